This is an optimization exercise on Yosys and OpenROAD, whose aim is small area, not a production implementation. RTL that was checked went through simulation tests only; none was proved equivalent to the original. The runs stand in the order in which they began. Some may have run side by side, so a run need not build on the results above it, and the first need not be the original design. Not every run is shown, and edits may drop behaviour that the tests do not exercise. No functional check of the RTL was part of runs 3 to 7.

File: config.mk
export PLATFORM = sky130hd
export DESIGN_NAME = pgrf
export DESIGN_NICKNAME = pgrf
export VERILOG_FILES = /design/flow/design.v
export SDC_FILE = /design/flow/constraint.sdc
export NUM_CORES = 4
export LEC_CHECK = 0
export CAP_MARGIN = 20
export CORE_MARGIN = 2
export CORE_UTILIZATION = 40
export PLACE_DENSITY = 0.6
export SLEW_MARGIN = 20
File: design.v
module pgrf (
    input  wire        clk,
    input  wire        rst,
    input  wire        req_valid,
    output wire        req_ready,
    input  wire [31:0] req_cmd,
    input  wire [63:0] req_data,
    output wire        rsp_valid,
    input  wire        rsp_ready,
    output wire [1:0]  rsp_status,
    output wire [63:0] rsp_data
);
    localparam [7:0] OPC_CLR   = 8'h01;
    localparam [7:0] OPC_GET   = 8'h02;
    localparam [7:0] OPC_SET   = 8'h03;
    localparam [7:0] OPC_GRAV  = 8'h04;
    localparam [7:0] OPC_GPASS = 8'h05;
    localparam [7:0] OPC_XPOSE = 8'h06;
    localparam [7:0] OPC_RDLO  = 8'h07;
    localparam [7:0] OPC_RDHI  = 8'h08;
    localparam [1:0] ST_OK      = 2'd0;
    localparam [1:0] ST_ERR_ARG = 2'd1;
    localparam [1:0] ST_ERR_OPC = 2'd2;
    localparam [1:0] ST_ERR_RSV = 2'd3;
    localparam [1:0] PH_IDLE = 2'd0;
    localparam [1:0] PH_BUSY = 2'd1;
    localparam [1:0] PH_RESP = 2'd2;
    reg [1:0]  phase;
    reg [63:0] lo, hi;           
    reg [31:0] cmd_q;            
    reg [63:0] data_q;           
    reg [1:0]  rsp_status_q;
    reg [63:0] rsp_data_q;
    reg [2:0]  row_q;            
    reg [5:0]  moves_q;          
    reg [3:0]  passes_q;         
    assign req_ready  = (phase == PH_IDLE) && !rst;
    assign rsp_valid  = (phase == PH_RESP);
    assign rsp_status = rsp_status_q;
    assign rsp_data   = rsp_data_q;
    wire accept = req_valid && req_ready;
    wire take   = rsp_valid && rsp_ready;
    wire [7:0] opc   = cmd_q[7:0];
    wire [7:0] f_row = cmd_q[15:8];
    wire [7:0] f_col = cmd_q[23:16];
    wire [7:0] f_val = cmd_q[31:24];
    wire opc_legal  = (opc >= OPC_CLR) && (opc <= OPC_RDHI);
    wire rsv_bad    = (opc == OPC_GET) ? (f_val != 8'd0)
                    : (opc == OPC_SET) ? 1'b0
                    : (cmd_q[31:8] != 24'd0);
    wire arg_bad    = (opc == OPC_GET) ? (f_row >= 8'd8 || f_col >= 8'd8)
                    : (opc == OPC_SET) ? (f_row >= 8'd8 || f_col >= 8'd8 || f_val >= 8'd4)
                    : 1'b0;
    wire [1:0] dec_status = !opc_legal ? ST_ERR_OPC
                          : rsv_bad    ? ST_ERR_RSV
                          : arg_bad    ? ST_ERR_ARG
                          :              ST_OK;
    wire dec_ok   = (dec_status == ST_OK);
    wire is_grav  = dec_ok && (opc == OPC_GRAV);
    wire is_gpass = dec_ok && (opc == OPC_GPASS);
    wire [5:0] cell_idx = {f_row[2:0], f_col[2:0]};
    function [63:0] delta_swap;
        input [63:0] m;
        input [63:0] k;
        input integer d;
        reg   [63:0] t;
        begin
            t = k & (m ^ (m << d));
            delta_swap = m ^ t ^ (t >> d);
        end
    endfunction
    wire [63:0] x1 = delta_swap(data_q, 64'h5500550055005500, 7);
    wire [63:0] x2 = delta_swap(x1,     64'h3333000033330000, 14);
    wire [63:0] xpose_out = delta_swap(x2, 64'h0f0f0f0f00000000, 28);
    wire [63:0] occ = lo | hi;
    reg  [63:0] src;             
    reg  [3:0]  step_moves;
    reg         below_full;
    reg         found;
    integer     c, r;
    always @(*) begin
        src = 64'd0;
        step_moves = 4'd0;
        below_full = 1'b1;
        found = 1'b0;
        for (c = 0; c < 8; c = c + 1) begin
            below_full = 1'b1;
            for (r = 0; r < 7; r = r + 1)
                if (r < row_q && !occ[r*8 + c])
                    below_full = 1'b0;
            if (!occ[row_q*8 + c] && below_full) begin
                found = 1'b0;
                for (r = 1; r < 8; r = r + 1)
                    if (r > row_q && !found && occ[r*8 + c]) begin
                        src[r*8 + c] = 1'b1;
                        found = 1'b1;
                    end
                if (found)
                    step_moves = step_moves + 4'd1;
            end
        end
    end
    wire [63:0] lo_step = (lo & ~src) | ((lo & src) >> 8);
    wire [63:0] hi_step = (hi & ~src) | ((hi & src) >> 8);
    wire [5:0]  pass_moves = moves_q + {2'b00, step_moves};
    wire        last_row   = (row_q == 3'd6);
    always @(posedge clk) begin
        if (rst) begin
            phase    <= PH_IDLE;
            lo       <= 64'd0;
            hi       <= 64'd0;
            row_q    <= 3'd0;
            moves_q  <= 6'd0;
            passes_q <= 4'd0;
        end else begin
            case (phase)
            PH_IDLE: begin
                if (accept) begin
                    cmd_q    <= req_cmd;
                    data_q   <= req_data;
                    row_q    <= 3'd0;
                    moves_q  <= 6'd0;
                    passes_q <= 4'd0;
                    phase    <= PH_BUSY;
                end
            end
            PH_BUSY: begin
                if (is_grav || is_gpass) begin
                    lo <= lo_step;
                    hi <= hi_step;
                    if (!last_row) begin
                        row_q   <= row_q + 3'd1;
                        moves_q <= pass_moves;
                    end else if (is_gpass) begin
                        rsp_status_q <= ST_OK;
                        rsp_data_q   <= {58'd0, pass_moves};
                        phase        <= PH_RESP;
                    end else if (pass_moves == 6'd0) begin
                        rsp_status_q <= ST_OK;
                        rsp_data_q   <= {60'd0, passes_q};
                        phase        <= PH_RESP;
                    end else begin
                        row_q    <= 3'd0;
                        moves_q  <= 6'd0;
                        passes_q <= passes_q + 4'd1;
                    end
                end else begin
                    rsp_status_q <= dec_status;
                    rsp_data_q   <= 64'd0;
                    phase        <= PH_RESP;
                    if (dec_ok) begin
                        case (opc)
                        OPC_CLR: begin
                            lo <= 64'd0;
                            hi <= 64'd0;
                        end
                        OPC_GET:
                            rsp_data_q <= {62'd0, hi[cell_idx], lo[cell_idx]};
                        OPC_SET: begin
                            lo[cell_idx] <= f_val[0];
                            hi[cell_idx] <= f_val[1];
                        end
                        OPC_XPOSE:
                            rsp_data_q <= xpose_out;
                        OPC_RDLO:
                            rsp_data_q <= lo;
                        OPC_RDHI:
                            rsp_data_q <= hi;
                        default: ;
                        endcase
                    end
                end
            end
            PH_RESP: begin
                if (take)
                    phase <= PH_IDLE;
            end
            default:
                phase <= PH_IDLE;
            endcase
        end
    end
endmodule
File: run.sh
#!/bin/bash
# synth_recipe.tcl (not shown) runs the flow's synth.tcl, then flattens the netlist and writes it again
# the make line also repeats each setting of config.mk as NAME=value (left out here)
make -C /OpenROAD-flow-scripts/flow DESIGN_CONFIG=/design/flow/config.mk WORK_HOME=/design/flow/orfs CLKGATE_MAP_FILE= SYNTH_SCRIPT=/design/flow/synth_recipe.tcl finish
File: constraint.sdc
create_clock -name core_clock -period 12.0 [get_ports {clk}]
set_input_delay 2.4000 -clock core_clock [delete_from_list [all_inputs] [get_ports {clk}]]
set_output_delay 2.4000 -clock core_clock [all_outputs]
set_load 0.01 [all_outputs]
==> flow_summary_export.csv, run 1 <==
group,metric,value,unit
finish,nFillCells,4456,
floorplanning,initial_utilization,40.7,%
placed_design,place_ws,1.67,ns
clocking,h-tree-depth,2,
finish,drive_above_1_share,11.9,%
setup_path,reg2reg_depth,40,
worst_hold_path,min_from,"moves_q[0]",
floorplanning,rows,79,
worst_hold_path,whs_path_depth,2,
setup_path,critPathMaxFanout,36,
global_routing,grt_util_all_layers,33.0,%
clocking,cts_setup_buffers,0,
clocking,cts-hold-fix-buffers,0,
clocking,cts_tree,"built",
floorplanning,dieHeight,222,microns
global_routing,antenna_found_initial,3,
global_routing,grt-busiest-layer,"met2",
setup_path,worstSetupStartpoint,"row_q[0]",
clocking,clock_path_buffers,3,
setup_path,crit_type,"flop to flop",
yosys,synth_nets,2216,
clocking,cts_resized,0,
timing,fmax,0.0949,GHz
finish,fin_cells,2829,
route,drc,0,
setup_path,cp-start-kind,"flop",
route,dr.pass1.iters,9,
finish,layout_commonest_cell,"nor2_1",
placed_design,portBuffers,167,
clocking,clk_pin_slew_worst_paths,0.06,ns
timing,skew,0.0219,ns
clocking,cts.sinks,305,
clocking,worst_skew_pair.late_latency,0.56,ns
timing,slew_headroom,14.1,%
route,drt_iter0_markers,2483,
finish,area_growth,18.3,%
route,wl,82400,microns
floorplanning,die_area,0.0492,sq mm
yosys,yosys.cell_types.count,76,
worst_hold_path,hold_class,"flop to flop",
floorplanning,design.core.area,0.0467,sq mm
yosys,async_flop_share,0,%
global_routing,grt_use_met1,45.3,%
global_routing,grt_max_degree,77,
route,drtAntennaViolNets,0,
finish,multiInputGateArea,0.0106,sq mm
timing,rsz0062_at_grt,"false",
global_routing,grt_pass1_wl,122000,microns
route,via_per_inst,6.70,
placed_design,gp_congestion,0.994,
yosys,synth_area_per_cell,9.04,sq um
finish,mostFrequentLayoutCells,"330 x nor2_1, 248 x a22oi_1, 166 x clkdlybuf4s50_1, 162 x edfxtp_1, 160 x nand2_1",
timing,min_period_over_period,87.8,%
yosys,synth_edf_count,162,
timing,worstMarginPinSlew,1.29,ns
timing,setup_viol,0,
outcome,outcome,"no timing/DRC/antenna violations",
yosys,ys_seq_elements,305,
setup_path,critPathSlowestCell,"dfxtp_1",
placed_design,place_hpwl,58000,microns
route,vias,19000,
yosys,yosys_warnings,1,
timing,min_period,10.54,ns
timing,fin_ws,1.46,ns
floorplanning,die_x,222,microns
setup_path,r2r-start,"row_q[0]",
setup_path,crit_path_max_incr_delay,0.85,ns
placed_design,dp.cells,2765,
global_routing,met3_usage,7.35,%
clocking,numCtsBuffers,36,
setup_path,critPathArrivalTime,10.77,ns
yosys,synthFlopType,"edfxtp_1",
yosys,synth_area,0.0190,sq mm
clocking,root_buffer,"clkbuf_16",
yosys,syn_inst,2099,
placed_design,placed_area,0.0212,sq mm
timing,slew_violations,0,
global_routing,overflow,0,
yosys,yosysSeqAreaShare,40.7,%
finish,regArea,0.00773,sq mm
setup_path,critPathCaptureType,"flop",
setup_path,r2r_setup_slack,1.46,ns
floorplanning,ioPinCount,168,
global_routing,grt_pass1_vias,18200,
timing,fin_setup_tns,0,ns
route,wire_per_inst,29.1,microns
timing,hold_violations,0,
finish,final_area,0.0225,sq mm
finish,fin_nets,2314,
setup_path,crit_top_cell,"ha_1",
global_routing,met2_usage,49.8,%
setup_path,crit_required,12.23,ns
job,max-cap-violations,0,
metrics by stage:
stage / hold WS (ns) / util, %
final: 0.465 / 48.1
after detailed placement: 0.459 / 45.5
after global placement: 0.450 / 45.5
after global routing: 0.511 / 48.1
after floorplan: 0.436 / -
after CTS: 0.466 / 48.1
metal layers:
metal  up-vias  routed length (microns)
li1       8213                        -
met1      9267                    33900
met2      1244                    35500
met3       231                     9160
met4         2                     3940
met5         -                       12
registers in the layout, indices dropped and copies added, names as in the netlist, 3 cells and up:
signal	flops
data_q	64
lo	64
hi	64
passes_q	4
cmd_q	32
rsp_data_q	64
moves_q	6
row_q	3
cell usage after synthesis, types with 15 or more instances:
library cell | n | share of area, %
nor2_1 | 339 | 6.7
a22oi_1 | 248 | 9.8
edfxtp_1 | 162 | 26
nand2_1 | 161 | 3.2
dfxtp_1 | 143 | 15
clkbuf_1 | 122 | 2.4
o21ai_0 | 117 | 3.1
nor3_1 | 98 | 2.6
a21oi_1 | 83 | 2.2
mux2_2 | 66 | 3.9
mux4_2 | 48 | 5.7
nand3_1 | 43 | 1.1
o22a_1 | 37 | 1.7
nor4_1 | 29 | 0.96
a211oi_1 | 24 | 0.95
inv_1 | 20 | 0.40
xnor2_1 | 18 | 0.83
buf_2 | 17 | 0.45
o21a_1 | 17 | 0.67
o22ai_1 | 17 | 0.56
or2_2 | 17 | 0.56
or3_1 | 17 | 0.56
ha_1 | 16 | 1.1
mux2i_1 | 16 | 0.84
nand4_1 | 15 | 0.49
worst max-delay path: cells and delay by family, from the launching register on:
kind / cells / cell delay, ns
mux: 2 / 0.62
buf+inv: 4 / 0.51
fa+ha+maj: 6 / 1.86
xor+xnor: 3 / 0.52
simple gates: 12 / 3.38
flops: 1 / 0.85
compound gates: 13 / 2.44
final timing paths:
path / endpoint
worst min register to register: moves_q[0]
worst max-delay path: rsp_data_q[63]
worst max register to register: rsp_data_q[63]
worst min-delay path: moves_q[0]
kinds of logic (layout without fill, tap and decap cells):
logic type | Yosys count | after routing | share of synthesized area, %
other | 0 | 1 | 0
AND/OR/NAND/NOR | 800 | 800 | 19.3
multiplexers | 130 | 130 | 10.5
buffers and inverters | 177 | 299 | 3.63
adder cells (fa/ha/maj) | 17 | 17 | 1.16
AO/OA/AOI/OAI | 639 | 639 | 23.3
XOR/XNOR | 31 | 31 | 1.54
flip-flops | 305 | 305 | 40.7
layout make-up:
type                    instances  area share [%]
multi-input cells            1617            47.4
inverters                      23           0.396
repair buffers                214            9.05
well taps                     607            3.38
flip-flops and latches        305            34.4
clock inverters                19            1.13
clock buffers                  43            4.27
diodes                          1          0.0111
Power of run 1 is not shown: the default activity estimate is doubtful for this run.
==> run 2: changes to the inputs <==
==> design.v (replaced) <==
module pgrf (
    input  wire        clk,
    input  wire        rst,
    input  wire        req_valid,
    output wire        req_ready,
    input  wire [31:0] req_cmd,
    input  wire [63:0] req_data,
    output wire        rsp_valid,
    input  wire        rsp_ready,
    output wire [1:0]  rsp_status,
    output wire [63:0] rsp_data
);
    localparam [2:0] OP_CLR   = 3'd1;
    localparam [2:0] OP_GET   = 3'd2;
    localparam [2:0] OP_SET   = 3'd3;
    localparam [2:0] OP_GRAV  = 3'd4;
    localparam [2:0] OP_GPASS = 3'd5;
    localparam [2:0] OP_XPOSE = 3'd6;
    localparam [2:0] OP_RDLO  = 3'd7;
    localparam [2:0] OP_RDHI  = 3'd0;    
    localparam [2:0] S_IDLE = 3'd0;
    localparam [2:0] S_WAIT = 3'd1;
    localparam [2:0] S_WORK = 3'd2;
    localparam [2:0] S_FIN  = 3'd3;
    localparam [2:0] S_RESP = 3'd4;
    localparam [1:0] G_PRE  = 2'd0;      
    localparam [1:0] G_RUN  = 2'd1;      
    localparam [1:0] G_SEEK = 2'd2;      
    reg [2:0]  st;
    reg [63:0] lo_r, hi_r;
    reg [5:0]  pos;
    reg        clrp;
    reg [2:0]  op;
    reg [1:0]  stat;
    reg [5:0]  cnt;
    reg [1:0]  val;
    reg [63:0] rq;
    reg [1:0]  gm;
    reg        gd;
    reg        moved;
    reg        unset;
    assign req_ready = (st == S_IDLE) && !rst;
    assign rsp_valid = (st == S_RESP);
    assign rsp_status = stat;
    genvar t;
    generate
        for (t = 0; t < 64; t = t + 1) begin : g_out
            assign rsp_data[(t % 8) * 8 + t / 8] = rq[t];
        end
    endgenerate
    wire [7:0] i_opc = req_cmd[7:0];
    wire [7:0] i_row = req_cmd[15:8];
    wire [7:0] i_col = req_cmd[23:16];
    wire [7:0] i_val = req_cmd[31:24];
    wire i_get = (i_opc == 8'h02);
    wire i_set = (i_opc == 8'h03);
    wire i_legal = (i_opc >= 8'h01) && (i_opc <= 8'h08);
    wire i_rsv = i_get ? (i_val != 8'd0)
               : i_set ? 1'b0
               : (req_cmd[31:8] != 24'd0);
    wire i_arg = (i_get || i_set) && (i_row >= 8'd8 || i_col >= 8'd8 ||
                                      (i_set && i_val >= 8'd4));
    wire [1:0] i_stat = !i_legal ? 2'd2 : i_rsv ? 2'd3 : i_arg ? 2'd1 : 2'd0;
    wire ok      = (stat == 2'd0);
    wire c_clr   = ok && (op == OP_CLR);
    wire c_get   = ok && (op == OP_GET);
    wire c_set   = ok && (op == OP_SET);
    wire c_grav  = ok && (op == OP_GRAV);
    wire c_gpass = ok && (op == OP_GPASS);
    wire c_xpose = ok && (op == OP_XPOSE);
    wire c_rdlo  = ok && (op == OP_RDLO);
    wire c_rdhi  = ok && (op == OP_RDHI);
    wire wrap  = (pos == 6'd63);
    wire hit   = (pos == cnt);
    wire in_work = (st == S_WORK);
    wire in_fin  = (st == S_FIN);
    wire       first = (pos[2:0] == 3'd0);
    wire       last  = (pos[2:0] == 3'd7);
    wire       cur   = lo_r[0] | hi_r[0];
    wire       nxt   = !last && (lo_r[1] | hi_r[1]);
    wire [1:0] gm_e  = first ? G_PRE : gm;
    wire       gd_e  = first ? 1'b0 : gd;
    wire       mv    = !gd_e && nxt && (gm_e != G_PRE || !cur);
    wire       g_lo  = mv ? lo_r[1] : (gm_e == G_RUN) ? 1'b0 : lo_r[0];
    wire       g_hi  = mv ? hi_r[1] : (gm_e == G_RUN) ? 1'b0 : hi_r[0];
    wire       moved_e = (pos == 6'd0) ? 1'b0 : moved;
    wire       unset_e = (pos == 6'd0) ? 1'b0 : unset;
    wire       unset_n = unset_e || (mv && gm_e == G_SEEK);
    reg [1:0] gm_n;
    reg       gd_n;
    always @(*) begin
        gm_n = gm_e;
        gd_n = gd_e;
        case (gm_e)
        G_PRE:
            if (!cur && !gd_e)
                gm_n = nxt ? G_RUN : G_SEEK;
        G_RUN:
            if (!mv) begin
                if (gd_e) gm_n = G_PRE;
                else      gm_n = G_SEEK;
            end
        default:
            if (nxt) begin
                gm_n = G_RUN;
                gd_n = 1'b1;
            end
        endcase
    end
    wire do_grav = in_work && (c_grav || c_gpass);
    reg w_lo, w_hi;
    always @(*) begin
        w_lo = lo_r[0];
        w_hi = hi_r[0];
        if (clrp || (in_fin && c_clr)) begin
            w_lo = 1'b0;
            w_hi = 1'b0;
        end else if (in_fin && c_set && hit) begin
            w_lo = val[0];
            w_hi = val[1];
        end else if (do_grav) begin
            w_lo = g_lo;
            w_hi = g_hi;
        end
    end
    wire [7:0] cv = c_get ? {6'd0, val} : {2'd0, cnt};
    reg ins;
    always @(*) begin
        ins = 1'b0;
        if (c_rdlo)
            ins = lo_r[0];
        else if (c_rdhi)
            ins = hi_r[0];
        else if (c_get || c_grav || c_gpass)
            ins = first && cv[pos[5:3]];
    end
    always @(posedge clk) begin
        lo_r <= {w_lo, lo_r[63:1]};
        hi_r <= {w_hi, hi_r[63:1]};
        pos  <= rst ? 6'd0 : pos + 6'd1;
        if (rst)
            clrp <= 1'b1;
        else if (wrap)
            clrp <= 1'b0;
        if (st == S_IDLE)
            rq <= req_data;
        else if (st != S_RESP && !c_xpose)
            rq <= {ins, rq[63:1]};
        if (st == S_IDLE) begin
            op   <= req_cmd[2:0];
            stat <= i_stat;
            cnt  <= {req_cmd[18:16], req_cmd[10:8]};
            val  <= req_cmd[25:24];
        end else if (in_work) begin
            if (c_get && hit)
                val <= {hi_r[0], lo_r[0]};
            if (c_gpass ? mv : (c_grav && mv && !moved_e))
                cnt <= cnt + 6'd1;
        end
        gm    <= gm_n;
        gd    <= gd_n;
        moved <= moved_e || mv;
        unset <= unset_n;
        if (rst)
            st <= S_IDLE;
        else begin
            case (st)
            S_IDLE:
                if (req_valid)
                    st <= S_WAIT;
            S_WAIT:
                if (c_xpose)
                    st <= S_RESP;
                else if (wrap)
                    st <= (c_get || c_grav || c_gpass) ? S_WORK : S_FIN;
            S_WORK:
                if (wrap && !(c_grav && unset_n))
                    st <= S_FIN;
            S_FIN:
                if (wrap)
                    st <= S_RESP;
            S_RESP:
                if (rsp_ready)
                    st <= S_IDLE;
            default:
                st <= S_IDLE;
            endcase
        end
    end
endmodule
==> run 2 against run 1 <==
Against the previous run: still clean on timing, DRC and antenna; flip-flop and latch count decreased by 85; setup slack improved by 4.4 ns; critical path depth decreased by 37; sequential share of layout area increased by 18 points; synthesized area decreased by 63%; first-iteration DRC count decreased by 91%; critical endpoint is now req_ready; highest routed layer is now met4.
==> flow_summary_export.csv, run 2 <==
group,metric,value,unit
yosys,synth_common_cells,"215 x nand2_1, 143 x dfxtp_1, 77 x edfxtp_1, 27 x nor2_1, 16 x clkbuf_1",
timing,slew_headroom,42.3,%
placed_design,place_hpwl,10600,microns
yosys,synth_area_per_cell,11.7,sq um
timing,skew,0.00622,ns
global_routing,grt_pass1_vias,4787,
yosys,synth_area,0.00710,sq mm
worst_hold_path,min_from,"hi_r[33]",
global_routing,antenna_found_initial,1,
timing,holdWs,0.320,ns
yosys,yosysMostFrequentCell,"nand2_1",
route,drc,0,
timing,fmax,0.163,GHz
setup_path,crit_top_cell,"clkdlybuf4s50_1",
global_routing,grt_util_all_layers,16.5,%
floorplanning,die_area,0.0188,sq mm
yosys,synth_top_area_cell,"dfxtp_1",
clocking,worst_skew_pair.late_latency,0.51,ns
floorplanning,design.core.area,0.0174,sq mm
yosys,netlist.area_leader.share,40.3,%
clocking,numCtsBuffers,24,
setup_path,path_cells,"clkdlybuf4s50_1, nor2_1, clkdlybuf4s50_1",
clocking,cts_tree,"built",
clocking,cts.sinks,220,
worst_hold_path,hold_class,"flop to flop",
timing,min_period_over_period,51.1,%
setup_path,critPathCaptureType,"primary output",
timing,slew_violations,0,
clocking,clk_pin_slew_worst_paths,0.06,ns
timing,setup_viol,0,
global_routing,overflow,0,
setup_path,cp-start-kind,"primary input",
timing,worstMarginPinSlew,0.865,ns
yosys,synthTopCellsByArea,"dfxtp_1 40%, edfxtp_1 33%, nand2_1 11%",
timing,hold_violations,0,
placed_design,gp_congestion,0.769,
yosys,synth_edf_count,77,
floorplanning,rows,48,
timing,rsz0062_at_grt,"false",
clocking,cts_resized,0,
floorplanning,initial_utilization,40.9,%
finish,multiInputGateArea,0.00182,sq mm
setup_path,r2r_setup_slack,9.39,ns
yosys,synth_nets,710,
route,drtAntennaViolNets,0,
yosys,yosys.cell_types.count,58,
setup_path,crit_required,9.60,ns
setup_path,reg2reg_depth,5,
setup_path,critPathArrivalTime,3.73,ns
outcome,outcome,"no timing/DRC/antenna violations",
clocking,cts-hold-fix-buffers,0,
setup_path,critPathSlowestCell,"clkdlybuf4s50_1",
finish,layout_commonest_cell,"nand2_1",
finish,reg_top3,"hi_r (64), lo_r (64), rq (64)",
floorplanning,ioPinCount,168,
finish,drive_above_1_share,7.27,%
floorplanning,dieHeight,137,microns
setup_path,crit_path_max_incr_delay,0.61,ns
yosys,synthFlopType,"dfxtp_1",
route,vias,4786,
finish,nFillCells,1446,
yosys,ys_seq_elements,220,
job,max-cap-violations,0,
clocking,clock_path_buffers,3,
yosys,yosys_warnings,1,
finish,mostFrequentLayoutCells,"215 x nand2_1, 167 x clkdlybuf4s50_1, 143 x dfxtp_1, 77 x edfxtp_1",
finish,fin_nets,884,
finish,area_growth,38.9,%
clocking,cts_setup_buffers,0,
clocking,h-tree-depth,1,
route,drt_iter0_markers,217,
route,wl,15600,microns
floorplanning,die_x,137,microns
route,wire_per_inst,15.2,microns
placed_design,portBuffers,167,
yosys,syn_inst,606,
finish,regArea,0.00517,sq mm
global_routing,grt_max_degree,81,
setup_path,crit_type,"primary input to primary output",
worst_hold_path,whs_path_depth,0,
worst_hold_path,min_to,"hi_r[32]",
clocking,root_buffer,"clkbuf_16",
yosys,yosysSeqAreaShare,72.9,%
global_routing,grt_pass1_wl,24400,microns
route,dr.pass1.iters,4,
route,via_per_inst,4.67,
setup_path,critPathMaxFanout,13,
yosys,async_flop_share,0,%
setup_path,r2r-start,"st[0]",
setup_path,regToRegEndpoint,"cnt[4]",
timing,fin_setup_tns,0,ns
timing,min_period,6.13,ns
## run 2: cell types whose count changed in the layout (fill, tap and decap cells not counted), moves of 66 or more
| cell | before | now |
|---|---|---|
| a22oi_1 | 248 | 1 |
| edfxtp_1 | 162 | 77 |
| nor2_1 | 330 | 27 |
| o21ai_0 | 117 | 10 |
| nor3_1 | 97 | 3 |
| a21oi_1 | 83 | 8 |
| mux2_2 | 66 | 0 |
## run 2: cells by family (layout without fill, tap and decap cells)
group                      count (synthesis)  in the layout  synth area share, %
AOI/OAI and AO/OA                         48             48                 4.90
xor gates and xnor gates                  13             13                 1.60
adders and majority gates                  4              4                0.705
buffers and inverters                     28            220                 1.71
DFF                                      220            220                 72.9
muxes                                      6              6                 1.02
other                                      0              2                    0
and+or+nand+nor                          287            287                 17.2
## run 2: area by class of cell
cell class | count | share of cell area [%]
flip-flops and latches | 220 | 52.5
multi-input cells | 358 | 18.5
repair buffers | 170 | 17.2
clock buffers | 34 | 7.52
well taps | 225 | 2.85
clock inverters | 10 | 1.24
inverters | 6 | 0.228
diodes | 2 | 0.0507
## run 2: routing by layer
metal,up-vias,track usage [%],share of wire [%]
li1,2373,-,-
met1,2270,21.1,42
met2,116,27.3,50
met3,27,4.45,6.2
met4,0,5.15,2.1
met5,-,0,0
## run 2: how the worst max path moves through the flow
stage	startpoint	depth (start not counted)	to	slack, ns
floorplan	rst	2	req_ready	6.83
global placement	rst	3	req_ready	5.87
detailed placement	rst	3	req_ready	5.87
CTS	rst	3	req_ready	5.86
global route	rst	3	req_ready	5.78
finish	rst	3	req_ready	5.87
## run 2: stage by stage
step	area (sq um)	std cells	utilization, %	setup slack [ns]
floorplan	7100	606	-	6.83
global placement	8990	979	51.8	5.87
detailed placement	8990	979	51.8	5.87
CTS	9860	1023	56.8	5.86
global route	9860	1023	56.8	5.78
finish	9860	1025	56.8	5.87
## run 2: critical path: cells and delay by family
family                 cells  cell delay [ns]
buffers and inverters      2             1.15
and+or+nand+nor            1             0.17
Power of run 2 is not shown: the default activity estimate is doubtful for this run.
==> run 3: changes to the inputs <==
--- a/design.v
+++ b/design.v
@@ -135,4 +135,7 @@
             ins = first && cv[pos[5:3]];
     end
+    wire r_ld = (st == S_IDLE);
+    wire r_hd = !r_ld && ((st == S_RESP) || c_xpose);
+    wire r_sh = !r_ld && !r_hd;
     always @(posedge clk) begin
         lo_r <= {w_lo, lo_r[63:1]};
@@ -143,8 +146,6 @@
         else if (wrap)
             clrp <= 1'b0;
-        if (st == S_IDLE)
-            rq <= req_data;
-        else if (st != S_RESP && !c_xpose)
-            rq <= {ins, rq[63:1]};
+        rq <= ({64{r_ld}} & req_data) | ({64{r_sh}} & {ins, rq[63:1]}) |
+              ({64{r_hd}} & rq);
         if (st == S_IDLE) begin
             op   <= req_cmd[2:0];
--- a/config.mk
+++ b/config.mk
@@ -9,4 +9,5 @@
 export CORE_MARGIN = 2
 export CORE_UTILIZATION = 40
+export CTS_BUF_LIST = sky130_fd_sc_hd__clkbuf_4
 export PLACE_DENSITY = 0.6
 export SLEW_MARGIN = 20
==> run 3 against run 2 <==
Against the previous run: still clean; die area is 4.8% lower; utilization fell by 0.61 points; cell count increased by 5.6%; count of clock-buffer cells in the layout up 48; wire length increased by 4.1%; clock skew grew 0.041 ns; highest routed layer is now met5.
==> flow_summary_export.csv, run 3 <==
group,metric,value,unit
outcome,outcome,"no timing/DRC/antenna violations",
route,drt_iter0_markers,230,
route,drc,0,
setup_path,crit_buf_inv,2,
clocking,h-tree-depth,2,
yosys,yosysMostFrequentCell,"dfxtp_1",
global_routing,grt_util_all_layers,18.3,%
setup_path,crit_type,"primary input to primary output",
setup_path,critPathMaxFanout,11,
floorplanning,ioPinCount,168,
yosys,synth_area,0.00675,sq mm
setup_path,critPathCaptureType,"primary output",
setup_path,regToRegEndpoint,"cnt[1]",
floorplanning,initial_utilization,40.9,%
global_routing,grt_pass1_vias,5426,
clocking,cts.sinks,220,
clocking,clk_pin_slew_worst_paths,0.06,ns
timing,min_period,6.24,ns
finish,reg_top3,"hi_r (64), lo_r (64), rq (64)",
route,dr.pass1.iters,5,
setup_path,cp-endpoint,"req_ready",
timing,rsz0062_at_grt,"false",
floorplanning,dieHeight,134,microns
setup_path,crit_path_max_incr_delay,0.65,ns
global_routing,grt_max_degree,85,
timing,slew_violations,0,
global_routing,antenna_found_initial,2,
placed_design,place_hpwl,10700,microns
timing,holdWs,0.288,ns
clocking,root_buffer,"clkbuf_4",
floorplanning,design.core.area,0.0165,sq mm
timing,fin_setup_tns,0,ns
setup_path,crit_cells,3,
setup_path,r2r_setup_slack,9.41,ns
timing,fin_ws,5.76,ns
clocking,cts_setup_buffers,0,
yosys,synth_top_area_cell,"dfxtp_1",
route,via_per_inst,4.81,
placed_design,gp_congestion,0.801,
yosys,yosys.cell_types.count,59,
yosys,syn_inst,622,
clocking,clock_path_buffers,3,
yosys,yosys_warnings,1,
global_routing,grt_pass1_wl,26400,microns
yosys,synthFlopType,"dfxtp_1",
setup_path,r2r-start,"pos[0]",
finish,drive_above_1_share,11.8,%
finish,fin_nets,924,
yosys,ys_seq_elements,220,
job,max-cap-violations,0,
setup_path,critPathSlowestCell,"clkdlybuf4s50_1",
clocking,cts_tree,"built",
route,vias,5203,
setup_path,worstSetupStartpoint,"rst",
timing,fmax,0.160,GHz
clocking,cts_resized,0,
yosys,yosysSeqAreaShare,67.2,%
yosys,synth_area_per_cell,10.9,sq um
setup_path,crit_top_cell,"clkdlybuf4s50_1",
timing,hold_violations,0,
clocking,numCtsBuffers,55,
yosys,netlist.area_leader.share,61.4,%
setup_path,critical-path-top-delay-family,"buffers and inverters",
timing,setup_viol,0,
timing,slew_headroom,35.7,%
yosys,async_flop_share,0,%
finish,mostFrequentLayoutCells,"207 x dfxtp_1, 167 x clkdlybuf4s50_1, 150 x nand2_1, 82 x clkbuf_4, 63 x a22oi_1",
route,wl,16300,microns
setup_path,cp-start-kind,"primary input",
yosys,synthTopCellsByArea,"dfxtp_1 61%, nand2_1 8.3%, a22oi_1 7.0%",
timing,skew,0.0472,ns
floorplanning,rows,47,
clocking,worst_skew_pair.late_latency,0.64,ns
yosys,synth_nets,726,
finish,area_growth,37.6,%
setup_path,critPathArrivalTime,3.84,ns
placed_design,place_ws,5.75,ns
global_routing,overflow,0,
timing,min_period_over_period,52.0,%
setup_path,crit_required,9.60,ns
setup_path,reg2reg_depth,6,
clocking,cts-hold-fix-buffers,0,
setup_path,path_cells,"clkdlybuf4s50_1, nor2_1, clkdlybuf4s50_1",
yosys,synth_edf_count,13,
finish,layout_commonest_cell,"dfxtp_1",
yosys,synth_common_cells,"207 x dfxtp_1, 150 x nand2_1, 63 x a22oi_1, 25 x nor2_1, 18 x buf_2",
timing,worstMarginPinSlew,0.956,ns
floorplanning,die_area,0.0179,sq mm
worst_hold_path,hold_class,"flop to flop",
placed_design,portBuffers,167,
floorplanning,die_x,134,microns
route,drtAntennaViolNets,0,
route,wire_per_inst,15.0,microns
==> run 3: worst min path at each step <==
stage / from / endpoint / slack, ns / depth (start not counted)
2_1_floorplan: hi_r[11] / hi_r[10] / 0.31 / 0
3_3_place_gp: lo_r[27] / lo_r[26] / 0.31 / 0
3_5_place_dp: hi_r[36] / hi_r[35] / 0.31 / 0
4_1_cts: hi_r[40] / hi_r[39] / 0.29 / 0
5_1_grt: lo_r[27] / lo_r[26] / 0.30 / 0
6_report: lo_r[3] / lo_r[2] / 0.29 / 0
==> run 3: cell families after synthesis <==
kind of cell / synth area share [%]
adder cells (fa/ha/maj): 0.741
flip-flops: 67.2
buffers and inverters: 2.50
AND/OR/NAND/NOR: 14.5
XOR/XNOR: 1.82
AO/OA/AOI/OAI: 12.7
multiplexers: 0.612
==> run 3: layout make-up <==
cell class	instances	area, sq um
Antenna cell	1	2.50
Clock buffer	82	616
Clock inverter	16	90.1
Fill cell	1430	7240
Inverter	6	22.5
Multi-Input combinational cell	367	2050
Sequential cell	220	4530
Tap cell	220	275
Timing Repair Buffer	170	1690
==> run 3: metal layers <==
metal  global-route usage, %  part of all wire (%)
met1                    21.2                    40
met2                    28.3                    46
met3                    9.60                    12
met4                    8.04                   2.3
met5                       0                 0.043
==> run 3: stage by stage <==
| stage | cell area (sq um) | instances | utilization (%) |
|---|---|---|---|
| 4_1_cts | 9290 | 1081 | 56.2 |
| 3_3_place_gp | 8580 | 983 | 51.9 |
| 5_1_grt | 9290 | 1082 | 56.2 |
| 3_5_place_dp | 8580 | 983 | 51.9 |
| 6_report | 9290 | 1082 | 56.2 |
| 2_1_floorplan | 6750 | 622 | - |
Power of run 3 is not shown: the default activity estimate is doubtful for this run.
==> run 4: changes to the inputs <==
==> flow/run.sh (new file) <==
#!/bin/bash
set -euo pipefail
cd "$(dirname "$0")/.."
export BUFFER_PORTS_ARGS="-buffer_cell sky130_fd_sc_hd__buf_1"
export CTS_ARGS="-sink_clustering_enable -repair_clock_nets -dont_use_dummy_load -buf_list sky130_fd_sc_hd__clkbuf_2 sky130_fd_sc_hd__clkbuf_4 -sink_clustering_size 25 -sink_clustering_max_diameter 80"
bash standard.sh > make_finish.log 2>&1
==> standard.sh (new file) <==
#!/bin/bash
# synth_recipe.tcl (not shown) runs the flow's synth.tcl, then flattens the netlist and writes it again
# the make line also repeats each setting of config.mk as NAME=value (left out here)
make -C /OpenROAD-flow-scripts/flow DESIGN_CONFIG=/design/flow/config.mk WORK_HOME=/design/flow/orfs CLKGATE_MAP_FILE= SYNTH_SCRIPT=/design/flow/synth_recipe.tcl "${@:-finish}"
removed: run.sh
==> run 4 against run 3 <==
Against the previous run: the flow now stops in clock tree synthesis; synthesized area did not move; synthesized cell count stayed put.
==> flow_summary_export.csv, run 4 <==
group,metric,value,unit
outcome,tool.error,"[ERROR STA-0564] clock_tree_synthesis positional arguments not supported.",
placed_design,portBuffers,167,
yosys,synth_nets,726,
placed_design,place_ws,6.51,ns
yosys,netlist.area_leader.share,61.4,%
yosys,ys_seq_elements,220,
outcome,outcome,"did not finish",
yosys,synth_edf_count,13,
placed_design,place_hpwl,9580,microns
floorplanning,rows,47,
yosys,yosys.cell_types.count,59,
yosys,synthTopCellsByArea,"dfxtp_1 61%, nand2_1 8.3%, a22oi_1 7.0%",
yosys,syn_inst,622,
yosys,synthFlopType,"dfxtp_1",
placed_design,dp.cells,983,
yosys,synth_common_cells,"207 x dfxtp_1, 150 x nand2_1, 63 x a22oi_1, 25 x nor2_1, 18 x buf_2",
yosys,yosys_warnings,1,
yosys,yosysMostFrequentCell,"dfxtp_1",
yosys,async_flop_share,0,%
yosys,synth_top_area_cell,"dfxtp_1",
floorplanning,die_x,134,microns
yosys,synth_area_per_cell,10.9,sq um
placed_design,gp_congestion,0.842,
outcome,haltStage,"clock tree synthesis",
floorplanning,ioPinCount,168,
yosys,synth_area,0.00675,sq mm
yosys,yosysSeqAreaShare,67.2,%
floorplanning,initial_utilization,40.9,%
floorplanning,dieHeight,134,microns
==> run 4: logic make-up after synthesis <==
group | synth area share [%]
buf+inv | 2.50
compound gates | 12.7
xor+xnor | 1.82
mux | 0.612
flops | 67.2
simple gates | 14.5
fa+ha+maj | 0.741
==> run 4: stage by stage <==
step	instance area [sq um]	hold WS [ns]
after floorplan	6750	0.310
after global placement	7540	0.313
after detailed placement	7540	0.312
==> run 4: how the worst min path moves through the flow <==
stage	from	endpoint	slack (ns)	cells after the start
after detailed placement	lo_r[33]	lo_r[32]	0.31	0
after floorplan	hi_r[11]	hi_r[10]	0.31	0
after global placement	lo_r[20]	lo_r[19]	0.31	0
==> run 5: changes to the inputs <==
==> flow/run.sh (replaced) <==
#!/bin/bash
set -euo pipefail
cd "$(dirname "$0")/.."
export BUFFER_PORTS_ARGS="-buffer_cell sky130_fd_sc_hd__buf_1"
export CTS_ARGS="-sink_clustering_enable -repair_clock_nets -dont_use_dummy_load -buf_list sky130_fd_sc_hd__clkbuf_4"
bash standard.sh > make_finish.log 2>&1
==> run 5 against run 4 <==
Against the previous run: the run now finishes clean; synthesized area did not move; synthesized cell count did not move.
==> flow_summary_export.csv, run 5 <==
group,metric,value,unit
global_routing,overflow,0,
placed_design,gp_congestion,0.842,
clocking,clk_pin_slew_worst_paths,0.06,ns
finish,area_growth,17.7,%
floorplanning,initial_utilization,40.9,%
placed_design,dp.cells,983,
setup_path,crit_type,"primary input to primary output",
floorplanning,dieHeight,134,microns
job,max-cap-violations,0,
global_routing,met3_usage,7.33,%
setup_path,critPathSlowestCell,"buf_1",
clocking,h-tree-depth,2,
global_routing,grt_util_all_layers,16.4,%
global_routing,grt_pass1_vias,5222,
clocking,cts.sinks,220,
placed_design,portBuffers,167,
setup_path,critPathArrivalTime,3.06,ns
yosys,async_flop_share,0,%
clocking,cts_resized,0,
clocking,clock_path_buffers,3,
yosys,yosysMostFrequentCell,"dfxtp_1",
yosys,ys_seq_elements,220,
finish,regArea,0.00453,sq mm
yosys,synth_edf_count,13,
route,drt_iter0_markers,249,
yosys,synthFlopType,"dfxtp_1",
finish,drive_above_1_share,8.45,%
setup_path,crit_top_cell,"buf_1",
timing,fmax,0.183,GHz
finish,reg_top3,"hi_r (64), lo_r (64), rq (64)",
outcome,outcome,"no timing/DRC/antenna violations",
yosys,synthTopCellsByArea,"dfxtp_1 61%, nand2_1 8.3%, a22oi_1 7.0%",
finish,fin_cells,1038,
route,wire_per_inst,14.0,microns
timing,slew_headroom,34.7,%
clocking,cts_setup_buffers,0,
finish,nFillCells,1519,
route,via_per_inst,4.91,
route,dr.pass1.iters,4,
global_routing,grt-busiest-layer,"met2",
setup_path,crit_cells,3,
finish,fin_nets,923,
timing,slew_violations,0,
finish,mostFrequentLayoutCells,"207 x dfxtp_1, 167 x buf_1, 150 x nand2_1, 63 x a22oi_1, 54 x clkbuf_4",
timing,fin_setup_tns,0,ns
yosys,synth_top_area_cell,"dfxtp_1",
yosys,yosys_warnings,1,
placed_design,place_hpwl,9580,microns
setup_path,cp-start-kind,"primary input",
yosys,synth_nets,726,
setup_path,critPathCaptureType,"primary output",
floorplanning,die_x,134,microns
finish,multiInputGateArea,0.00205,sq mm
yosys,syn_inst,622,
global_routing,grt_pass1_wl,24100,microns
route,drtAntennaViolNets,0,
timing,hold_violations,0,
setup_path,crit_path_max_incr_delay,0.40,ns
floorplanning,die_area,0.0179,sq mm
yosys,netlist.area_leader.share,61.4,%
timing,setup_viol,0,
timing,skew,0.0723,ns
clocking,cts_tree,"built",
yosys,yosysSeqAreaShare,67.2,%
yosys,yosys.cell_types.count,59,
setup_path,crit_required,9.60,ns
yosys,synth_area_per_cell,10.9,sq um
timing,min_period,5.46,ns
setup_path,path_cells,"buf_1, nor2_1, buf_1",
worst_hold_path,hold_class,"flop to flop",
floorplanning,design.core.area,0.0165,sq mm
global_routing,antenna_found_initial,1,
finish,layout_commonest_cell,"dfxtp_1",
yosys,synth_common_cells,"207 x dfxtp_1, 150 x nand2_1, 63 x a22oi_1, 25 x nor2_1, 18 x buf_2",
setup_path,reg2reg_depth,6,
setup_path,critPathMaxFanout,11,
clocking,numCtsBuffers,54,
setup_path,crit_buf_inv,2,
worst_hold_path,whs_path_depth,0,
clocking,root_buffer,"clkbuf_4",
global_routing,grt_use_met1,20.1,%
route,vias,5099,
route,wl,14500,microns
clocking,cts-hold-fix-buffers,0,
timing,worstMarginPinSlew,0.971,ns
floorplanning,ioPinCount,168,
global_routing,met2_usage,25.5,%
floorplanning,rows,47,
setup_path,critical-path-top-delay-family,"buffers and inverters",
timing,rsz0062_at_grt,"false",
yosys,synth_area,0.00675,sq mm
timing,min_period_over_period,45.5,%
route,drc,0,
clocking,worst_skew_pair.late_latency,0.62,ns
global_routing,grt_max_degree,85,
## run 5: cell counts after synthesis
No cell type changed its count.
## run 5: metal layers
| metal | vias to the layer above | routed length [microns] |
|---|---|---|
| li1 | 2521 | - |
| met4 | 0 | 231 |
| met1 | 2376 | 6330 |
| met5 | - | 0 |
| met3 | 17 | 1230 |
| met2 | 185 | 6700 |
## run 5: path summary, 6_finish.rpt
check | from | endpoint | slack (ns)
max | rst | req_ready | 6.54
min | hi_r[57] | hi_r[56] | 0.28
max reg2reg | pos[0] | cnt[4] | 9.41
min reg2reg | hi_r[57] | hi_r[56] | 0.28
## run 5: worst register-to-register path: stages, from the launching register on
cell and delay (ns):
dfxtp_1 0.37, ha_1 0.27, ha_1 0.21, o21bai_1 0.18
a21oi_1 0.25, nand2_1 0.12, o31ai_1 0.83
## run 5: layout make-up
cell class,instances,share of cell area (%)
Inverter,6,0.284
Tap cell,220,3.47
Timing Repair Buffer,170,8.17
Clock buffer,54,5.10
Multi-Input combinational cell,367,25.9
Sequential cell,220,57.1
Antenna cell,1,0.0315
## run 5: logic make-up (layout without fill, tap and decap cells)
family / after synthesis / in the layout / share of synthesized area, %
flip-flops: 220 / 220 / 67.2
AO/OA/AOI/OAI: 120 / 120 / 12.7
other: 0 / 1 / 0
buffers and inverters: 35 / 230 / 2.50
adder cells (fa/ha/maj): 4 / 4 / 0.741
XOR/XNOR: 14 / 14 / 1.82
multiplexers: 4 / 4 / 0.612
AND/OR/NAND/NOR: 225 / 225 / 14.5
## run 5: stage by stage
stage               instance area (sq um)  util, %  hold WS, ns  setup WS, ns
floorplan                            6750        -        0.310          6.83
global placement                     7540     45.6        0.313          6.52
detailed placement                   7540     45.6        0.312          6.51
CTS                                  7940     48.1        0.268          6.52
global route                         7940     48.1        0.265          6.44
finish                               7940     48.1        0.280          6.54
Power of run 5 is not shown: the default activity estimate is doubtful for this run.
==> run 6: changes to the inputs <==
==> flow/run.sh (replaced) <==
#!/bin/bash
set -euo pipefail
cd "$(dirname "$0")/.."
export BUFFER_PORTS_ARGS="-buffer_cell sky130_fd_sc_hd__buf_1"
export CTS_ARGS="-sink_clustering_enable -repair_clock_nets -dont_use_dummy_load -buf_list sky130_fd_sc_hd__clkbuf_8 -sink_clustering_size 20 -sink_clustering_max_diameter 50"
bash standard.sh > make_finish.log 2>&1
--- a/config.mk
+++ b/config.mk
@@ -8,6 +8,5 @@
 export CAP_MARGIN = 20
 export CORE_MARGIN = 2
-export CORE_UTILIZATION = 40
-export CTS_BUF_LIST = sky130_fd_sc_hd__clkbuf_4
-export PLACE_DENSITY = 0.6
+export CORE_UTILIZATION = 65
+export PLACE_DENSITY = 0.75
 export SLEW_MARGIN = 20
==> run 6 against run 5 <==
Against the previous run: synthesized area did not move; fmax fell by 0.52%; critical endpoint unchanged; synthesized cell count did not move; sequential share of layout area rose by 2.1 points; utilization rose by 27 points; cell count fell by 12%; clock skew fell by 0.018 ns; setup slack got worse by 0.028 ns; critical path depth did not move; design area fell by 3.5%; die area fell by 37%; register-to-register slack got worse by 0.10 ns.
==> flow_summary_export.csv, run 6 <==
group,metric,value,unit
yosys,yosys_warnings,1,
timing,min_period,5.49,ns
clocking,worst_skew_pair.late_latency,0.49,ns
yosys,synth_nets,726,
yosys,yosysMostFrequentCell,"dfxtp_1",
clocking,clk_pin_slew_worst_paths,0.11,ns
floorplanning,die_area,0.0112,sq mm
floorplanning,dieHeight,106,microns
finish,layout_commonest_cell,"dfxtp_1",
yosys,async_flop_share,0,%
timing,skew,0.0545,ns
yosys,synth_common_cells,"207 x dfxtp_1, 150 x nand2_1, 63 x a22oi_1, 25 x nor2_1, 18 x buf_2",
timing,fmax,0.182,GHz
setup_path,regToRegEndpoint,"cnt[2]",
finish,diodes,0,
clocking,cts.sinks,220,
setup_path,crit_type,"primary input to primary output",
setup_path,worstSetupStartpoint,"rst",
setup_path,crit_buf_inv,2,
route,wl,13700,microns
finish,area_growth,13.5,%
finish,fin_nets,886,
route,vias,4864,
setup_path,r2r_setup_slack,9.31,ns
yosys,synth_edf_count,13,
yosys,yosys.cell_types.count,59,
placed_design,placed_area,0.00743,sq mm
timing,slew_headroom,34.6,%
route,via_per_inst,5.31,
outcome,outcome,"no timing/DRC/antenna violations",
timing,setup_viol,0,
global_routing,overflow,0,
placed_design,place_hpwl,9380,microns
clocking,cts_tree,"built",
floorplanning,die_x,106,microns
timing,hold_violations,0,
route,drtAntennaViolNets,0,
timing,fin_setup_tns,0,ns
setup_path,crit_path_max_incr_delay,0.41,ns
route,wire_per_inst,15.0,microns
finish,reg_top3,"hi_r (64), lo_r (64), rq (64)",
timing,rsz0062_at_grt,"false",
clocking,root_buffer,"clkbuf_8",
route,dr.pass1.iters,5,
clocking,cts-hold-fix-buffers,0,
yosys,netlist.area_leader.share,61.4,%
setup_path,path_cells,"buf_1, nor2_1, buf_1",
setup_path,reg2reg_depth,6,
yosys,synthTopCellsByArea,"dfxtp_1 61%, nand2_1 8.3%, a22oi_1 7.0%",
setup_path,cp-endpoint,"req_ready",
setup_path,critPathCaptureType,"primary output",
job,max-cap-violations,0,
clocking,cts_setup_buffers,0,
setup_path,crit_required,9.60,ns
placed_design,gp_congestion,0.856,
route,drc,0,
finish,mostFrequentLayoutCells,"207 x dfxtp_1, 167 x buf_1, 150 x nand2_1, 63 x a22oi_1, 25 x nor2_1",
clocking,clock_path_buffers,3,
finish,nFillCells,736,
setup_path,critical-path-top-delay-family,"buffers and inverters",
placed_design,portBuffers,167,
worst_hold_path,hold_class,"flop to flop",
global_routing,grt_max_degree,85,
yosys,synth_top_area_cell,"dfxtp_1",
setup_path,cp-start-kind,"primary input",
timing,holdWs,0.307,ns
floorplanning,initial_utilization,66.3,%
timing,slew_violations,0,
clocking,h-tree-depth,1,
yosys,synthFlopType,"dfxtp_1",
yosys,synth_area,0.00675,sq mm
setup_path,crit_top_cell,"buf_1",
yosys,syn_inst,622,
setup_path,r2r-start,"pos[0]",
setup_path,crit_cells,3,
floorplanning,rows,37,
global_routing,antenna_found_initial,0,
finish,regArea,0.00453,sq mm
global_routing,grt_pass1_vias,4793,
finish,final_area,0.00766,sq mm
yosys,synth_area_per_cell,10.9,sq um
setup_path,critPathArrivalTime,3.09,ns
timing,min_period_over_period,45.7,%
finish,multiInputGateArea,0.00205,sq mm
global_routing,grt_util_all_layers,24.3,%
route,drt_iter0_markers,213,
setup_path,critPathSlowestCell,"buf_1",
yosys,yosysSeqAreaShare,67.2,%
floorplanning,ioPinCount,168,
worst_hold_path,whs_path_depth,0,
yosys,ys_seq_elements,220,
floorplanning,design.core.area,0.0102,sq mm
clocking,numCtsBuffers,17,
finish,drive_above_1_share,4.10,%
setup_path,critPathMaxFanout,11,
clocking,cts_resized,0,
timing,worstMarginPinSlew,0.973,ns
global_routing,grt_pass1_wl,22400,microns
-- run 6: cell counts after synthesis --
Identical to the previous run, type by type.
-- run 6: metal layers --
layer  GRT usage, %  vias to the layer above  wire, microns
met5              0                        -              0
met4           8.55                        0            463
met3           6.25                       36            920
met2           41.0                      163           6450
met1           30.5                     2225           5890
li1               -                     2440              -
-- run 6: per-stage QoR --
step                      setup slack (ns)  cells  util [%]
final                                 6.51    916      75.3
after global routing                  6.50    916      75.3
after CTS                             6.53    916      75.3
after detailed placement              6.53    899      73.0
after global placement                6.57    899      73.0
after floorplan                       6.83    622         -
-- run 6: layout make-up --
cell class / count / share of cell area (%)
Sequential cell: 220 / 59.2
Multi-Input combinational cell: 367 / 26.8
Timing Repair Buffer: 170 / 8.47
Clock buffer: 17 / 3.05
Tap cell: 136 / 2.22
Inverter: 6 / 0.294
-- run 6: worst min path at each step --
stage	start	endpoint
floorplan	hi_r[11]	hi_r[10]
global route	hi_r[2]	hi_r[1]
CTS	hi_r[2]	hi_r[1]
detailed placement	lo_r[24]	lo_r[23]
global placement	lo_r[29]	lo_r[28]
finish	lo_r[17]	lo_r[16]
-- run 6: cells by family (layout without fill, tap and decap cells) --
group           after synthesis  after routing  share of synthesized area, %
compound gates              120            120                          12.7
xor+xnor                     14             14                          1.82
fa+ha+maj                     4              4                         0.741
buf+inv                      35            193                          2.50
flops                       220            220                          67.2
mux                           4              4                         0.612
simple gates                225            225                          14.5
Power of run 6 is not shown: the default activity estimate is doubtful for this run.
==> run 7: changes to the inputs <==
==> flow/run.sh (replaced) <==
#!/bin/bash
set -euo pipefail
cd "$(dirname "$0")/.."
export BUFFER_PORTS_ARGS="-buffer_cell sky130_fd_sc_hd__buf_1"
export CTS_ARGS="-sink_clustering_enable -repair_clock_nets -dont_use_dummy_load -buf_list sky130_fd_sc_hd__clkbuf_4 -sink_clustering_size 10 -sink_clustering_max_diameter 40"
bash standard.sh > make_finish.log 2>&1
==> run 7 against run 6 <==
Against the previous run: still clean on timing, DRC and antenna; first-iteration DRC count is 24% higher; non-clock buffer count stayed put; wire length is 0.44% lower; highest routed layer unchanged.
==> flow_summary_export.csv, run 7 <==
group,metric,value,unit
setup_path,cp-start-kind,"primary input",
timing,hold_violations,0,
clocking,root_buffer,"clkbuf_4",
floorplanning,dieHeight,106,microns
finish,diodes,0,
timing,slew_headroom,33.5,%
global_routing,grt_pass1_vias,4866,
setup_path,critPathArrivalTime,3.10,ns
finish,final_area,0.00764,sq mm
setup_path,reg2reg_depth,6,
finish,fin_nets,897,
yosys,synth_top_area_cell,"dfxtp_1",
timing,skew,0.0553,ns
finish,area_growth,13.2,%
setup_path,critPathMaxFanout,11,
clocking,clk_pin_slew_worst_paths,0.10,ns
clocking,cts_tree,"built",
route,vias,4986,
setup_path,regToRegEndpoint,"cnt[2]",
setup_path,critPathCaptureType,"primary output",
global_routing,grt_pass1_wl,22400,microns
timing,fin_setup_tns,0,ns
timing,fmax,0.182,GHz
clocking,h-tree-depth,1,
route,dr.pass1.iters,4,
placed_design,gp_congestion,0.856,
yosys,syn_inst,622,
setup_path,crit_type,"primary input to primary output",
finish,reg_top3,"hi_r (64), lo_r (64), rq (64)",
finish,mostFrequentLayoutCells,"207 x dfxtp_1, 167 x buf_1, 150 x nand2_1, 63 x a22oi_1, 28 x clkbuf_4",
clocking,cts_resized,0,
yosys,synth_nets,726,
global_routing,antenna_found_initial,0,
route,drtAntennaViolNets,0,
worst_hold_path,hold_class,"flop to flop",
yosys,synth_area,0.00675,sq mm
clocking,cts.sinks,220,
floorplanning,die_x,106,microns
floorplanning,ioPinCount,168,
floorplanning,initial_utilization,66.3,%
setup_path,crit_required,9.60,ns
route,drt_iter0_markers,265,
timing,worstMarginPinSlew,0.988,ns
floorplanning,design.core.area,0.0102,sq mm
yosys,synthFlopType,"dfxtp_1",
timing,min_period,5.50,ns
floorplanning,rows,37,
floorplanning,die_area,0.0112,sq mm
job,max-cap-violations,0,
yosys,yosysMostFrequentCell,"dfxtp_1",
yosys,synth_area_per_cell,10.9,sq um
timing,min_period_over_period,45.8,%
yosys,yosys.cell_types.count,59,
outcome,outcome,"no timing/DRC/antenna violations",
route,wire_per_inst,14.7,microns
yosys,ys_seq_elements,220,
clocking,cts_setup_buffers,0,
timing,slew_violations,0,
clocking,worst_skew_pair.late_latency,0.60,ns
timing,rsz0062_at_grt,"false",
yosys,yosysSeqAreaShare,67.2,%
route,wl,13700,microns
worst_hold_path,whs_path_depth,0,
yosys,synth_common_cells,"207 x dfxtp_1, 150 x nand2_1, 63 x a22oi_1, 25 x nor2_1, 18 x buf_2",
worst_hold_path,min_from,"lo_r[15]",
global_routing,grt_max_degree,85,
yosys,yosys_warnings,1,
yosys,netlist.area_leader.share,61.4,%
global_routing,overflow,0,
placed_design,placed_area,0.00743,sq mm
setup_path,r2r_setup_slack,9.37,ns
finish,layout_commonest_cell,"dfxtp_1",
route,via_per_inst,5.38,
worst_hold_path,min_to,"lo_r[14]",
clocking,numCtsBuffers,28,
yosys,synthTopCellsByArea,"dfxtp_1 61%, nand2_1 8.3%, a22oi_1 7.0%",
placed_design,portBuffers,167,
timing,setup_viol,0,
setup_path,r2r-start,"pos[0]",
yosys,async_flop_share,0,%
finish,drive_above_1_share,5.44,%
placed_design,place_hpwl,9380,microns
global_routing,grt_util_all_layers,24.3,%
clocking,cts-hold-fix-buffers,0,
yosys,synth_edf_count,13,
clocking,clock_path_buffers,3,
route,drc,0,
-- run 7: critical path, cell delays in order --
cell    delay (ns)
buf_1         0.42
nor2_1        0.11
buf_1         0.17
-- run 7: how the worst max path moves through the flow --
stage                     start   endpoint  slack (ns)  cells after the start
after floorplan             rst  req_ready        6.83                      2
after global routing        rst  req_ready        6.50                      3
final                       rst  req_ready        6.50                      3
after CTS                   rst  req_ready        6.53                      3
after global placement      rst  req_ready        6.57                      3
after detailed placement    rst  req_ready        6.53                      3
-- run 7: cell type report --
cell class	count	area, sq um
Clock buffer	28	210
Fill cell	756	2540
Inverter	6	22.5
Timing Repair Buffer	170	649
Multi-Input combinational cell	367	2050
Sequential cell	220	4530
Tap cell	136	170
-- run 7: cells by family after synthesis --
family                   count (synthesis)  synth area share (%)
AND/OR/NAND/NOR                        225                  14.5
AO/OA/AOI/OAI                          120                  12.7
flip-flops                             220                  67.2
multiplexers                             4                 0.612
adder cells (fa/ha/maj)                  4                 0.741
buffers and inverters                   35                  2.50
XOR/XNOR                                14                  1.82
-- run 7: routing by layer --
metal	global-route usage (%)	part of all wire, %	up-vias
met4	8.93	3.0	0
met5	0	0	-
met3	6.56	7.4	34
li1	-	-	2468
met1	30.0	42	2311
met2	41.1	47	173
-- run 7: stage by stage --
step	util [%]	instances	hold WS [ns]	setup slack, ns
detailed placement	73.0	899	0.312	6.53
finish	75.0	927	0.316	6.50
floorplan	-	622	0.310	6.83
CTS	75.0	927	0.319	6.53
global route	75.0	927	0.321	6.50
global placement	73.0	899	0.313	6.57
Power of run 7 is not shown: the default activity estimate is doubtful for this run.
==> run 8: changes to the inputs <==
--- a/design.v
+++ b/design.v
@@ -38,5 +38,4 @@
     reg [1:0]  gm;
     reg        gd;
-    reg        moved;
     reg        unset;
     assign req_ready = (st == S_IDLE) && !rst;
@@ -53,12 +52,15 @@
     wire [7:0] i_col = req_cmd[23:16];
     wire [7:0] i_val = req_cmd[31:24];
-    wire i_get = (i_opc == 8'h02);
-    wire i_set = (i_opc == 8'h03);
-    wire i_legal = (i_opc >= 8'h01) && (i_opc <= 8'h08);
-    wire i_rsv = i_get ? (i_val != 8'd0)
-               : i_set ? 1'b0
-               : (req_cmd[31:8] != 24'd0);
-    wire i_arg = (i_get || i_set) && (i_row >= 8'd8 || i_col >= 8'd8 ||
-                                      (i_set && i_val >= 8'd4));
+    wire i_hi0  = (i_opc[7:4] == 4'd0);
+    wire i_get  = i_hi0 && (i_opc[3:0] == 4'd2);
+    wire i_set  = i_hi0 && (i_opc[3:0] == 4'd3);
+    wire i_legal = i_hi0 && (i_opc[3] ? (i_opc[2:0] == 3'd0) : (i_opc[2:0] != 3'd0));
+    wire nz_rh = |i_row[7:3];
+    wire nz_ch = |i_col[7:3];
+    wire nz_vh = |i_val[7:2];
+    wire nz_v  = nz_vh || (|i_val[1:0]);
+    wire nz_rc = nz_rh || nz_ch || (|i_row[2:0]) || (|i_col[2:0]);
+    wire i_rsv = i_get ? nz_v : !i_set && (nz_v || nz_rc);
+    wire i_arg = nz_rh || nz_ch || (i_set && nz_vh);
     wire [1:0] i_stat = !i_legal ? 2'd2 : i_rsv ? 2'd3 : i_arg ? 2'd1 : 2'd0;
     wire ok      = (stat == 2'd0);
@@ -72,5 +74,5 @@
     wire c_rdhi  = ok && (op == OP_RDHI);
     wire wrap  = (pos == 6'd63);
-    wire hit   = (pos == cnt);
+    wire hit   = (cnt == 6'd0);
     wire in_work = (st == S_WORK);
     wire in_fin  = (st == S_FIN);
@@ -84,5 +86,4 @@
     wire       g_lo  = mv ? lo_r[1] : (gm_e == G_RUN) ? 1'b0 : lo_r[0];
     wire       g_hi  = mv ? hi_r[1] : (gm_e == G_RUN) ? 1'b0 : hi_r[0];
-    wire       moved_e = (pos == 6'd0) ? 1'b0 : moved;
     wire       unset_e = (pos == 6'd0) ? 1'b0 : unset;
     wire       unset_n = unset_e || (mv && gm_e == G_SEEK);
@@ -135,4 +136,8 @@
             ins = first && cv[pos[5:3]];
     end
+    wire cnt_inc = (st == S_WAIT && wrap) ||
+                   (in_work && c_get) || (in_fin && c_set) ||
+                   (in_work && c_gpass && mv) ||
+                   (in_work && c_grav && ((mv && hit) || (wrap && unset_n)));
     wire r_ld = (st == S_IDLE);
     wire r_hd = !r_ld && ((st == S_RESP) || c_xpose);
@@ -151,15 +156,14 @@
             op   <= req_cmd[2:0];
             stat <= i_stat;
-            cnt  <= {req_cmd[18:16], req_cmd[10:8]};
+            cnt  <= ~{req_cmd[18:16], req_cmd[10:8]};
             val  <= req_cmd[25:24];
-        end else if (in_work) begin
-            if (c_get && hit)
+        end else begin
+            if (in_work && c_get && hit)
                 val <= {hi_r[0], lo_r[0]};
-            if (c_gpass ? mv : (c_grav && mv && !moved_e))
+            if (cnt_inc)
                 cnt <= cnt + 6'd1;
         end
         gm    <= gm_n;
         gd    <= gd_n;
-        moved <= moved_e || mv;
         unset <= unset_n;
         if (rst)
==> flow/run.sh (replaced) <==
#!/bin/bash
# The standard layout (standard.sh) with three changes that only affect
# cell choice, not the design or its constraints:
#  - ABC maps the logic with an area-oriented script (flow/abc_area_map.script)
#    instead of ORFS's speed script; registers are untouched (same synthesis
#    script, same flop mapping, same names);
#  - port buffers use the smallest buffer cell (buf_1);
#  - clock tree: clkbuf_4 only, small sink clusters, no dummy loads.
set -euo pipefail
cd "$(dirname "$0")/.."
HERE=$PWD
rm -rf "$HERE/scripts_local"
cp -r "$FLOW_HOME/scripts" "$HERE/scripts_local"
chmod -R u+w "$HERE/scripts_local"
cp "$HERE/flow/abc_area_map.script" "$HERE/scripts_local/abc_speed.script"
export SCRIPTS_DIR="$HERE/scripts_local"
export BUFFER_PORTS_ARGS="-buffer_cell sky130_fd_sc_hd__buf_1"
export CTS_ARGS="-sink_clustering_enable -repair_clock_nets -dont_use_dummy_load -buf_list sky130_fd_sc_hd__clkbuf_4 -sink_clustering_size 10 -sink_clustering_max_diameter 40"
bash standard.sh > make_finish.log 2>&1
==> flow/abc_area_map.script (new file) <==
strash
&get -n
&st
&deepsyn -T 60
&dch -f
&nf -a -R 1000
&put
==> run 8 against run 7 <==
Against the previous run: still clean on timing, DRC and antenna; setup slack better by 0.045 ns; hold slack got worse by 0.017 ns; utilization grew 1.7 points; sequential share of layout area increased by 2.0 points; critical path depth unchanged; via count shrank 6.0%; critical endpoint unchanged.
==> flow_summary_export.csv, run 8 <==
group,metric,value,unit
yosys,synthAdderAreaFrac,0.988,%
floorplanning,ioPinCount,168,
floorplanning,design.core.area,0.00959,sq mm
finish,diodes,0,
setup_path,crit_buf_inv,2,
floorplanning,rows,36,
yosys,yosys.cell_types.count,40,
yosys,synthXorXnorAreaFrac,0.553,%
finish,reg_top3,"hi_r (64), lo_r (64), rq (64)",
setup_path,crit_type,"primary input to primary output",
finish,drive_above_1_share,4.24,%
setup_path,critical-path-top-delay-family,"buffers and inverters",
route,wl,12400,microns
clocking,cts-hold-fix-buffers,0,
yosys,yosysSeqAreaShare,71.3,%
yosys,netlist.area_leader.share,65.1,%
setup_path,critPathMaxFanout,12,
global_routing,grt_max_degree,67,
setup_path,critPathCaptureType,"primary output",
route,dr.pass1.iters,5,
setup_path,critPathArrivalTime,3.05,ns
yosys,synthFlopType,"dfxtp_1",
yosys,syn_inst,559,
yosys,synth_area,0.00633,sq mm
route,drtAntennaViolNets,0,
outcome,outcome,"no timing/DRC/antenna violations",
placed_design,place_hpwl,8320,microns
placed_design,portBuffers,167,
timing,hold_violations,0,
yosys,yosysMostFrequentCell,"dfxtp_1",
yosys,synth_common_cells,"206 x dfxtp_1, 141 x nand2_1, 65 x a22oi_1, 28 x nor2_1",
worst_hold_path,hold_class,"flop to flop",
yosys,ys_seq_elements,219,
route,wire_per_inst,14.0,microns
finish,nFillCells,703,
clocking,cts_setup_buffers,0,
yosys,synthTopCellsByArea,"dfxtp_1 65%, nand2_1 8.4%, a22oi_1 7.7%",
yosys,synth_mux_area_share,0.474,%
clocking,root_buffer,"clkbuf_4",
timing,skew,0.0596,ns
setup_path,critPathSlowestCell,"buf_1",
setup_path,crit_required,9.60,ns
finish,layout_commonest_cell,"dfxtp_1",
route,via_per_inst,5.28,
clocking,numCtsBuffers,26,
clocking,cts_resized,0,
finish,mostFrequentLayoutCells,"206 x dfxtp_1, 167 x buf_1, 141 x nand2_1, 65 x a22oi_1, 27 x nor2_1",
yosys,synth_comb_area_leader,"simple AND/OR/NAND/NOR gates",
timing,fin_setup_tns,0,ns
setup_path,crit_top_cell,"buf_1",
global_routing,antenna_found_initial,0,
timing,setup_viol,0,
finish,fin_nets,862,
placed_design,gp_congestion,0.914,
yosys,yosys_warnings,1,
yosys,synth_nets,664,
timing,slew_violations,0,
yosys,synth_area_per_cell,11.3,sq um
floorplanning,die_x,103,microns
timing,min_period,5.45,ns
global_routing,grt_util_all_layers,22.5,%
clocking,clock_path_buffers,3,
global_routing,grt_pass1_wl,18900,microns
setup_path,path_cells,"buf_1, nor2_1, buf_1",
finish,area_growth,16.2,%
route,vias,4687,
timing,worstMarginPinSlew,0.725,ns
clocking,cts.sinks,219,
route,drc,0,
timing,min_period_over_period,45.4,%
timing,slew_headroom,51.6,%
setup_path,crit_path_max_incr_delay,0.37,ns
floorplanning,dieHeight,103,microns
yosys,async_flop_share,0,%
timing,rsz0062_at_grt,"false",
clocking,cts_tree,"built",
clocking,worst_skew_pair.late_latency,0.61,ns
route,drt_iter0_markers,208,
yosys,synth_compound_area_share,11.7,%
floorplanning,initial_utilization,66.0,%
yosys,synth_edf_count,13,
clocking,clk_pin_slew_worst_paths,0.10,ns
timing,fmax,0.183,GHz
clocking,h-tree-depth,1,
global_routing,overflow,0,
floorplanning,die_area,0.0106,sq mm
setup_path,cp-start-kind,"primary input",
global_routing,grt_pass1_vias,4134,
yosys,synth-simple-area-share,14.6,%
job,max-cap-violations,0,
yosys,synth_top_area_cell,"dfxtp_1",
run 8: final cells by class:
type / count / area, sq um / share of cell area [%]
well taps: 133 / 166 / 2.26
multi-input cells: 334 / 1810 / 24.6
flip-flops and latches: 219 / 4510 / 61.3
repair buffers: 170 / 649 / 8.82
inverters: 6 / 22.5 / 0.306
clock buffers: 26 / 195 / 2.65
run 8: metrics by stage:
step	cells	worst slack [ns]	hold slack [ns]	area, sq um	util, %
floorplan	559	7.00	0.310	6330	-
detailed placement	862	6.53	0.312	7170	74.7
global placement	862	6.60	0.312	7170	74.7
CTS	888	6.55	0.286	7360	76.7
finish	888	6.55	0.299	7360	76.7
global route	888	6.48	0.269	7360	76.7
run 8: cell families after synthesis:
kind of cell,after synthesis
compound gates,106
xor+xnor,4
fa+ha+maj,5
buf+inv,6
flops,219
mux,3
simple gates,216
run 8: metal layers:
metal	vias up	track usage, %	part of all wire, %
li1	2337	-	-
met1	2154	31.0	45
met2	180	35.8	46
met3	16	4.95	6.8
met4	0	7.38	1.5
met5	-	0	0
run 8: worst paths after layout:
path         slack (ns)   endpoint  depth (start not counted)      from
min                0.30   hi_r[27]                          0  hi_r[28]
max reg2reg        9.12     rq[29]                          7     st[1]
min reg2reg        0.30   hi_r[27]                          0  hi_r[28]
max                6.55  req_ready                          3       rst
run 8: worst register-to-register path, delay by kind of cell, from the launching register on:
kind	cells	cell delay, ns
simple gates	4	0.93
flops	1	0.40
buf+inv	3	1.45
Power of run 8 is not shown: the default activity estimate is doubtful for this run.
==> run 9: changes to the inputs <==
--- a/design.v
+++ b/design.v
@@ -19,9 +19,9 @@
     localparam [2:0] OP_RDLO  = 3'd7;
     localparam [2:0] OP_RDHI  = 3'd0;    
-    localparam [2:0] S_IDLE = 3'd0;
-    localparam [2:0] S_WAIT = 3'd1;
-    localparam [2:0] S_WORK = 3'd2;
+    localparam [2:0] S_IDLE = 3'd4;
+    localparam [2:0] S_WAIT = 3'd0;
+    localparam [2:0] S_WORK = 3'd1;
     localparam [2:0] S_FIN  = 3'd3;
-    localparam [2:0] S_RESP = 3'd4;
+    localparam [2:0] S_RESP = 3'd2;
     localparam [1:0] G_PRE  = 2'd0;      
     localparam [1:0] G_RUN  = 2'd1;      
@@ -35,5 +35,5 @@
     reg [5:0]  cnt;
     reg [1:0]  val;
-    reg [63:0] rq;
+    wire [63:0] rq;
     reg [1:0]  gm;
     reg        gd;
@@ -143,4 +143,8 @@
     wire r_hd = !r_ld && ((st == S_RESP) || c_xpose);
     wire r_sh = !r_ld && !r_hd;
+    pgrf_rsp u_rsp (
+        .clk(clk), .ld(r_ld), .sh(r_sh), .hd(r_hd), .ins(ins),
+        .d(req_data), .q(rq)
+    );
     always @(posedge clk) begin
         lo_r <= {w_lo, lo_r[63:1]};
@@ -151,6 +155,4 @@
         else if (wrap)
             clrp <= 1'b0;
-        rq <= ({64{r_ld}} & req_data) | ({64{r_sh}} & {ins, rq[63:1]}) |
-              ({64{r_hd}} & rq);
         if (st == S_IDLE) begin
             op   <= req_cmd[2:0];
@@ -194,2 +196,14 @@
     end
 endmodule
+module pgrf_rsp (
+    input  wire        clk,
+    input  wire        ld,
+    input  wire        sh,
+    input  wire        hd,
+    input  wire        ins,
+    input  wire [63:0] d,
+    output reg  [63:0] q
+);
+    always @(posedge clk)
+        q <= ({64{ld}} & d) | ({64{sh}} & {ins, q[63:1]}) | ({64{hd}} & q);
+endmodule
--- a/config.mk
+++ b/config.mk
@@ -11,2 +11,3 @@
 export PLACE_DENSITY = 0.75
 export SLEW_MARGIN = 20
+export SYNTH_HIERARCHICAL = 1
==> run 9 against run 8 <==
Against the previous run: utilization grew 1.7 points; still clean; register-to-register slack lost 0.09 ns; critical path type unchanged; flip-flop and latch count is the same; first-iteration DRC count grew 87%; global-route usage grew 0.93 points; critical endpoint unchanged.
==> flow_summary_export.csv, run 9 <==
group,metric,value,unit
outcome,outcome,"no timing/DRC/antenna violations",
placed_design,place_hpwl,8480,microns
finish,reg_top3,"hi_r (64), lo_r (64), u_rsp.q (64)",
route,drtAntennaViolNets,0,
route,wl,12600,microns
placed_design,place_ws,6.62,ns
yosys,syn_inst,491,
timing,min_period_over_period,44.8,%
global_routing,antenna_found_initial,0,
setup_path,path_cells,"buf_1, nor2_1, buf_1",
setup_path,r2r_setup_slack,9.03,ns
finish,drive_above_1_share,4.80,%
route,drt_iter0_markers,389,
clocking,clock_path_buffers,3,
job,max-cap-violations,0,
global_routing,grt_pass1_wl,19500,microns
clocking,root_buffer,"clkbuf_4",
setup_path,r2r-start,"pos[0]",
yosys,yosysSeqAreaShare,72.6,%
yosys,synth_common_cells,"206 x dfxtp_1, 72 x clkinv_1, 64 x a222oi_1, 29 x nor2_1, 15 x nand2_1",
clocking,cts-hold-fix-buffers,0,
timing,fmax,0.186,GHz
route,wire_per_inst,15.4,microns
yosys,synthXorXnorAreaFrac,0.563,%
yosys,synthAdderAreaFrac,1.01,%
finish,layout_commonest_cell,"dfxtp_1",
finish,nFillCells,588,
timing,slew_headroom,32.9,%
setup_path,crit_type,"primary input to primary output",
timing,fin_setup_tns,0,ns
setup_path,crit_required,9.60,ns
yosys,synth_edf_count,13,
setup_path,cp-start-kind,"primary input",
global_routing,grt_util_all_layers,23.4,%
clocking,cts_setup_buffers,0,
global_routing,grt_pass1_vias,4166,
clocking,h-tree-depth,1,
global_routing,overflow,0,
setup_path,critPathArrivalTime,2.97,ns
setup_path,critPathMaxFanout,10,
placed_design,gp_congestion,0.886,
setup_path,critPathSlowestCell,"buf_1",
yosys,synthTopCellsByArea,"dfxtp_1 66%, a222oi_1 10%, edfxtp_1 6.3%",
clocking,clk_pin_slew_worst_paths,0.10,ns
clocking,cts.sinks,219,
yosys,synth_comb_area_leader,"compound AO/OA/AOI/OAI gates",
timing,setup_viol,0,
clocking,cts_resized,0,
worst_hold_path,min_to,"hi_r[40]",
route,dr.pass1.iters,9,
placed_design,portBuffers,167,
clocking,worst_skew_pair.late_latency,0.58,ns
yosys,synth_compound_area_share,14.3,%
route,drc,0,
yosys,ys_seq_elements,219,
timing,rsz0062_at_grt,"false",
floorplanning,ioPinCount,168,
timing,skew,0.0439,ns
floorplanning,design.core.area,0.00924,sq mm
yosys,synth_top_area_cell,"dfxtp_1",
setup_path,critPathCaptureType,"primary output",
yosys,yosys.cell_types.count,39,
yosys,synth_area,0.00622,sq mm
finish,fin_nets,795,
timing,min_period,5.37,ns
finish,area_growth,16.5,%
floorplanning,die_area,0.0104,sq mm
clocking,numCtsBuffers,27,
worst_hold_path,hold_class,"flop to flop",
timing,fin_ws,6.63,ns
route,via_per_inst,5.64,
timing,slew_violations,0,
timing,hold_violations,0,
yosys,synth_area_per_cell,12.7,sq um
finish,mostFrequentLayoutCells,"206 x dfxtp_1, 167 x buf_1, 71 x clkinv_1, 64 x a222oi_1, 28 x nor2_1",
floorplanning,dieHeight,102,microns
floorplanning,rows,35,
setup_path,crit_top_cell,"buf_1",
yosys,synth_nets,596,
global_routing,grt_max_degree,77,
finish,diodes,0,
worst_hold_path,whs_path_depth,0,
yosys,synth_mux_area_share,0.644,%
setup_path,regToRegEndpoint,"cnt[3]",
timing,worstMarginPinSlew,1.00,ns
setup_path,crit_path_max_incr_delay,0.31,ns
yosys,synthFlopType,"dfxtp_1",
route,vias,4607,
floorplanning,die_x,102,microns
floorplanning,initial_utilization,67.3,%
yosys,async_flop_share,0,%
yosys,netlist.area_leader.share,66.3,%
yosys,yosysMostFrequentCell,"dfxtp_1",
worst_hold_path,min_from,"hi_r[41]",
clocking,cts_tree,"built",
setup_path,reg2reg_depth,9,
yosys,synth-simple-area-share,6.58,%
yosys,yosys_warnings,8,
-- run 9: kinds of logic (layout without fill, tap and decap cells) --
kind of cell,after synthesis,count (layout)
adder cells (fa/ha/maj),5,5
AND/OR/NAND/NOR,84,84
AO/OA/AOI/OAI,103,103
flip-flops,219,219
XOR/XNOR,4,4
multiplexers,4,4
buffers and inverters,72,269
-- run 9: cell type report --
| type | count | area [sq um] | area share, % |
|---|---|---|---|
| multi-input combinational | 200 | 1450 | 20.0 |
| inverter | 72 | 270 | 3.73 |
| tap | 129 | 161 | 2.23 |
| sequential | 219 | 4510 | 62.3 |
| clock buffer | 27 | 203 | 2.80 |
| timing repair buffer | 170 | 649 | 8.96 |
-- run 9: routing by layer --
metal / routed length [microns] / GRT usage [%] / share of wire [%] / vias to the layer above
li1: - / - / - / 2212
met1: 5680 / 33.3 / 45 / 2169
met2: 5790 / 37.0 / 46 / 205
met3: 944 / 4.72 / 7.5 / 21
met4: 182 / 6.77 / 1.4 / 0
met5: 0 / 0 / 0 / -
-- run 9: Yosys stat by module (local to each module, per instance) --
module	copies in the design	area (sq um)
pgrf	1	4060
pgrf_rsp	1	2160
-- run 9: how the worst max path moves through the flow --
stage,start,endpoint,slack [ns],depth (start not counted)
floorplan,st[1],u_rsp.q[61],6.09,6
global placement,rst,req_ready,6.65,3
detailed placement,rst,req_ready,6.62,3
CTS,rst,req_ready,6.62,3
global route,rst,req_ready,6.58,3
finish,rst,req_ready,6.63,3
-- run 9: metrics by stage --
stage	hold WS, ns	util [%]	cell area [sq um]	cells
2_1_floorplan	0.310	-	6220	491
3_3_place_gp	0.312	76.2	7040	790
3_5_place_dp	0.312	76.2	7040	790
4_1_cts	0.278	78.4	7240	817
5_1_grt	0.279	78.4	7240	817
6_report	0.277	78.4	7240	817
-- run 9: worst max-delay path: cells and delay by family --
kind | cells | cell delay, ns
buffers and inverters | 2 | 0.46
and+or+nand+nor | 1 | 0.11
Power of run 9 is not shown: the default activity estimate is doubtful for this run.
==> run 10: changes to the inputs <==
--- a/design.v
+++ b/design.v
@@ -161,8 +161,6 @@
             val  <= req_cmd[25:24];
         end else begin
-            if (in_work && c_get && hit)
-                val <= {hi_r[0], lo_r[0]};
-            if (cnt_inc)
-                cnt <= cnt + 6'd1;
+            val <= val | ({2{in_work && c_get && hit}} & {hi_r[0], lo_r[0]});
+            cnt <= cnt + {5'd0, cnt_inc};
         end
         gm    <= gm_n;
==> run 10 against run 9 <==
Against the previous run: critical path type unchanged; global-route usage shrank 0.38 points; sequential share of layout area down 0.53 points; register-to-register slack improved by 0.02 ns; fmax barely moved; flip-flop and latch count stayed put; design area decreased by 0.93%; cell count rose by 0.12%; count of clock-buffer cells in the layout down 1; largest cell class unchanged.
==> flow_summary_export.csv, run 10 <==
group,metric,value,unit
timing,skew,0.0382,ns
floorplanning,initial_utilization,66.7,%
timing,fmax,0.186,GHz
route,drc,0,
finish,area_growth,16.5,%
yosys,yosys_warnings,8,
floorplanning,die_area,0.0103,sq mm
yosys,ys_seq_elements,219,
yosys,yosysSeqAreaShare,72.0,%
yosys,yosysMostFrequentCell,"dfxtp_1",
job,max-cap-violations,0,
global_routing,grt_max_degree,65,
timing,worstMarginPinSlew,0.691,ns
yosys,netlist.area_leader.share,69.5,%
yosys,synth_area_per_cell,12.5,sq um
route,dr.pass1.iters,10,
yosys,synth_top_area_cell,"dfxtp_1",
route,drt_iter0_markers,407,
clocking,cts.sinks,219,
yosys,synth_area,0.00616,sq mm
clocking,worst_skew_pair.late_latency,0.57,ns
global_routing,overflow,0,
finish,drive_above_1_share,4.50,%
yosys,synth_edf_count,5,
timing,fin_setup_tns,0,ns
yosys,synthFlopType,"dfxtp_1",
clocking,cts-hold-fix-buffers,0,
floorplanning,dieHeight,101,microns
finish,diodes,0,
placed_design,gp_congestion,0.937,
global_routing,grt_pass1_vias,4266,
route,wl,11900,microns
outcome,outcome,"no timing/DRC/antenna violations",
timing,slew_violations,0,
timing,rsz0062_at_grt,"false",
clocking,cts_setup_buffers,0,
yosys,synth_nets,599,
finish,reg_top3,"hi_r (64), lo_r (64), u_rsp.q (64)",
route,wire_per_inst,14.5,microns
clocking,clock_path_buffers,3,
route,vias,4546,
setup_path,critPathCaptureType,"primary output",
finish,multiInputGateArea,0.00148,sq mm
clocking,root_buffer,"clkbuf_4",
placed_design,place_hpwl,7970,microns
timing,slew_headroom,54.0,%
finish,fin_util,77.7,%
floorplanning,ioPinCount,168,
placed_design,portBuffers,167,
clocking,clk_pin_slew_worst_paths,0.09,ns
floorplanning,rows,35,
timing,min_period,5.38,ns
route,via_per_inst,5.56,
setup_path,crit_required,9.60,ns
worst_hold_path,hold_class,"flop to flop",
finish,fin_nets,796,
floorplanning,design.core.area,0.00924,sq mm
finish,regArea,0.00443,sq mm
clocking,numCtsBuffers,26,
yosys,synth_common_cells,"214 x dfxtp_1, 70 x clkinv_1, 64 x a222oi_1, 20 x nand2_1, 20 x nor2_1",
setup_path,crit_type,"primary input to primary output",
finish,mostFrequentLayoutCells,"214 x dfxtp_1, 167 x buf_1, 69 x clkinv_1, 64 x a222oi_1, 26 x clkbuf_4",
timing,setup_viol,0,
clocking,cts_tree,"built",
timing,hold_violations,0,
global_routing,grt_util_all_layers,23.1,%
clocking,h-tree-depth,1,
yosys,synthTopCellsByArea,"dfxtp_1 70%, a222oi_1 10%, clkinv_1 4.3%",
clocking,cts_resized,0,
timing,min_period_over_period,44.8,%
yosys,yosys.cell_types.count,39,
global_routing,grt_pass1_wl,19100,microns
finish,fin_cells,818,
placed_design,dp.cells,792,
route,drtAntennaViolNets,0,
yosys,syn_inst,494,
setup_path,cp-start-kind,"primary input",
global_routing,antenna_found_initial,0,
setup_path,critPathArrivalTime,2.98,ns
finish,layout_commonest_cell,"dfxtp_1",
finish,nFillCells,642,
setup_path,critPathMaxFanout,10,
floorplanning,die_x,101,microns
yosys,async_flop_share,0,%
==> run 10: per-module statistics from Yosys, one instance, submodules excluded <==
module / times used / area [sq um] / flops+latches / cells inside
pgrf_rsp: 1 / 2160 / 64 / 192
pgrf: 1 / 4000 / 155 / 302
==> run 10: kinds of logic (layout without fill, tap and decap cells) <==
group | count (synthesis) | in the layout | share of synthesized area (%)
adders and majority gates | 5 | 5 | 1.02
AOI/OAI and AO/OA | 100 | 100 | 14.1
muxes | 2 | 2 | 0.345
xor gates and xnor gates | 4 | 4 | 0.569
DFF | 219 | 219 | 72.0
and+or+nand+nor | 94 | 94 | 7.78
buffers and inverters | 70 | 265 | 4.26
==> run 10: worst paths after layout <==
kind	from	to	slack, ns	depth (start not counted)
max	rst	req_ready	6.62	3
min	hi_r[57]	hi_r[56]	0.30	0
max reg2reg	pos[0]	cnt[5]	9.05	16
min reg2reg	hi_r[57]	hi_r[56]	0.30	0
==> run 10: per-layer routing <==
layer	up-vias	wire length (microns)	GRT usage, %
li1	2205	-	-
met1	2123	5330	30.6
met2	194	5460	38.2
met3	24	856	4.42
met4	0	221	8.21
met5	-	0	0
==> run 10: stage by stage <==
stage | hold slack, ns | instance area (sq um) | worst slack (ns)
after floorplan | 0.310 | 6160 | 6.88
final | 0.301 | 7180 | 6.62
after global routing | 0.298 | 7180 | 6.55
after detailed placement | 0.312 | 6980 | 6.62
after CTS | 0.287 | 7170 | 6.63
after global placement | 0.313 | 6980 | 6.65
==> run 10: layout make-up <==
| class | count | area share, % |
|---|---|---|
| clock buffer | 26 | 2.72 |
| inverter | 70 | 3.66 |
| multi-input combinational | 205 | 20.6 |
| sequential | 219 | 61.8 |
| tap | 129 | 2.25 |
| timing repair buffer | 169 | 8.94 |
==> run 10: worst max-delay path, stage by stage <==
cell and delay [ns]:
buf_1 0.32, nor2_1 0.11, buf_1 0.14
Power of run 10 is not shown: the default activity estimate is doubtful for this run.
==> run 11: changes to the inputs <==
--- a/config.mk
+++ b/config.mk
@@ -6,8 +6,8 @@
 export NUM_CORES = 4
 export LEC_CHECK = 0
-export CAP_MARGIN = 20
+export CAP_MARGIN = 0
 export CORE_MARGIN = 2
 export CORE_UTILIZATION = 65
 export PLACE_DENSITY = 0.75
-export SLEW_MARGIN = 20
+export SLEW_MARGIN = 0
 export SYNTH_HIERARCHICAL = 1
==> run 11 against run 10 <==
Against the previous run: critical path depth stayed put; count of clock-buffer cells in the layout did not move; sequential share of layout area hardly changed; wire length up 0.32%; design area about the same; largest cell class unchanged.
==> flow_summary_export.csv, run 11 <==
group,metric,value,unit
outcome,outcome,"no timing/DRC/antenna violations",
global_routing,grt_pass1_vias,4266,
timing,holdWs,0.299,ns
setup_path,crit_top_cell,"buf_1",
timing,skew,0.0400,ns
yosys,syn_inst,494,
setup_path,critPathMaxFanout,10,
route,wire_per_inst,14.6,microns
clocking,cts_setup_buffers,0,
yosys,synth_top_area_cell,"dfxtp_1",
global_routing,grt_pass1_wl,19100,microns
route,wl,11900,microns
yosys,yosys_warnings,8,
global_routing,grt_max_degree,65,
worst_hold_path,hold_class,"flop to flop",
route,vias,4527,
route,drt_iter0_markers,406,
finish,reg_top3,"hi_r (64), lo_r (64), u_rsp.q (64)",
clocking,cts-hold-fix-buffers,0,
placed_design,place_ws,6.62,ns
clocking,clock_path_buffers,3,
yosys,yosysMostFrequentCell,"dfxtp_1",
floorplanning,die_area,0.0103,sq mm
floorplanning,rows,35,
clocking,root_buffer,"clkbuf_4",
floorplanning,initial_utilization,66.7,%
timing,min_period,5.37,ns
yosys,netlist.area_leader.share,69.5,%
finish,fin_util,77.6,%
setup_path,crit_path_max_incr_delay,0.31,ns
finish,area_growth,16.4,%
setup_path,critPathCaptureType,"primary output",
yosys,synth_common_cells,"214 x dfxtp_1, 70 x clkinv_1, 64 x a222oi_1, 20 x nand2_1, 20 x nor2_1",
clocking,h-tree-depth,1,
global_routing,overflow,0,
setup_path,crit_required,9.60,ns
timing,fin_ws,6.63,ns
yosys,async_flop_share,0,%
setup_path,path_cells,"buf_1, nor2_1, buf_1",
floorplanning,design.core.area,0.00924,sq mm
timing,hold_violations,0,
job,max-cap-violations,0,
timing,slew_violations,0,
clocking,cts_tree,"built",
floorplanning,ioPinCount,168,
yosys,synth_area_per_cell,12.5,sq um
yosys,yosysSeqAreaShare,72.0,%
setup_path,crit_buf_inv,2,
finish,layout_commonest_cell,"dfxtp_1",
yosys,synth_area,0.00616,sq mm
yosys,synth_edf_count,5,
clocking,cts_resized,0,
timing,setup_viol,0,
setup_path,critPathArrivalTime,2.97,ns
finish,drive_above_1_share,4.50,%
timing,rsz0062_at_grt,"false",
setup_path,critPathSlowestCell,"buf_1",
timing,fmax,0.186,GHz
global_routing,grt_util_all_layers,23.1,%
setup_path,crit_type,"primary input to primary output",
route,dr.pass1.iters,6,
global_routing,antenna_found_initial,0,
placed_design,gp_congestion,0.937,
clocking,clk_pin_slew_worst_paths,0.09,ns
finish,nFillCells,644,
placed_design,place_hpwl,7970,microns
floorplanning,dieHeight,101,microns
timing,fin_setup_tns,0,ns
placed_design,portBuffers,167,
yosys,ys_seq_elements,219,
route,via_per_inst,5.53,
finish,mostFrequentLayoutCells,"214 x dfxtp_1, 167 x buf_1, 69 x clkinv_1, 64 x a222oi_1, 26 x clkbuf_4",
clocking,numCtsBuffers,26,
setup_path,critical-path-top-delay-family,"buffers and inverters",
finish,multiInputGateArea,0.00148,sq mm
timing,min_period_over_period,44.7,%
finish,fin_nets,796,
floorplanning,die_x,101,microns
yosys,synth_nets,599,
clocking,cts.sinks,219,
route,drtAntennaViolNets,0,
finish,regArea,0.00443,sq mm
clocking,worst_skew_pair.late_latency,0.57,ns
yosys,synthTopCellsByArea,"dfxtp_1 70%, a222oi_1 10%, clkinv_1 4.3%",
yosys,synthFlopType,"dfxtp_1",
route,drc,0,
setup_path,cp-start-kind,"primary input",
finish,diodes,0,
timing,worstMarginPinSlew,1.17,ns
timing,slew_headroom,21.7,%
yosys,yosys.cell_types.count,39,
[run 11: layer usage]
layer	global-route usage (%)	vias to the layer above	routed length [microns]
li1	-	2202	-
met1	30.6	2116	5430
met2	38.2	185	5430
met3	4.42	24	824
met4	8.21	0	221
met5	0	-	0
[run 11: cell type report]
cell class / count / area share [%]
clock buffer: 26 / 2.72
timing repair buffer: 169 / 8.95
tap: 129 / 2.25
sequential: 219 / 61.8
inverter: 70 / 3.66
multi-input combinational: 205 / 20.6
[run 11: worst reg2reg max path: stages (launching register included)]
cell and delay, ns:
dfxtp_1 0.41, clkinv_1 0.09, ha_1 0.20, nand2b_1 0.23
nand2_1 0.12, o21ai_0 0.08, a22o_1 0.15, nand2_1 0.07
nor3b_1 0.40, o21ai_0 0.15, nand4_1 0.14, ha_1 0.19
and3_1 0.21, nand3_1 0.10, xnor2_1 0.14, nand2_1 0.07
o21ai_0 0.08
[run 11: kinds of logic after synthesis]
family,Yosys count,synth area share [%]
flip-flops,219,72.0
AO/OA/AOI/OAI,100,14.1
AND/OR/NAND/NOR,94,7.78
buffers and inverters,70,4.26
adder cells (fa/ha/maj),5,1.02
XOR/XNOR,4,0.569
multiplexers,2,0.345
[run 11: path summary, 6_finish.rpt]
path	slack, ns	start	cells past startpoint	end
setup / recovery	6.63	rst	3	req_ready
hold / removal	0.30	hi_r[57]	0	hi_r[56]
setup reg to reg	9.06	pos[0]	16	cnt[5]
hold reg to reg	0.30	hi_r[57]	0	hi_r[56]
[run 11: stage by stage]
| stage | instance area [sq um] | std cells |
|---|---|---|
| after floorplan | 6160 | 494 |
| after global placement | 6980 | 792 |
| after detailed placement | 6980 | 792 |
| after CTS | 7170 | 818 |
| after global routing | 7170 | 818 |
| final | 7170 | 818 |
[run 11: modules after synthesis (local to each module, per instance)]
module	cells	copies in the design	cell area (sq um)
pgrf	302	1	4000
pgrf_rsp	192	1	2160
Power of run 11 is not shown: the default activity estimate is doubtful for this run.
==> run 12: changes to the inputs <==
--- a/design.v
+++ b/design.v
@@ -86,6 +86,5 @@
     wire       g_lo  = mv ? lo_r[1] : (gm_e == G_RUN) ? 1'b0 : lo_r[0];
     wire       g_hi  = mv ? hi_r[1] : (gm_e == G_RUN) ? 1'b0 : hi_r[0];
-    wire       unset_e = (pos == 6'd0) ? 1'b0 : unset;
-    wire       unset_n = unset_e || (mv && gm_e == G_SEEK);
+    wire       unset_n = unset || (mv && gm_e == G_SEEK);
     reg [1:0] gm_n;
     reg       gd_n;
@@ -166,5 +165,5 @@
         gm    <= gm_n;
         gd    <= gd_n;
-        unset <= unset_n;
+        unset <= unset_n && !wrap;
         if (rst)
             st <= S_IDLE;
==> run 12 against run 11 <==
Against the previous run: still clean on timing, DRC and antenna; via count rose by 0.27%; count of clock-buffer cells in the layout is the same; hold slack gained 0.020 ns; register-to-register slack improved by 0.13 ns; non-clock buffer count is 1 higher; wire length grew 2.2%; critical endpoint unchanged; largest cell class unchanged.
==> flow_summary_export.csv, run 12 <==
group,metric,value,unit
setup_path,critPathCaptureType,"primary output",
clocking,cts_tree,"built",
yosys,synth_nets,590,
route,vias,4539,
yosys,syn_inst,485,
timing,slew_headroom,38.4,%
floorplanning,die_area,0.0103,sq mm
floorplanning,die_x,101,microns
clocking,worst_skew_pair.late_latency,0.58,ns
yosys,yosysSeqAreaShare,72.1,%
global_routing,met3_usage,5.18,%
setup_path,crit_required,9.60,ns
timing,slew_violations,0,
route,wire_per_inst,15.4,microns
worst_hold_path,hold_class,"flop to flop",
finish,area_growth,16.3,%
clocking,clock_path_buffers,3,
placed_design,portBuffers,167,
outcome,outcome,"no timing/DRC/antenna violations",
yosys,synthTopCellsByArea,"dfxtp_1 70%, a222oi_1 11%, clkinv_1 4.2%",
yosys,synth_area,0.00615,sq mm
timing,fmax,0.185,GHz
finish,mostFrequentLayoutCells,"214 x dfxtp_1, 167 x buf_1, 69 x clkinv_1, 66 x a222oi_1, 26 x clkbuf_4",
yosys,ys_seq_elements,219,
finish,fin_nets,788,
timing,hold_violations,0,
global_routing,met2_usage,37.1,%
clocking,h-tree-depth,1,
floorplanning,design.core.area,0.00920,sq mm
yosys,synth_edf_count,5,
yosys,yosys_warnings,8,
setup_path,r2r-start,"pos[0]",
setup_path,critPathArrivalTime,2.99,ns
timing,rsz0062_at_grt,"false",
timing,fin_setup_tns,0,ns
clocking,cts_setup_buffers,0,
route,dr.pass1.iters,6,
global_routing,grt_use_met1,31.7,%
clocking,clk_pin_slew_worst_paths,0.09,ns
worst_hold_path,min_from,"hi_r[50]",
floorplanning,dieHeight,101,microns
yosys,async_flop_share,0,%
setup_path,crit_type,"primary input to primary output",
job,max-cap-violations,0,
finish,drive_above_1_share,4.70,%
setup_path,cp-start-kind,"primary input",
yosys,synthFlopType,"dfxtp_1",
route,wl,12200,microns
route,drt_iter0_markers,434,
global_routing,grt_max_degree,87,
clocking,numCtsBuffers,26,
placed_design,gp_congestion,0.911,
timing,min_period_over_period,45.0,%
clocking,cts-hold-fix-buffers,0,
route,drtAntennaViolNets,0,
floorplanning,rows,35,
yosys,synth_area_per_cell,12.7,sq um
global_routing,grt-busiest-layer,"met2",
timing,setup_viol,0,
yosys,synth_common_cells,"214 x dfxtp_1, 69 x clkinv_1, 66 x a222oi_1, 20 x nor2_1, 13 x a21oi_1",
yosys,yosysMostFrequentCell,"dfxtp_1",
yosys,netlist.area_leader.share,69.6,%
global_routing,grt_pass1_wl,19100,microns
yosys,yosys.cell_types.count,38,
global_routing,grt_util_all_layers,23.0,%
timing,worstMarginPinSlew,0.924,ns
floorplanning,ioPinCount,168,
setup_path,critPathMaxFanout,10,
finish,diodes,0,
placed_design,place_hpwl,8030,microns
timing,skew,0.0383,ns
floorplanning,initial_utilization,66.9,%
clocking,cts.sinks,219,
yosys,synth_top_area_cell,"dfxtp_1",
route,drc,0,
finish,reg_top3,"hi_r (64), lo_r (64), u_rsp.q (64)",
global_routing,overflow,0,
setup_path,worstSetupStartpoint,"rst",
global_routing,antenna_found_initial,0,
clocking,root_buffer,"clkbuf_4",
route,via_per_inst,5.73,
global_routing,grt_pass1_vias,4096,
clocking,cts_resized,0,
timing,min_period,5.39,ns
finish,layout_commonest_cell,"dfxtp_1",
==> run 12: final cells by class <==
type / count / area, sq um
tap: 111 / 139
timing repair buffer: 170 / 649
fill: 615 / 2040
clock buffer: 26 / 195
multi-input combinational: 197 / 1480
inverter: 69 / 259
sequential: 219 / 4430
==> run 12: kinds of logic after synthesis <==
group                      count (synthesis)  share of synthesized area (%)
adders and majority gates                  5                           1.02
xor gates and xnor gates                   4                          0.569
DFF                                      219                           72.1
and+or+nand+nor                           81                           6.91
buffers and inverters                     69                           4.21
AOI/OAI and AO/OA                        102                           14.4
muxes                                      5                          0.834
==> run 12: final timing paths <==
path,end,cells past startpoint,slack (ns)
max,req_ready,3,6.61
min,hi_r[49],0,0.32
min reg2reg,hi_r[49],0,0.32
max reg2reg,cnt[5],13,9.19
==> run 12: metal layers <==
layer  wire, microns  vias up
li1                -     2185
met1            5380     2141
met2            5760      197
met3             872       16
met4             162        0
met5               0        -
==> run 12: through the flow <==
step           hold WS [ns]  util [%]  area (sq um)  setup slack [ns]  std cells
2_1_floorplan         0.310         -          6150              1.89        485
3_3_place_gp          0.311      75.7          6960              6.62        766
3_5_place_dp          0.312      75.7          6960              6.60        766
4_1_cts               0.309      77.8          7150              6.58        792
5_1_grt               0.322      77.8          7150              6.51        792
6_report              0.319      77.8          7150              6.61        792
==> run 12: Yosys stat by module (local to each module, per instance) <==
module    copies in the design  flip-flops and latches  cells inside
pgrf                         1                     155           293
pgrf_rsp                     1                      64           192
==> run 12: worst max-delay path, cell delays in order <==
cell and delay [ns]:
buf_1 0.33, nor2b_1 0.12, buf_1 0.15
Power of run 12 is not shown: the default activity estimate is doubtful for this run.
==> run 13: changes to the inputs <==
--- a/flow/run.sh
+++ b/flow/run.sh
@@ -16,4 +16,4 @@
 export SCRIPTS_DIR="$HERE/scripts_local"
 export BUFFER_PORTS_ARGS="-buffer_cell sky130_fd_sc_hd__buf_1"
-export CTS_ARGS="-sink_clustering_enable -repair_clock_nets -dont_use_dummy_load -buf_list sky130_fd_sc_hd__clkbuf_4 -sink_clustering_size 10 -sink_clustering_max_diameter 40"
+export CTS_ARGS="-sink_clustering_enable -repair_clock_nets -dont_use_dummy_load -buf_list sky130_fd_sc_hd__clkbuf_4 -sink_clustering_size 12 -sink_clustering_max_diameter 30"
 bash standard.sh > make_finish.log 2>&1
==> run 13 against run 12 <==
Against the previous run: still clean; synthesized area did not move; critical endpoint unchanged; die area did not move; synthesized cell count did not move; setup slack got worse by 0.00075 ns; clock skew rose by 0.052 ns; register-to-register slack barely moved; highest routed layer unchanged.
==> flow_summary_export.csv, run 13 <==
group,metric,value,unit
outcome,outcome,"no timing/DRC/antenna violations",
finish,nFillCells,608,
yosys,yosysSeqAreaShare,72.1,%
finish,multiInputGateArea,0.00148,sq mm
clocking,cts-hold-fix-buffers,0,
route,drc,0,
clocking,root_buffer,"clkbuf_4",
placed_design,place_hpwl,8030,microns
timing,worstMarginPinSlew,0.914,ns
clocking,clk_pin_slew_worst_paths,0.10,ns
yosys,synth_edf_count,5,
floorplanning,die_x,101,microns
yosys,synth_area_per_cell,12.7,sq um
worst_hold_path,hold_class,"flop to flop",
timing,slew_headroom,39.1,%
timing,fmax,0.185,GHz
route,via_per_inst,5.74,
finish,regArea,0.00443,sq mm
timing,min_period_over_period,45.0,%
global_routing,grt_pass1_wl,19000,microns
timing,fin_ws,6.60,ns
finish,fin_nets,791,
clocking,cts_resized,0,
clocking,numCtsBuffers,29,
floorplanning,ioPinCount,168,
global_routing,grt_pass1_vias,4125,
yosys,synth_top_area_cell,"dfxtp_1",
timing,fin_setup_tns,0,ns
setup_path,r2r-start,"pos[1]",
finish,area_growth,16.6,%
setup_path,crit_type,"primary input to primary output",
setup_path,worstSetupStartpoint,"rst",
setup_path,regToRegEndpoint,"cnt[5]",
placed_design,place_ws,6.60,ns
setup_path,cp-start-kind,"primary input",
clocking,cts.sinks,219,
timing,skew,0.0898,ns
route,wire_per_inst,15.2,microns
yosys,ys_seq_elements,219,
route,vias,4564,
clocking,cts_tree,"built",
finish,mostFrequentLayoutCells,"214 x dfxtp_1, 167 x buf_1, 69 x clkinv_1, 66 x a222oi_1, 29 x clkbuf_4",
timing,hold_violations,0,
clocking,clock_path_buffers,3,
yosys,synth_common_cells,"214 x dfxtp_1, 69 x clkinv_1, 66 x a222oi_1, 20 x nor2_1, 13 x a21oi_1",
floorplanning,die_area,0.0103,sq mm
yosys,syn_inst,485,
route,dr.pass1.iters,7,
yosys,yosysMostFrequentCell,"dfxtp_1",
finish,drive_above_1_share,5.12,%
timing,setup_viol,0,
global_routing,antenna_found_initial,0,
finish,diodes,0,
job,max-cap-violations,0,
timing,rsz0062_at_grt,"false",
timing,slew_violations,0,
floorplanning,rows,35,
yosys,netlist.area_leader.share,69.6,%
global_routing,grt_max_degree,87,
yosys,synthFlopType,"dfxtp_1",
placed_design,gp_congestion,0.911,
route,wl,12100,microns
yosys,synthTopCellsByArea,"dfxtp_1 70%, a222oi_1 11%, clkinv_1 4.2%",
route,drt_iter0_markers,419,
yosys,synth_nets,590,
yosys,yosys.cell_types.count,38,
finish,reg_top3,"hi_r (64), lo_r (64), u_rsp.q (64)",
yosys,yosys_warnings,8,
global_routing,grt_util_all_layers,22.8,%
floorplanning,design.core.area,0.00920,sq mm
timing,min_period,5.40,ns
setup_path,r2r_setup_slack,9.18,ns
placed_design,portBuffers,167,
finish,layout_commonest_cell,"dfxtp_1",
setup_path,critPathCaptureType,"primary output",
route,drtAntennaViolNets,0,
setup_path,reg2reg_depth,13,
yosys,synth_area,0.00615,sq mm
clocking,h-tree-depth,1,
floorplanning,initial_utilization,66.9,%
setup_path,cp-endpoint,"req_ready",
setup_path,critPathMaxFanout,10,
clocking,cts_setup_buffers,0,
floorplanning,dieHeight,101,microns
setup_path,critPathArrivalTime,3.00,ns
global_routing,overflow,0,
clocking,worst_skew_pair.late_latency,0.61,ns
setup_path,crit_required,9.60,ns
yosys,async_flop_share,0,%
run 13: layout make-up:
| class | instances | area share [%] |
|---|---|---|
| Clock buffer | 29 | 3.03 |
| Inverter | 69 | 3.61 |
| Multi-Input combinational cell | 197 | 20.6 |
| Sequential cell | 219 | 61.8 |
| Tap cell | 111 | 1.94 |
| Timing Repair Buffer | 170 | 9.05 |
run 13: through the flow:
stage / util [%] / hold WS, ns / std cells / area [sq um]
final: 78.0 / 0.254 / 795 / 7180
after global routing: 78.0 / 0.258 / 795 / 7180
after CTS: 78.0 / 0.257 / 795 / 7180
after detailed placement: 75.7 / 0.312 / 766 / 6960
after global placement: 75.7 / 0.311 / 766 / 6960
after floorplan: - / 0.310 / 485 / 6150
run 13: Yosys stat by module, one instance, submodules excluded:
module | copies in the design | cell area, sq um
pgrf_rsp | 1 | 2160
pgrf | 1 | 3990
run 13: cell families (layout without fill, tap and decap cells):
family	count (synthesis)	count (layout)	synth area share, %
DFF	219	219	72.1
AOI/OAI and AO/OA	102	102	14.4
and+or+nand+nor	81	81	6.91
buffers and inverters	69	268	4.21
adders and majority gates	5	5	1.02
muxes	5	5	0.834
xor gates and xnor gates	4	4	0.569
run 13: worst min path at each step:
stage          startpoint  slack, ns  endpoint  cells past startpoint
5_1_grt          lo_r[59]       0.26  lo_r[58]                      0
2_1_floorplan    hi_r[11]       0.31  hi_r[10]                      0
3_3_place_gp     hi_r[57]       0.31  hi_r[56]                      0
4_1_cts          lo_r[55]       0.26  lo_r[54]                      0
3_5_place_dp     hi_r[56]       0.31  hi_r[55]                      0
6_report         lo_r[55]       0.25  lo_r[54]                      0
run 13: routing by layer:
layer / vias up / wire length [microns] / global-route usage [%]
li1: 2203 / - / -
met1: 2132 / 5310 / 31.3
met2: 212 / 5650 / 36.3
met3: 17 / 912 / 5.45
met4: 0 / 180 / 6.96
met5: - / 0 / 0
run 13: critical path: stages:
cell,delay (ns)
buf_1,0.32
nor2b_1,0.12
buf_1,0.15
Power of run 13 is not shown: the default activity estimate is doubtful for this run.
==> run 14: changes to the inputs <==
==> run.sh (new file) <==
#!/bin/bash
# synth_recipe.tcl (not shown) runs the flow's synth.tcl, then flattens the netlist and writes it again
# the make line also repeats each setting of config.mk as NAME=value (left out here)
make -C /OpenROAD-flow-scripts/flow DESIGN_CONFIG=/design/flow/config.mk WORK_HOME=/design/flow/orfs CLKGATE_MAP_FILE= SYNTH_SCRIPT=/design/flow/synth_recipe.tcl finish
--- a/config.mk
+++ b/config.mk
@@ -9,5 +9,7 @@
 export CORE_MARGIN = 2
 export CORE_UTILIZATION = 65
+export CTS_BUF_LIST = sky130_fd_sc_hd__clkbuf_4
+export CTS_CLUSTER_DIAMETER = 40
+export CTS_CLUSTER_SIZE = 10
 export PLACE_DENSITY = 0.75
 export SLEW_MARGIN = 0
-export SYNTH_HIERARCHICAL = 1
removed: flow/run.sh
removed: flow/abc_area_map.script
removed: standard.sh
==> run 14 against run 13 <==
Against the previous run: largest cell class unchanged; design area rose by 23%; clock skew fell by 0.059 ns; global-route usage rose by 4.6 points; critical endpoint unchanged; critical path type unchanged; still clean; register-to-register slack improved by 0.16 ns; die area rose by 11%; wire length rose by 26%; sequential share of layout area fell by 12 points.
==> flow_summary_export.csv, run 14 <==
group,metric,value,unit
setup_path,critPathSlowestCell,"clkdlybuf4s50_1",
setup_path,crit_cells,3,
yosys,yosys_warnings,2,
global_routing,overflow,0,
clocking,cts_resized,0,
global_routing,antenna_found_initial,0,
setup_path,critPathMaxFanout,11,
yosys,synth_compound_area_share,10.4,%
yosys,synthAdderAreaFrac,0.916,%
finish,mostFrequentLayoutCells,"214 x dfxtp_1, 167 x clkdlybuf4s50_1, 79 x nand2_1, 67 x o21ai_1, 65 x mux2i_1",
yosys,synth_comb_area_leader,"compound AO/OA/AOI/OAI gates",
finish,drive_above_1_share,6.05,%
yosys,syn_inst,604,
yosys,synthTopCellsByArea,"dfxtp_1 63%, mux2i_1 9.5%, o21ai_1 4.9%",
yosys,synth-simple-area-share,10.4,%
yosys,synth_area,0.00683,sq mm
clocking,cts.sinks,219,
setup_path,path_cells,"clkdlybuf4s50_1, nor2_1, clkdlybuf4s50_1",
timing,fin_setup_tns,0,ns
placed_design,place_hpwl,10600,microns
timing,hold_violations,0,
clocking,cts_tree,"built",
floorplanning,die_x,107,microns
route,drc,0,
route,drtAntennaViolNets,0,
yosys,synth_top_area_cell,"dfxtp_1",
setup_path,critical-path-top-delay-family,"buffers and inverters",
global_routing,grt_max_degree,130,
finish,area_growth,29.3,%
clocking,numCtsBuffers,26,
yosys,synth_common_cells,"214 x dfxtp_1, 79 x nand2_1, 67 x o21ai_1, 65 x mux2i_1, 22 x nor2_1",
yosys,synthXorXnorAreaFrac,0.898,%
setup_path,crit_buf_inv,2,
timing,worstMarginPinSlew,1.19,ns
setup_path,crit_required,9.60,ns
timing,slew_violations,0,
setup_path,cp-start-kind,"primary input",
finish,fin_nets,878,
timing,rsz0062_at_grt,"false",
yosys,synth_area_per_cell,11.3,sq um
timing,min_period_over_period,51.9,%
yosys,synth_edf_count,5,
setup_path,r2r_setup_slack,9.34,ns
global_routing,grt_pass1_vias,5156,
worst_hold_path,hold_class,"flop to flop",
global_routing,grt_pass1_wl,24900,microns
timing,skew,0.0306,ns
yosys,async_flop_share,0,%
placed_design,portBuffers,167,
finish,diodes,0,
route,dr.pass1.iters,5,
setup_path,reg2reg_depth,13,
route,drt_iter0_markers,294,
floorplanning,initial_utilization,66.4,%
job,max-cap-violations,0,
clocking,cts-hold-fix-buffers,0,
finish,fin_cells,913,
clocking,clock_path_buffers,3,
setup_path,crit_path_max_incr_delay,0.64,ns
finish,reg_top3,"hi_r (64), lo_r (64), u_rsp.q (64)",
clocking,root_buffer,"clkbuf_4",
timing,slew_headroom,21.0,%
outcome,outcome,"no timing/DRC/antenna violations",
route,via_per_inst,5.47,
yosys,synth_mux_area_share,10.0,%
timing,min_period,6.23,ns
floorplanning,design.core.area,0.0103,sq mm
yosys,yosysSeqAreaShare,64.9,%
global_routing,grt_util_all_layers,27.5,%
setup_path,critPathCaptureType,"primary output",
timing,holdWs,0.315,ns
setup_path,critPathArrivalTime,3.83,ns
route,wire_per_inst,16.7,microns
yosys,netlist.area_leader.share,62.7,%
setup_path,crit_top_cell,"clkdlybuf4s50_1",
setup_path,cp-endpoint,"req_ready",
floorplanning,dieHeight,107,microns
placed_design,gp_congestion,0.851,
setup_path,regToRegEndpoint,"cnt[4]",
floorplanning,ioPinCount,168,
yosys,synth_nets,709,
placed_design,dp.cells,881,
setup_path,worstSetupStartpoint,"rst",
clocking,clk_pin_slew_worst_paths,0.10,ns
yosys,yosys.cell_types.count,52,
route,vias,4998,
finish,nFillCells,549,
floorplanning,die_area,0.0113,sq mm
clocking,worst_skew_pair.late_latency,0.60,ns
yosys,synthFlopType,"dfxtp_1",
clocking,h-tree-depth,1,
yosys,ys_seq_elements,219,
clocking,cts_setup_buffers,0,
yosys,yosysMostFrequentCell,"dfxtp_1",
timing,fmax,0.161,GHz
route,wl,15200,microns
setup_path,crit_type,"primary input to primary output",
setup_path,r2r-start,"pos[0]",
floorplanning,rows,37,
timing,setup_viol,0,
finish,layout_commonest_cell,"dfxtp_1",
==> run 14: cell families after synthesis <==
kind of cell / Yosys count
simple gates: 145
flops: 219
buf+inv: 36
fa+ha+maj: 5
mux: 68
xor+xnor: 7
compound gates: 124
==> run 14: through the flow <==
stage	utilization [%]	area [sq um]	worst slack, ns
after floorplan	-	6830	6.84
after global placement	83.4	8570	5.83
after detailed placement	83.4	8570	5.81
after CTS	85.9	8830	5.81
after global routing	85.9	8830	5.76
final	85.9	8830	5.77
==> run 14: worst min-delay path by stage <==
stage	start	endpoint	depth (start not counted)
finish	hi_r[51]	hi_r[50]	0
global placement	lo_r[29]	lo_r[28]	0
global route	lo_r[61]	lo_r[60]	0
detailed placement	lo_r[48]	lo_r[47]	0
floorplan	hi_r[11]	hi_r[10]	0
CTS	hi_r[51]	hi_r[50]	0
==> run 14: routing by layer <==
layer  share of wire, %  global-route usage [%]  vias to the layer above
li1                   -                       -                     2429
met3                8.8                    9.26                       43
met4                3.4                    10.9                        0
met2                 48                    46.8                      216
met1                 39                    31.9                     2310
met5                  0                       0                        -
==> run 14: cell type report <==
type / instances / area (sq um) / area share [%]
multi-input cells: 349 / 2240 / 25.4
repair buffers: 169 / 1690 / 19.1
clock inverters: 2 / 37.5 / 0.425
inverters: 8 / 31.3 / 0.354
well taps: 136 / 170 / 1.93
clock buffers: 30 / 225 / 2.55
flip-flops and latches: 219 / 4430 / 50.2
==> run 14: worst register-to-register path, cell delays in order, from the launching register on <==
cell and delay, ns:
dfxtp_1 0.36, ha_1 0.27, ha_1 0.22, o21ba_2 0.28, a41oi_1 0.17, nor3_1 0.24, o21ai_1 0.12, nand3_1 0.12
ha_1 0.18, ha_1 0.18, nand3_1 0.10, xnor2_1 0.14, nand2_1 0.07, o21ai_0 0.09
Power of run 14 is not shown: the default activity estimate is doubtful for this run.
==> run 15: changes to the inputs <==
==> flow/run.sh (new file) <==
#!/bin/bash
# The standard layout (standard.sh) with three changes that only affect
# cell choice, not the design or its constraints:
#  - ABC maps the logic with an area-oriented script (flow/abc_area_map.script)
#    instead of ORFS's speed script; registers are untouched (same synthesis
#    script, same flop mapping, same names);
#  - port buffers use the smallest buffer cell (buf_1);
#  - clock tree: clkbuf_4 only, small sink clusters, no dummy loads.
set -euo pipefail
cd "$(dirname "$0")/.."
HERE=$PWD
rm -rf "$HERE/scripts_local"
cp -r "$FLOW_HOME/scripts" "$HERE/scripts_local"
chmod -R u+w "$HERE/scripts_local"
cp "$HERE/flow/abc_area_map.script" "$HERE/scripts_local/abc_speed.script"
export SCRIPTS_DIR="$HERE/scripts_local"
export BUFFER_PORTS_ARGS="-buffer_cell sky130_fd_sc_hd__buf_1"
export CTS_ARGS="-sink_clustering_enable -repair_clock_nets -dont_use_dummy_load -buf_list {sky130_fd_sc_hd__clkbuf_4 sky130_fd_sc_hd__clkbuf_8} -sink_clustering_size 16 -sink_clustering_max_diameter 30"
bash standard.sh > make_finish.log 2>&1
==> flow/abc_area_map.script (new file) <==
strash
&get -n
&st
&deepsyn -T 60
&dch -f
&nf -a -R 1000
&put
==> standard.sh (new file) <==
#!/bin/bash
# synth_recipe.tcl (not shown) runs the flow's synth.tcl, then flattens the netlist and writes it again
# the make line also repeats each setting of config.mk as NAME=value (left out here)
make -C /OpenROAD-flow-scripts/flow DESIGN_CONFIG=/design/flow/config.mk WORK_HOME=/design/flow/orfs CLKGATE_MAP_FILE= SYNTH_SCRIPT=/design/flow/synth_recipe.tcl "${@:-finish}"
--- a/config.mk
+++ b/config.mk
@@ -9,7 +9,5 @@
 export CORE_MARGIN = 2
 export CORE_UTILIZATION = 65
-export CTS_BUF_LIST = sky130_fd_sc_hd__clkbuf_4
-export CTS_CLUSTER_DIAMETER = 40
-export CTS_CLUSTER_SIZE = 10
 export PLACE_DENSITY = 0.75
 export SLEW_MARGIN = 0
+export SYNTH_HIERARCHICAL = 1
removed: run.sh
==> run 15 against run 14 <==
Against the previous run: synthesized area fell by 9.9%; setup slack improved by 0.83 ns; utilization shrank 6.1 points; register-to-register slack lost 0.18 ns; die area shrank 9.6%; hold slack lost 0.026 ns; flip-flop and latch count did not move; cell count down 13%; synthesized cell count is 20% lower; highest routed layer unchanged; critical path depth stayed put; largest cell class unchanged; count of clock-buffer cells in the layout fell by 2; still clean.
==> flow_summary_export.csv, run 15 <==
group,metric,value,unit
finish,diodes,0,
timing,fmax,0.185,GHz
global_routing,grt_pass1_vias,4198,
yosys,synth_top_area_cell,"dfxtp_1",
route,drt_iter0_markers,436,
floorplanning,design.core.area,0.00920,sq mm
yosys,synth_area,0.00615,sq mm
yosys,synth_nets,590,
clocking,clock_path_buffers,3,
finish,fin_nets,790,
yosys,yosysMostFrequentCell,"dfxtp_1",
setup_path,crit_required,9.60,ns
placed_design,portBuffers,167,
route,drc,0,
route,vias,4605,
clocking,numCtsBuffers,28,
placed_design,gp_congestion,0.911,
clocking,cts_resized,0,
job,max-cap-violations,0,
yosys,async_flop_share,0,%
floorplanning,dieHeight,101,microns
clocking,worst_skew_pair.late_latency,0.53,ns
clocking,root_buffer,"clkbuf_8",
timing,min_period_over_period,45.0,%
timing,holdWs,0.288,ns
clocking,cts-hold-fix-buffers,0,
floorplanning,rows,35,
yosys,synthTopCellsByArea,"dfxtp_1 70%, a222oi_1 11%, clkinv_1 4.2%",
clocking,cts_tree,"built",
global_routing,overflow,0,
worst_hold_path,hold_class,"flop to flop",
timing,min_period,5.40,ns
global_routing,grt_pass1_wl,19400,microns
route,drtAntennaViolNets,0,
yosys,ys_seq_elements,219,
route,wire_per_inst,15.5,microns
clocking,clk_pin_slew_worst_paths,0.09,ns
timing,skew,0.0646,ns
setup_path,critPathMaxFanout,10,
placed_design,place_hpwl,8030,microns
yosys,yosys.cell_types.count,38,
setup_path,critPathCaptureType,"primary output",
timing,setup_viol,0,
finish,mostFrequentLayoutCells,"214 x dfxtp_1, 167 x buf_1, 69 x clkinv_1, 66 x a222oi_1, 28 x clkbuf_8",
yosys,synth_edf_count,5,
clocking,h-tree-depth,1,
yosys,synth_common_cells,"214 x dfxtp_1, 69 x clkinv_1, 66 x a222oi_1, 20 x nor2_1, 13 x a21oi_1",
floorplanning,initial_utilization,66.9,%
yosys,syn_inst,485,
finish,area_growth,19.4,%
timing,slew_headroom,36.3,%
clocking,cts_setup_buffers,0,
setup_path,cp-start-kind,"primary input",
route,dr.pass1.iters,8,
yosys,synth_area_per_cell,12.7,sq um
finish,layout_commonest_cell,"dfxtp_1",
clocking,cts.sinks,219,
yosys,yosys_warnings,8,
setup_path,r2r_setup_slack,9.16,ns
route,wl,12300,microns
yosys,synthFlopType,"dfxtp_1",
timing,slew_violations,0,
floorplanning,die_area,0.0103,sq mm
finish,reg_top3,"hi_r (64), lo_r (64), u_rsp.q (64)",
global_routing,grt_max_degree,87,
setup_path,critPathArrivalTime,3.00,ns
yosys,yosysSeqAreaShare,72.1,%
finish,drive_above_1_share,4.98,%
finish,nFillCells,573,
floorplanning,ioPinCount,168,
timing,rsz0062_at_grt,"false",
global_routing,grt_util_all_layers,23.2,%
global_routing,antenna_found_initial,0,
timing,worstMarginPinSlew,0.955,ns
timing,fin_setup_tns,0,ns
route,via_per_inst,5.80,
outcome,outcome,"no timing/DRC/antenna violations",
setup_path,crit_type,"primary input to primary output",
timing,hold_violations,0,
floorplanning,die_x,101,microns
yosys,netlist.area_leader.share,69.6,%
[run 15: changes by cell type after synthesis, moves of 17 or more]
| cell | delta |
|---|---|
| clkbuf_1 | -17 |
| o21ai_1 | -67 |
| clkinv_1 | +69 |
| nand2_1 | -69 |
| mux2i_1 | -61 |
| a222oi_1 | +66 |
[run 15: logic make-up after synthesis]
group	count (synthesis)	share of synthesized area, %
compound gates	102	14.4
mux	5	0.834
flops	219	72.1
fa+ha+maj	5	1.02
xor+xnor	4	0.569
simple gates	81	6.91
buf+inv	69	4.21
[run 15: through the flow]
stage                     utilization (%)  cell area (sq um)  cells  worst slack, ns
after floorplan                         -               6150    485             1.89
after global placement               75.7               6960    766             6.62
after detailed placement             75.7               6960    766             6.60
after CTS                            79.9               7340    794             6.58
after global routing                 79.9               7340    794             6.49
final                                79.9               7340    794             6.60
[run 15: final cells by class]
cell class                 instances  area, sq um  area share [%]
clock buffer                      28          385            5.25
inverter                          69          259            3.53
multi-input combinational        197         1480            20.1
sequential                       219         4430            60.4
tap                              111          139            1.89
timing repair buffer             170          649            8.84
[run 15: final timing paths]
path,from,endpoint,cells after the start
max,rst,req_ready,3
min,lo_r[32],lo_r[31],0
max reg2reg,pos[1],cnt[5],13
min reg2reg,lo_r[32],lo_r[31],0
[run 15: per-module statistics from Yosys (local to each module, per instance)]
module,cells inside,copies in the design,flip-flops and latches
pgrf,293,1,155
pgrf_rsp,192,1,64
[run 15: layer usage]
layer	share of wire (%)	up-vias	global-route usage, %
met5	0	-	0
met4	1.4	0	6.96
met3	7.5	15	5.18
met2	48	218	37.5
met1	43	2187	31.6
li1	-	2185	-
[run 15: worst max-delay path, stage by stage]
cell and delay, ns:
buf_1 0.32, nor2b_1 0.12, buf_1 0.15
Power of run 15 is not shown: the default activity estimate is doubtful for this run.
==> run 16: changes to the inputs <==
--- a/flow/run.sh
+++ b/flow/run.sh
@@ -16,4 +16,4 @@
 export SCRIPTS_DIR="$HERE/scripts_local"
 export BUFFER_PORTS_ARGS="-buffer_cell sky130_fd_sc_hd__buf_1"
-export CTS_ARGS="-sink_clustering_enable -repair_clock_nets -dont_use_dummy_load -buf_list {sky130_fd_sc_hd__clkbuf_4 sky130_fd_sc_hd__clkbuf_8} -sink_clustering_size 16 -sink_clustering_max_diameter 30"
+export CTS_ARGS="-sink_clustering_enable -repair_clock_nets -dont_use_dummy_load -buf_list sky130_fd_sc_hd__clkbuf_4 -sink_clustering_size 10 -sink_clustering_max_diameter 40"
 bash standard.sh > make_finish.log 2>&1
--- a/config.mk
+++ b/config.mk
@@ -8,6 +8,6 @@
 export CAP_MARGIN = 0
 export CORE_MARGIN = 2
-export CORE_UTILIZATION = 65
-export PLACE_DENSITY = 0.75
+export CORE_UTILIZATION = 72
+export PLACE_DENSITY = 0.8
 export SLEW_MARGIN = 0
 export SYNTH_HIERARCHICAL = 1
==> run 16 against run 15 <==
Against the previous run: wire length is 13% higher; clock skew fell by 0.0025 ns; global-route usage rose by 6.5 points; critical path depth is the same; cell count fell by 0.88%; critical path type unchanged; sequential share of layout area is 1.6 points higher.
==> flow_summary_export.csv, run 16 <==
group,metric,value,unit
setup_path,worstSetupStartpoint,"rst",
yosys,synth_nets,590,
global_routing,grt_util_all_layers,29.7,%
timing,hold_violations,0,
yosys,synth_common_cells,"214 x dfxtp_1, 69 x clkinv_1, 66 x a222oi_1, 20 x nor2_1, 13 x a21oi_1",
placed_design,placed_area,0.00696,sq mm
clocking,h-tree-depth,1,
route,drc,0,
yosys,synth_area,0.00615,sq mm
finish,final_area,0.00715,sq mm
finish,fin_nets,789,
setup_path,r2r-start,"pos[0]",
clocking,cts_tree,"built",
yosys,synth_edf_count,5,
yosys,synthFlopType,"dfxtp_1",
route,drtAntennaViolNets,0,
floorplanning,dieHeight,96.4,microns
timing,min_period,5.39,ns
outcome,outcome,"no timing/DRC/antenna violations",
global_routing,grt_pass1_wl,21200,microns
yosys,ys_seq_elements,219,
clocking,numCtsBuffers,26,
yosys,yosys.cell_types.count,38,
global_routing,overflow,0,
placed_design,gp_congestion,0.923,
clocking,worst_skew_pair.late_latency,0.59,ns
floorplanning,ioPinCount,168,
timing,fin_ws,6.61,ns
finish,diodes,0,
global_routing,antenna_found_initial,0,
route,dr.pass1.iters,8,
finish,reg_top3,"hi_r (64), lo_r (64), u_rsp.q (64)",
timing,slew_violations,0,
yosys,synth_comb_area_leader,"compound AO/OA/AOI/OAI gates",
yosys,async_flop_share,0,%
setup_path,crit_top_cell,"buf_1",
finish,drive_above_1_share,4.84,%
global_routing,grt_pass1_vias,4382,
route,via_per_inst,5.84,
yosys,synth_top_area_cell,"dfxtp_1",
floorplanning,initial_utilization,74.5,%
floorplanning,design.core.area,0.00826,sq mm
clocking,cts_resized,0,
route,wire_per_inst,17.6,microns
timing,min_period_over_period,44.9,%
yosys,yosysSeqAreaShare,72.1,%
worst_hold_path,hold_class,"flop to flop",
yosys,netlist.area_leader.share,69.6,%
clocking,cts-hold-fix-buffers,0,
floorplanning,die_area,0.00930,sq mm
clocking,root_buffer,"clkbuf_4",
global_routing,grt_max_degree,86,
setup_path,crit_path_max_incr_delay,0.33,ns
setup_path,critPathCaptureType,"primary output",
setup_path,critPathSlowestCell,"buf_1",
floorplanning,rows,33,
clocking,clock_path_buffers,3,
setup_path,crit_required,9.60,ns
timing,setup_viol,0,
yosys,synthTopCellsByArea,"dfxtp_1 70%, a222oi_1 11%, clkinv_1 4.2%",
yosys,synth_mux_area_share,0.834,%
job,max-cap-violations,0,
setup_path,cp-start-kind,"primary input",
setup_path,path_cells,"buf_1, nor2b_1, buf_1",
yosys,synth-simple-area-share,6.91,%
timing,slew_headroom,37.3,%
worst_hold_path,min_from,"lo_r[56]",
yosys,yosys_warnings,8,
floorplanning,die_x,96.4,microns
setup_path,critPathMaxFanout,10,
finish,area_growth,16.3,%
clocking,cts_setup_buffers,0,
route,wl,13900,microns
yosys,synthXorXnorAreaFrac,0.569,%
clocking,clk_pin_slew_worst_paths,0.10,ns
finish,mostFrequentLayoutCells,"214 x dfxtp_1, 167 x buf_1, 69 x clkinv_1, 66 x a222oi_1, 26 x clkbuf_4",
yosys,synth_compound_area_share,14.4,%
placed_design,portBuffers,167,
clocking,cts.sinks,219,
placed_design,place_hpwl,9180,microns
yosys,synth_area_per_cell,12.7,sq um
yosys,yosysMostFrequentCell,"dfxtp_1",
timing,worstMarginPinSlew,0.941,ns
timing,fmax,0.185,GHz
route,drt_iter0_markers,394,
setup_path,critPathArrivalTime,2.99,ns
finish,layout_commonest_cell,"dfxtp_1",
yosys,syn_inst,485,
timing,rsz0062_at_grt,"false",
timing,skew,0.0621,ns
setup_path,crit_type,"primary input to primary output",
placed_design,place_ws,6.61,ns
timing,fin_setup_tns,0,ns
route,vias,4598,
yosys,synthAdderAreaFrac,1.02,%
==> run 16: cell counts after synthesis <==
Identical to the previous run, type by type.
==> run 16: cells by family (layout without fill, tap and decap cells) <==
kind of cell | Yosys count | count (layout)
and+or+nand+nor | 81 | 81
DFF | 219 | 219
buffers and inverters | 69 | 266
AOI/OAI and AO/OA | 102 | 102
muxes | 5 | 5
xor gates and xnor gates | 4 | 4
adders and majority gates | 5 | 5
==> run 16: Yosys stat by module, one instance, submodules excluded <==
module | cells inside | flops+latches | cell area [sq um]
pgrf | 293 | 155 | 3990
pgrf_rsp | 192 | 64 | 2160
==> run 16: worst max-delay path: cells and delay by family <==
kind	cells	cell delay, ns
buffers and inverters	2	0.48
and+or+nand+nor	1	0.11
==> run 16: final timing paths <==
| path | end | slack (ns) | cells past startpoint |
|---|---|---|---|
| setup / recovery | req_ready | 6.61 | 3 |
| hold / removal | lo_r[55] | 0.30 | 0 |
| setup reg to reg | cnt[4] | 9.08 | 13 |
| hold reg to reg | lo_r[55] | 0.30 | 0 |
==> run 16: metal layers <==
layer | GRT usage (%) | up-vias | share of wire, %
met5 | 0 | - | 0
met4 | 12.1 | 0 | 2.5
met3 | 5.66 | 38 | 6.4
met2 | 51.9 | 225 | 51
met1 | 36.4 | 2141 | 40
li1 | - | 2194 | -
==> run 16: cell type report <==
class | instances | area [sq um]
well taps | 105 | 131
fillers | 434 | 1100
multi-input cells | 197 | 1480
repair buffers | 171 | 657
inverters | 69 | 259
clock buffers | 26 | 195
flip-flops and latches | 219 | 4430
==> run 16: metrics by stage <==
step,hold slack [ns],utilization (%),instances
after CTS,0.305,86.6,787
final,0.303,86.6,787
after global routing,0.302,86.6,787
after floorplan,0.310,-,485
after detailed placement,0.312,84.3,761
after global placement,0.313,84.3,761
Power of run 16 is not shown: the default activity estimate is doubtful for this run.

==> separate check: timing with driven ports <==
The results above use ideal ports. As a check the final layouts listed here were re-extracted and re-timed, cells and wires unchanged.
Step 1: set_driving_cell puts a clkbuf_16 on clk and a buf_2 on each other input, an assumption about the parent block.
Step 2 adds t to the input delays and takes it off the output delays; t is the mean of the earliest and latest rising clock arrival at the registers after step 1. Input paths then give back, and output paths get back, about the clock's delay inside the block.
a / b / c = ideal / step 1 / step 2; a / b = the first two.
run	t, ns	setup slack, ns	worst hold slack (ns)	clock arrival spread, ns
run 1	0.604	1.462 / 1.462 / 1.462	0.465 / 0.465 / 0.465	0.022 / 0.022
run 2	0.544	5.873 / 5.849 / 5.849	0.320 / 0.320 / 0.320	0.010 / 0.009
run 3	0.658	5.764 / 5.742 / 5.742	0.288 / 0.288 / 0.288	0.055 / 0.054
run 5	0.617	6.539 / 6.504 / 6.504	0.280 / 0.280 / 0.280	0.076 / 0.075
run 6	0.495	6.511 / 6.488 / 6.488	0.307 / 0.307 / 0.307	0.056 / 0.056
run 7	0.601	6.504 / 6.481 / 6.481	0.316 / 0.316 / 0.316	0.056 / 0.056
run 8	0.613	6.549 / 6.525 / 6.525	0.299 / 0.299 / 0.299	0.064 / 0.064
run 9	0.590	6.627 / 6.604 / 6.604	0.277 / 0.277 / 0.277	0.044 / 0.044
run 10	0.581	6.624 / 6.601 / 6.601	0.301 / 0.301 / 0.301	0.048 / 0.048
run 11	0.582	6.632 / 6.608 / 6.608	0.299 / 0.299 / 0.299	0.048 / 0.049
run 12	0.592	6.606 / 6.582 / 6.582	0.319 / 0.319 / 0.319	0.039 / 0.038
run 13	0.593	6.605 / 6.582 / 6.582	0.254 / 0.254 / 0.254	0.100 / 0.100
run 14	0.619	5.773 / 5.750 / 5.750	0.315 / 0.315 / 0.315	0.036 / 0.036
run 15	0.524	6.604 / 6.581 / 6.581	0.288 / 0.288 / 0.288	0.071 / 0.071
run 16	0.590	6.607 / 6.584 / 6.584	0.303 / 0.303 / 0.303	0.062 / 0.063
After both steps every run listed still meets setup and hold. The setup slack of run 5, which loses most, moves by -0.035 ns with the drivers and by -0.035 ns with both steps.
